This design comes from an exercise in tuning for small area, a short achievable clock period and few clock cycles per item on the open sky130 flow, not from production work.
Where RTL was checked, it was by simulation tests only, not by an equivalence proof against the original.
Runs are listed by start time; runs that overlapped did not see each other's results, and the first one shown may already differ from the original design.
Not every run is shown, and edits may drop behaviour that the tests do not exercise.
No functional check of the RTL was part of runs 2 to 5.
Power figures rest on the tool's default switching activity, not on a simulated workload.

**flow/run.sh**
```bash
#!/bin/bash
# synth_recipe.tcl (not shown) runs the flow's synth.tcl, then flattens the netlist and writes it again
# the make line also repeats each setting of config.mk as NAME=value (left out here)
make -C /OpenROAD-flow-scripts/flow DESIGN_CONFIG=/design/flow/config.mk WORK_HOME=/design/flow/orfs CLKGATE_MAP_FILE= SYNTH_SCRIPT=/design/flow/synth_recipe.tcl finish
```
**flow/config.mk**
```make
export PLATFORM = sky130hd
export DESIGN_NAME = hashed_core
export DESIGN_NICKNAME = hashed_core
export VERILOG_FILES = /design/flow/design.v
export SDC_FILE = /design/flow/constraint.sdc
export NUM_CORES = 4
export LEC_CHECK = 0
export CAP_MARGIN = 20
export CORE_MARGIN = 2
export CORE_UTILIZATION = 40
export SLEW_MARGIN = 20
```
**flow/constraint.sdc**
```tcl
create_clock -name core_clock -period 10.0 [get_ports {clk}]
set_input_delay 2.0000 -clock core_clock [delete_from_list [all_inputs] [get_ports {clk}]]
set_output_delay 2.0000 -clock core_clock [all_outputs]
set_load 0.01 [all_outputs]
```
**flow/design.v**
```verilog
module hashed_core (
    input  wire        clk,
    input  wire        rst,
    input  wire        cmd_valid,
    output wire        cmd_ready,
    input  wire [7:0]  cmd_op,
    input  wire [31:0] cmd_arg,
    output wire        mem_rd,
    output wire [15:0] mem_addr,
    input  wire [7:0]  mem_rdata,
    output wire [11:0] status,
    output wire [4:0]  digest_count,
    input  wire [4:0]  digest_idx,
    output wire [31:0] digest_data
);
    localparam [15:0] MOD = 16'd65521;
    localparam [1:0] PH_FRESH = 2'd0, PH_ACC = 2'd1, PH_FINAL = 2'd2;
    localparam [7:0] NUL = 8'h00, LF = 8'h0A, CR = 8'h0D;
    localparam QN = 10;
    localparam [2:0] M_DONE = 3'd0, M_ANCHOR = 3'd1, M_SCAN = 3'd2,
                     M_ORD = 3'd3, M_RUN = 3'd4, M_FEMIT = 3'd5;
    reg        ready;
    reg [1:0]  phase;
    reg        fault;
    reg [3:0]  fault_code;
    reg        has_anchor, fin;
    reg [15:0] lo, hi;
    reg [3:0]  ab;              
    reg [15:0] s_lo, s_hi;      
    reg        s_ge8;
    reg [2:0]  mode;
    reg [2:0]  acnt;
    reg [7:0]  rbyte;           
    reg [1:0]  rl;              
    reg        rbig;            
    reg [16:0] left;            
    reg [7:0]  q [0:QN-1];
    reg [3:0]  qn;
    reg        rd;
    reg [15:0] raddr;
    reg [15:0] rrem;            
    reg        vld;             
    reg [31:0] phys [0:19];
    reg [4:0]  h;
    reg [4:0]  len;
    reg [4:0]  cur;
    reg        pend_v;
    reg [31:0] pend;
    reg        seen0;
    reg [4:0]  mc;
    reg        ms;
    assign cmd_ready    = ready;
    assign mem_rd       = rd;
    assign mem_addr     = raddr;
    assign status       = {fault_code, 3'b000, fault, fin, has_anchor, phase};
    assign digest_count = len;
    wire [4:0] rd_pos = (digest_idx >= h) ? digest_idx - h : digest_idx + 5'd20 - h;
    assign digest_data = (digest_idx < len) ? phys[rd_pos] : 32'd0;
    wire [7:0] b   = q[0];
    wire       hv  = (qn != 4'd0);
    wire       cls = (b == NUL) || (b == LF) || (b == CR);
    wire [16:0] lo_sum = {1'b0, lo} + {9'd0, b};
    wire [15:0] lo_n   = (lo_sum >= {1'b0, MOD}) ? lo_sum[15:0] - MOD : lo_sum[15:0];
    wire [16:0] hi_sum = {1'b0, hi} + {1'b0, lo_n};
    wire [15:0] hi_n   = (hi_sum >= {1'b0, MOD}) ? hi_sum[15:0] - MOD : hi_sum[15:0];
    wire [3:0]  ab_n   = ab[3] ? ab : ab + 4'd1;
    wire left_gt8 = (left[16:4] != 13'd0) || (left[3] && left[2:0] != 3'd0);
    wire thr_ok   = fin ? (left != 17'd0) : left_gt8;
    wire last     = (left == 17'd1);
    wire [7:0] r_exp = (rbyte == CR) ? (rl[0] ? LF : CR) : rbyte;
    wire       r_match = (b == r_exp);
    reg        act_absorb, act_ckreset, act_save, act_pop, act_tail;
    reg        em_req;
    reg [31:0] em_val;
    reg [2:0]  mode_n;
    reg        set_anchor;
    reg [1:0]  tail_n;
    always @(*) begin
        act_absorb  = 1'b0;
        act_ckreset = 1'b0;
        act_save    = 1'b0;
        act_pop     = 1'b0;
        act_tail    = 1'b0;
        em_req      = 1'b0;
        em_val      = {hi_n, lo_n};
        mode_n      = mode;
        set_anchor  = 1'b0;
        tail_n      = rl + 2'd1;
        case (mode)
        M_ANCHOR: if (hv) begin
            act_absorb = 1'b1;
            act_pop    = 1'b1;
            if (acnt == 3'd7 || last) begin
                em_req      = 1'b1;
                act_ckreset = 1'b1;
                set_anchor  = 1'b1;
                mode_n      = last ? (fin ? M_FEMIT : M_DONE) : M_SCAN;
            end
        end
        M_SCAN, M_ORD, M_RUN: begin
            if (mode == M_RUN && hv && r_match) begin
                act_pop = 1'b1;
                if (!rbig && rl == 2'd3) begin
                    em_req      = s_ge8;
                    em_val      = {s_hi, s_lo};
                    act_ckreset = 1'b1;
                end else if (!rbig) begin
                    act_absorb = 1'b1;
                end
                if (last) begin
                    act_tail = !fin && (rbig || rl == 2'd3) && (tail_n != 2'd0);
                    mode_n   = fin ? M_FEMIT : M_DONE;
                end
            end else if (mode == M_ORD && hv && !cls) begin
                act_absorb = 1'b1;
                act_pop    = 1'b1;
                if (last)
                    mode_n = fin ? M_FEMIT : M_DONE;
            end else if (mode == M_SCAN && !thr_ok) begin
                mode_n = fin ? M_FEMIT : M_DONE;
            end else if (hv) begin
                if (!thr_ok) begin
                    mode_n = fin ? M_FEMIT : M_DONE;
                end else begin
                    act_absorb = 1'b1;
                    act_pop    = 1'b1;
                    act_save   = cls;
                    mode_n     = last ? (fin ? M_FEMIT : M_DONE) : (cls ? M_RUN : M_ORD);
                end
            end
        end
        M_FEMIT: begin
            em_req = ab[3];
            em_val = {hi, lo};
            mode_n = M_DONE;
        end
        default: ;
        endcase
    end
    wire stall = em_req && pend_v;
    wire [31:0] head = phys[0];
    wire [31:0] xsrc = (h == 5'd19) ? pend : phys[1];
    wire        cmp  = (head == pend);
    wire        h_lt_len = (h < len);
    wire        full = (len == 5'd20);
    reg  [31:0] tail_in;
    reg         op_done, op_append;
    reg         sweep_first;
    always @(*) begin
        tail_in     = head;
        op_done     = 1'b0;
        op_append   = 1'b0;
        sweep_first = 1'b0;
        if (pend_v) begin
            if (!full) begin
                if (h_lt_len && cmp) begin
                    op_done = 1'b1;
                end else if (h == len && (seen0 || h == 5'd0)) begin
                    tail_in   = pend;
                    op_done   = 1'b1;
                    op_append = 1'b1;
                end
            end else if (ms) begin
                tail_in = xsrc;
                op_done = (h == 5'd19);
            end else if (mc != 5'd20) begin
                op_done = cmp;
            end else if (h == cur) begin
                tail_in     = head ^ xsrc;
                sweep_first = 1'b1;
                op_done     = (cur == 5'd19);
            end
        end
    end
    wire pend_v_n = (pend_v && !op_done) || (em_req && !pend_v);
    integer k;
    always @(posedge clk) begin
        for (k = 0; k < 19; k = k + 1)
            phys[k] <= phys[k+1];
        phys[19] <= tail_in;
    end
    always @(posedge clk) begin
        if (rst) begin
            h      <= 5'd0;
            len    <= 5'd0;
            cur    <= 5'd1;
            pend_v <= 1'b0;
        end else begin
            h <= (h == 5'd19) ? 5'd0 : h + 5'd1;
            if (pend_v) begin
                seen0 <= seen0 || (h == 5'd0);
                if (mc != 5'd20)
                    mc <= mc + 5'd1;
                if (sweep_first)
                    ms <= 1'b1;
                if (op_append)
                    len <= len + 5'd1;
                if (full && op_done && (ms || sweep_first))
                    cur <= (cur == 5'd19) ? 5'd1 : cur + 5'd1;
                if (op_done)
                    pend_v <= 1'b0;
            end else if (em_req) begin
                pend_v <= 1'b1;
                pend   <= em_val;
                seen0  <= 1'b0;
                mc     <= 5'd0;
                ms     <= 1'b0;
            end
            if (ready && cmd_valid && is_init) begin
                len    <= 5'd0;
                cur    <= 5'd1;
            end
        end
    end
    wire is_init  = (cmd_op == 8'h01) && (cmd_arg == 32'd0);
    wire is_upd   = (cmd_op == 8'h02) && (cmd_arg[31:16] == 16'd0);
    wire is_final = (cmd_op == 8'h03) && (cmd_arg == 32'd0);
    wire legal    = is_init || is_upd || is_final;
    wire fire     = ready && cmd_valid;
    wire [15:0] arg_len = cmd_arg[15:0];
    wire [16:0] n_upd   = {13'd0, qn} + {1'b0, arg_len};
    wire start_upd = fire && !(fault && !is_init) && legal && !is_init &&
                     phase != PH_FINAL && is_upd && arg_len != 16'd0;
    wire start_fin = fire && !(fault && !is_init) && legal && !is_init &&
                     phase != PH_FINAL && is_final;
    wire       go      = !stall;
    wire       pop     = act_pop && go;
    wire       tail_wr = act_tail && go;
    wire [15:0] rrem_n = rd ? rrem - 16'd1 : rrem;
    wire        space  = ({1'b0, qn} + {4'd0, vld} + {4'd0, rd}) <= (QN - 1);
    wire        rd_n   = (rrem_n != 16'd0) && space;
    wire [3:0]  wpos   = qn - {3'd0, pop};
    wire [2:0]  mode_next = go ? mode_n : mode;
    wire done_n = (mode_next == M_DONE) && (rrem_n == 16'd0) && !rd && !pend_v_n;
    wire [7:0] tpat0 = (rbyte == CR) ? CR : rbyte;
    wire [7:0] tpat1 = (rbyte == CR) ? LF : rbyte;
    always @(posedge clk) begin
        if (tail_wr) begin
            q[0] <= tpat0;
            q[1] <= tpat1;
            q[2] <= tpat0;
        end else begin
            for (k = 0; k < QN; k = k + 1) begin
                if (vld && wpos == k)
                    q[k] <= mem_rdata;
                else if (pop)
                    q[k] <= (k == QN - 1) ? q[k] : q[k+1];
            end
        end
    end
    always @(posedge clk) begin
        if (rst) begin
            ready      <= 1'b1;
            phase      <= PH_FRESH;
            fault      <= 1'b0;
            fault_code <= 4'd0;
            has_anchor <= 1'b0;
            fin        <= 1'b0;
            lo         <= 16'd1;
            hi         <= 16'd0;
            ab         <= 4'd0;
            mode       <= M_DONE;
            qn         <= 4'd0;
            rd         <= 1'b0;
            rrem       <= 16'd0;
            vld        <= 1'b0;
            left       <= 17'd0;
        end else if (ready) begin
            if (fire) begin
                if (fault && !is_init) begin
                end else if (!legal) begin
                    fault      <= 1'b1;
                    fault_code <= 4'd1;
                end else if (is_init) begin
                    phase      <= PH_FRESH;
                    fault      <= 1'b0;
                    fault_code <= 4'd0;
                    has_anchor <= 1'b0;
                    fin        <= 1'b0;
                    lo         <= 16'd1;
                    hi         <= 16'd0;
                    ab         <= 4'd0;
                    qn         <= 4'd0;
                end else if (phase == PH_FINAL) begin
                    fault      <= 1'b1;
                    fault_code <= 4'd2;
                end else if (is_upd) begin
                    if (arg_len != 16'd0) begin
                        phase <= PH_ACC;
                        ready <= 1'b0;
                        rd    <= 1'b1;
                        raddr <= 16'd0;
                        rrem  <= arg_len;
                        left  <= n_upd;
                        acnt  <= 3'd0;
                        mode  <= has_anchor ? M_SCAN :
                                 (n_upd >= 17'd8) ? M_ANCHOR : M_DONE;
                    end
                end else begin
                    fin   <= 1'b1;
                    phase <= PH_FINAL;
                    ready <= 1'b0;
                    left  <= {13'd0, qn};
                    acnt  <= 3'd0;
                    mode  <= has_anchor ? M_SCAN :
                             (qn != 4'd0) ? M_ANCHOR : M_FEMIT;
                end
            end
        end else begin
            rd   <= rd_n;
            vld  <= rd;
            rrem <= rrem_n;
            if (rd)
                raddr <= raddr + 16'd1;
            if (tail_wr)
                qn <= {2'b00, tail_n};
            else
                qn <= qn + {3'd0, vld} - {3'd0, pop};
            if (go) begin
                mode <= mode_n;
                if (act_pop)
                    left <= tail_wr ? {15'd0, tail_n} : left - 17'd1;
                if (mode == M_ANCHOR && act_pop)
                    acnt <= acnt + 3'd1;
                if (set_anchor)
                    has_anchor <= 1'b1;
                if (act_save) begin
                    s_lo  <= lo;
                    s_hi  <= hi;
                    s_ge8 <= ab[3];
                    rbyte <= b;
                    rl    <= 2'd1;
                    rbig  <= 1'b0;
                end else if (mode == M_RUN && act_pop) begin
                    rl <= rl + 2'd1;
                    if (rl == 2'd3)
                        rbig <= 1'b1;
                end
                if (act_ckreset) begin
                    lo <= 16'd1;
                    hi <= 16'd0;
                    ab <= 4'd0;
                end else if (act_absorb) begin
                    lo <= lo_n;
                    hi <= hi_n;
                    ab <= ab_n;
                end
            end
            if (done_n)
                ready <= 1'b1;
        end
    end
endmodule
```
==> results_dict.tcl, run 1 <==
set metrics [dict create \
    grt_use_total_pct 21.0 \
    ys_seq_area_share_pct 56.8 \
    path_class "input pin to output port" \
    ys.flop_type "dfxtp_1" \
    row_count 109 \
    status "finished clean" \
    synth.cell_area_sq_um 35800 \
    cp-end-kind "output port" \
    yosys.area.top_type_share_pct 41.5 \
    die_x_microns 303 \
    ant_nets 0 \
    grt_pass1_vias 25800 \
    layout-drive-gt1-share_pct 9.37 \
    drcViolationCount 0 \
    setup_viol 0 \
    worst_slew_margin_rel_pct 30.1 \
    yosysMostFrequentCell "dfxtp_1" \
    tns_ns 0 \
    clk_pin_slew_worst_paths_ns 0.06 \
    synth_edf_count 182 \
    totalWireLength_microns 97500 \
    hold_viol 0 \
    synth_top_area_cell "dfxtp_1" \
    drt_iter0_markers 2082 \
    path_max_fanout 13 \
    start_util_pct 40.4 \
    r2r_cells 23 \
    cts_setup_buffers 0 \
    fin_skew_ns 0.0457 \
    start_kind "input pin" \
    worst_pin_slew_ns 1.02 \
    tritoncts "built" \
    io_buffers 117 \
    post_drt_wl_per_cell_microns 20.9 \
    antenna_found_initial 0 \
    async_flop_share_pct 0 \
    cts_root_buffer "clkbuf_16" \
    hold_class "flip-flop to flip-flop" \
    power_density_nw_per_um2 184 \
    antenna-diode-count 0 \
    fin_util_pct 46.9 \
    grt-ovfl-total 0 \
    p_leak_uw 0.0147 \
    ys_top_cells_by_area "dfxtp_1 41%, edfxtp_1 15%, a22oi_1 4.4%" \
    clock_path_buffers 3 \
    cts_buffers 93 \
    synth_area_per_cell_sq_um 10.7 \
    finalWorstPathRequiredPeriod_ns 8.93 \
    drv_slew 0 \
    viasPerCell 5.57 \
    grt_pass1_wl_microns 152000 \
    drt_first_pass_iters 7 \
    clk_latency_ns 0.68 \
    grt_max_degree 70 \
    cap_viol_max_count 0 \
    core_sq_um 88500 \
    syn2layout_area_growth_pct 15.9 \
    ys_types 94 \
    htree_levels 3 \
    ys_seq_elements 924 \
    layout.nets 3572 \
    crit_required_ns 8.00 \
    period_share_pct 89.3 \
    cp.arrival_ns 6.93 \
    fp.dieH_microns 303 \
    hold_buffers 0 \
    fmax_mhz 112 \
    cts.sinks 924 \
    hold_depth 0 \
    gp_congestion 0.841 \
    synthCells 3343 \
    peakVddDrop_mv 0.140 \
    yosys-top-cells-count "742 x dfxtp_1, 286 x nor2_1, 211 x nand2_1, 210 x a22oi_1, 192 x o21ai_0" \
    cts_resized 0 \
    io_pins 123 \
    rsz0062_at_grt "no" \
    vias 26000 \
    yosysWarnings 3 \
    dieArea_sq_um 91900 \
    place_hpwl_microns 64400 \
]
## worst paths after layout
kind / from / endpoint / slack (ns)
setup / recovery: digest_idx[0] / digest_data[22] / 1.07
hold / removal: phys[17][4]$_DFF_P_ / phys[16][4]$_DFF_P_ / 0.32
setup reg to reg: q[0][0]$_DFFE_PP_ / pend[18]$_DFFE_PP_ / 1.98
hold reg to reg: phys[17][4]$_DFF_P_ / phys[16][4]$_DFF_P_ / 0.32
## placed cells by master, fill, tap and decap left out, types with 13 or more instances in the layout
master / instances
a211oi_1: 14
a21o_1: 21
a21oi_1: 132
a221oi_1: 67
a222oi_1: 22
a22o_1: 78
a22oi_1: 210
a31oi_1: 39
and3_1: 40
buf_4: 54
clkbuf_1: 14
clkbuf_16: 97
clkbuf_8: 19
clkdlybuf4s50_1: 116
clkinv_2: 13
dfxtp_1: 741
edfxtp_1: 182
ha_1: 79
inv_1: 72
mux2_2: 52
mux2i_1: 69
nand2_1: 211
nand2b_1: 14
nand3_1: 68
nand4_1: 48
nor2_1: 269
nor2_4: 15
nor2b_1: 50
nor3_1: 37
nor4_1: 25
o21a_1: 14
o21ai_0: 190
or3_1: 16
xnor2_1: 89
xor2_1: 63
## cell type report
class,count,area [sq um]
Fill cell,8188,47000
Sequential cell,924,20300
Clock buffer,130,2740
Multi-Input combinational cell,2157,14600
Tap cell,1165,1460
Inverter,75,282
Clock inverter,36,424
Timing Repair Buffer,177,1660
## sequential cells by signal (all words and copies together) (netlist names), 3 cells and up
signal / flops
raddr: 16
hi: 16
s_hi: 16
cur: 5
qn: 4
acnt: 3
s_lo: 16
left: 17
rrem: 16
mode: 3
mc: 5
q: 80
pend: 32
ab: 4
phys: 640
h: 5
lo: 16
rbyte: 8
len: 5
## worst max-delay path, stage by stage
cell             delay [ns]
clkdlybuf4s50_1        0.45
inv_1                  0.06
ha_1                   0.54
nand2b_1               0.16
a31oi_1                0.13
o21ai_0                0.33
mux2i_1                0.47
nand4_1                0.48
nor2_4                 0.69
buf_4                  0.36
a22o_1                 0.18
a21oi_1                0.04
and3_1                 0.16
a31oi_1                0.25
clkdlybuf4s50_1        0.59
## metrics by stage
step           area (sq um)  cells  total power [uW]  hold WS, ns  setup slack, ns
2_1_floorplan         35800   3347              4020        0.326             2.96
3_3_place_gp          38300   4495              4180        0.331             1.07
6_report              41500   4664              7650        0.320             1.07
5_1_grt               41500   4664              7870        0.326            0.718
3_5_place_dp          38300   4497              4180        0.334             1.06
4_1_cts               41500   4663              7700        0.321             1.06
## cell families (layout without fill, tap and decap cells)
logic type / after synthesis / in the layout / synth area share [%]
buffers and inverters: 266 / 418 / 2.96
adder cells (fa/ha/maj): 88 / 88 / 3.26
other: 1 / 5 / 0.0105
AND/OR/NAND/NOR: 892 / 892 / 12.3
XOR/XNOR: 152 / 152 / 3.72
AO/OA/AOI/OAI: 898 / 898 / 17.4
flip-flops: 924 / 924 / 56.8
multiplexers: 122 / 122 / 3.59
## where the power goes
group / leakage [uW] / switching, uW / internal (uW)
Combinational: 0.00550 / 217 / 86.1
Sequential: 0.00761 / 6.59 / 3790
Clock: 0.00155 / 1520 / 2030
## metal layers
metal | part of all wire (%) | global-route usage [%]
met2 | 48 | 35.6
met3 | 4.3 | 2.65
met1 | 45 | 28.0
met5 | 0 | 0
met4 | 2.5 | 6.29
Testbench counts, summed over its fixed seeds: cycles 64,485, bytes 55,928.
==> run 2: changes to the inputs <==
--- a/flow/design.v
+++ b/flow/design.v
@@ -18,3 +18,3 @@
     localparam [7:0] NUL = 8'h00, LF = 8'h0A, CR = 8'h0D;
-    localparam QN = 10;
+    localparam QN = 9;
     localparam [2:0] M_DONE = 3'd0, M_ANCHOR = 3'd1, M_SCAN = 3'd2,
@@ -35,3 +35,2 @@
     reg        rbig;            
-    reg [16:0] left;            
     reg [7:0]  q [0:QN-1];
@@ -66,5 +65,8 @@
     wire [3:0]  ab_n   = ab[3] ? ab : ab + 4'd1;
-    wire left_gt8 = (left[16:4] != 13'd0) || (left[3] && left[2:0] != 3'd0);
-    wire thr_ok   = fin ? (left != 17'd0) : left_gt8;
-    wire last     = (left == 17'd1);
+    wire [5:0] left_lo  = {2'b00, rrem[3:0]} + {2'b00, qn} + {5'd0, vld};
+    wire       rrem_hi  = (rrem[15:4] != 12'd0);
+    wire       left_gt8 = rrem_hi || (left_lo > 6'd8);
+    wire       left_nz  = rrem_hi || (left_lo != 6'd0);
+    wire       thr_ok   = fin ? left_nz : left_gt8;
+    wire       last     = !rrem_hi && (left_lo == 6'd1);
     wire [7:0] r_exp = (rbyte == CR) ? (rl[0] ? LF : CR) : rbyte;
@@ -229,3 +231,3 @@
     wire [15:0] rrem_n = rd ? rrem - 16'd1 : rrem;
-    wire        space  = ({1'b0, qn} + {4'd0, vld} + {4'd0, rd}) <= (QN - 1);
+    wire        space  = ({1'b0, qn} + {4'd0, vld} + {4'd0, rd}) <= (QN - 1 + pop);
     wire        rd_n   = (rrem_n != 16'd0) && space;
@@ -266,3 +268,2 @@
             vld        <= 1'b0;
-            left       <= 17'd0;
         end else if (ready) begin
@@ -293,3 +294,2 @@
                         rrem  <= arg_len;
-                        left  <= n_upd;
                         acnt  <= 3'd0;
@@ -302,3 +302,2 @@
                     ready <= 1'b0;
-                    left  <= {13'd0, qn};
                     acnt  <= 3'd0;
@@ -320,4 +319,2 @@
                 mode <= mode_n;
-                if (act_pop)
-                    left <= tail_wr ? {15'd0, tail_n} : left - 17'd1;
                 if (mode == M_ANCHOR && act_pop)
--- a/flow/config.mk
+++ b/flow/config.mk
@@ -10,2 +10,3 @@
 export CORE_UTILIZATION = 40
+export SETUP_SLACK_MARGIN = 5
 export SLEW_MARGIN = 20
==> run 2 against run 1 <==
Effect of this change: clock skew rose by 0.010 ns; utilization rose by 4.6 points; critical path depth rose by 1; die area fell by 0.88%.
==> results_dict.tcl, run 2 <==
set metrics [dict create \
    post_drt_wl_per_cell_microns 23.0 \
    antenna-diode-count 0 \
    ant_nets 0 \
    cp.arrival_ns 5.25 \
    htree_levels 3 \
    tritoncts "built" \
    antenna_found_initial 2 \
    grt_pass1_vias 27200 \
    fin_skew_ns 0.0558 \
    fin_util_pct 51.4 \
    start_kind "input pin" \
    grt_use_total_pct 23.6 \
    row_count 109 \
    yosysWarnings 3 \
    hold_viol 0 \
    place_hpwl_microns 67600 \
    drt_first_pass_iters 7 \
    cp-end-kind "output port" \
    synth-simple-area-share_pct 12.1 \
    dp.cells 4435 \
    reg.largest.list "phys (640), q (72), pend (32)" \
    worst_slew_margin_rel_pct 40.3 \
    ys_top_cells_by_area "dfxtp_1 41%, edfxtp_1 15%, a21oi_1 2.9%" \
    grt_pass1_wl_microns 167000 \
    period_share_pct 72.5 \
    synthMuxAreaShare_pct 3.78 \
    clk_latency_ns 0.68 \
    cts_root_buffer "clkbuf_16" \
    worst_pin_slew_ns 0.895 \
    grt_max_degree 65 \
    viasPerCell 5.74 \
    syn2layout_area_growth_pct 27.7 \
    ys.flop_type "dfxtp_1" \
    setup_viol 0 \
    synth_compound_area_share_pct 18.9 \
    synthCells 3270 \
    ys_types 105 \
    crit_required_ns 8.00 \
    totalWireLength_microns 111000 \
    p_leak_uw 0.0165 \
    grt-ovfl-total 0 \
    layout-drive-gt1-share_pct 22.2 \
    synthAdderAreaFrac_pct 3.44 \
    hold_buffers 0 \
    ys_seq_area_share_pct 55.6 \
    synth_comb_area_leader "compound AO/OA/AOI/OAI gates" \
    status "finished clean" \
    power_uw 8000 \
    io_buffers 117 \
    synth_area_per_cell_sq_um 10.9 \
    path_max_fanout 7 \
    io_pins 123 \
    start_util_pct 40.3 \
    synth.cell_area_sq_um 35500 \
    cts_buffers 93 \
    largest_register_ffs 640 \
    async_flop_share_pct 0 \
    hold_class "flip-flop to flip-flop" \
    core_sq_um 88100 \
    tns_ns 0 \
    yosys.area.top_type_share_pct 40.9 \
    die_x_microns 302 \
    fp.dieH_microns 302 \
    power_density_nw_per_um2 176 \
    top_register "phys" \
    rsz0062_at_grt "yes" \
    finalWorstPathRequiredPeriod_ns 7.25 \
    synth_edf_count 174 \
    drt_iter0_markers 2409 \
    cts.sinks 899 \
    cap_viol_max_count 0 \
    ys_seq_elements 899 \
    peakVddDrop_mv 0.174 \
    vias 27700 \
    dieArea_sq_um 91100 \
    finalNonFillerCells 4826 \
    synth_top_area_cell "dfxtp_1" \
    drv_slew 0 \
    yosys-top-cells-count "725 x dfxtp_1, 209 x a21oi_1, 206 x nand2_1, 184 x nor2_1, 174 x edfxtp_1" \
    fmax_mhz 138 \
    clock_path_buffers 3 \
    path_class "input pin to output port" \
    gp_congestion 0.869 \
    layout.nets 3730 \
    fin_hold_ws_ns 0.313 \
    drcViolationCount 0 \
    yosysMostFrequentCell "dfxtp_1" \
    synth_xor_area_share_pct 3.04 \
    final_cell_mix "721 x dfxtp_1, 200 x a21oi_1, 192 x nand2_1, 174 x edfxtp_1, 168 x nor2_1" \
    final_common_cell "dfxtp_1" \
    clk_pin_slew_worst_paths_ns 0.06 \
]
run 2: metal layers:
layer | GRT usage [%] | vias up | wire (microns) | part of all wire (%)
li1 | - | 13000 | - | -
met1 | 31.1 | 13600 | 47500 | 43
met2 | 39.9 | 905 | 53300 | 48
met3 | 3.67 | 206 | 6760 | 6.1
met4 | 7.66 | 2 | 3520 | 3.2
met5 | 0 | - | 11 | 0.0099
run 2: critical path: stages:
cell and delay, ns:
buf_8 0.10, ha_4 0.26, ha_4 0.17, fa_2 0.53, o211ai_1 0.09, buf_4 0.16
buf_4 0.13, o21a_4 0.16, nor4_4 0.40, and2_4 0.26, buf_12 0.15, buf_12 0.14
a222oi_1 0.09, and3_1 0.18, a31oi_4 0.29, buf_6 0.15
run 2: cell type report:
class                      instances  area, sq um
clock buffer                     130         2700
clock inverter                    43          583
fill                            7759        42800
inverter                          84          323
multi-input combinational       2117        16500
sequential                       899        19700
tap                             1165         1460
timing repair buffer             388         4000
run 2: logic make-up (layout without fill, tap and decap cells):
logic type,count (synthesis),after routing
multiplexers,126,126
AO/OA/AOI/OAI,945,949
adder cells (fa/ha/maj),91,91
XOR/XNOR,123,123
flip-flops,899,899
other,1,5
buffers and inverters,266,645
AND/OR/NAND/NOR,819,823
run 2: stage by stage:
stage / area (sq um) / setup slack, ns
after floorplan: 36200 / 3.22
after global placement: 38500 / 1.02
after detailed placement: 38500 / 0.953
after CTS: 44400 / 2.75
after global routing: 45300 / 2.68
final: 45300 / 2.75
run 2: path summary, 6_finish.rpt:
path	startpoint	cells past startpoint	slack, ns	end
min	phys[10][9]$_DFF_P_	0	0.31	phys[9][9]$_DFF_P_
max reg2reg	q[0][1]$_DFFE_PP_	25	3.46	pend[24]$_DFFE_PP_
min reg2reg	phys[10][9]$_DFF_P_	0	0.31	phys[9][9]$_DFF_P_
max	digest_idx[1]	16	2.75	digest_data[9]
run 2: where the power goes:
| group | total, uW | internal, uW | switching, uW |
|---|---|---|---|
| sequential | 3700 | 3690 | 11.1 |
| clock | 3670 | 2160 | 1510 |
| combinational | 621 | 258 | 363 |
| total | 8000 | 6110 | 1880 |
run 2: repair_timing:
action	4_1_cts	5_1_grt
endpoints found under the setup margin	195	228
setup buffers	160	44
resized for setup	389	117
cloned	13	1
pin swaps	129	104
==> run 3: changes to the inputs <==
--- a/flow/design.v
+++ b/flow/design.v
@@ -20,3 +20,3 @@
     localparam [2:0] M_DONE = 3'd0, M_ANCHOR = 3'd1, M_SCAN = 3'd2,
-                     M_ORD = 3'd3, M_RUN = 3'd4, M_FEMIT = 3'd5;
+                     M_ORD = 3'd3, M_RUN = 3'd4, M_FEMIT = 3'd5, M_AEMIT = 3'd6;
     reg        ready;
@@ -42,3 +42,3 @@
     reg [31:0] phys [0:19];
-    reg [4:0]  h;
+    reg [2:0]  g;               
     reg [4:0]  len;
@@ -48,3 +48,3 @@
     reg        seen0;
-    reg [4:0]  mc;
+    reg [2:0]  mc;
     reg        ms;
@@ -55,4 +55,20 @@
     assign digest_count = len;
-    wire [4:0] rd_pos = (digest_idx >= h) ? digest_idx - h : digest_idx + 5'd20 - h;
-    assign digest_data = (digest_idx < len) ? phys[rd_pos] : 32'd0;
+    reg  [19:0] sel;
+    reg  [4:0]  gsel;
+    reg  [2:0]  glab;
+    reg  [31:0] dd;
+    integer m, a, jj;
+    always @(*) begin
+        for (m = 0; m < 5; m = m + 1) begin
+            glab = (g + m >= 5) ? g + m - 5 : g + m;
+            gsel[m] = (digest_idx[4:2] == glab);
+            for (jj = 0; jj < 4; jj = jj + 1)
+                sel[4*m+jj] = gsel[m] && (digest_idx[1:0] == jj) &&
+                              ({glab, 2'b00} + jj < len);
+        end
+        dd = 32'd0;
+        for (m = 0; m < 20; m = m + 1)
+            dd = dd | (phys[m] & {32{sel[m]}});
+    end
+    assign digest_data = dd;
     wire [7:0] b   = q[0];
@@ -62,4 +78,6 @@
     wire [15:0] lo_n   = (lo_sum >= {1'b0, MOD}) ? lo_sum[15:0] - MOD : lo_sum[15:0];
-    wire [16:0] hi_sum = {1'b0, hi} + {1'b0, lo_n};
-    wire [15:0] hi_n   = (hi_sum >= {1'b0, MOD}) ? hi_sum[15:0] - MOD : hi_sum[15:0];
+    wire [17:0] t0 = {2'b00, hi} + {2'b00, lo} + {10'd0, b};
+    wire [18:0] t1 = {1'b0, t0} - {3'b000, MOD};
+    wire [18:0] t2 = {1'b0, t0} - {2'b00, MOD, 1'b0};
+    wire [15:0] hi_n = !t2[18] ? t2[15:0] : !t1[18] ? t1[15:0] : t0[15:0];
     wire [3:0]  ab_n   = ab[3] ? ab : ab + 4'd1;
@@ -86,3 +104,3 @@
         em_req      = 1'b0;
-        em_val      = {hi_n, lo_n};
+        em_val      = {hi, lo};
         mode_n      = mode;
@@ -94,8 +112,11 @@
             act_pop    = 1'b1;
-            if (acnt == 3'd7 || last) begin
-                em_req      = 1'b1;
-                act_ckreset = 1'b1;
-                set_anchor  = 1'b1;
-                mode_n      = last ? (fin ? M_FEMIT : M_DONE) : M_SCAN;
-            end
+            if (acnt == 3'd7 || last)
+                mode_n = M_AEMIT;
+        end
+        M_AEMIT: begin
+            em_req      = 1'b1;
+            em_val      = {hi, lo};
+            act_ckreset = 1'b1;
+            set_anchor  = 1'b1;
+            mode_n      = M_SCAN;
         end
@@ -142,12 +163,25 @@
     wire stall = em_req && pend_v;
-    wire [31:0] head = phys[0];
-    wire [31:0] xsrc = (h == 5'd19) ? pend : phys[1];
-    wire        cmp  = (head == pend);
-    wire        h_lt_len = (h < len);
+    wire [31:0] hw [0:3];
+    wire [31:0] nw [0:3];
+    assign hw[0] = phys[0];
+    assign hw[1] = phys[1];
+    assign hw[2] = phys[2];
+    assign hw[3] = phys[3];
+    assign nw[0] = phys[1];
+    assign nw[1] = phys[2];
+    assign nw[2] = phys[3];
+    assign nw[3] = (g == 3'd4) ? pend : phys[4];
+    wire [4:0] sbase = {g, 2'b00};
+    reg  [3:0] hitv;
+    reg  [31:0] tail_in [0:3];
+    reg         op_done, op_append, sweep_first, sweep_any;
     wire        full = (len == 5'd20);
-    reg  [31:0] tail_in;
-    reg         op_done, op_append;
-    reg         sweep_first;
+    wire        in_grp = (g == len[4:2]);
+    wire        hit = |hitv;
+    integer j;
     always @(*) begin
-        tail_in     = head;
+        for (j = 0; j < 4; j = j + 1) begin
+            hitv[j]    = (hw[j] == pend) && ((sbase + j) < len);
+            tail_in[j] = hw[j];
+        end
         op_done     = 1'b0;
@@ -155,8 +189,9 @@
         sweep_first = 1'b0;
+        sweep_any   = 1'b0;
         if (pend_v) begin
             if (!full) begin
-                if (h_lt_len && cmp) begin
+                if (hit) begin
                     op_done = 1'b1;
-                end else if (h == len && (seen0 || h == 5'd0)) begin
-                    tail_in   = pend;
+                end else if (in_grp && (seen0 || g == 3'd0)) begin
+                    tail_in[len[1:0]] = pend;
                     op_done   = 1'b1;
@@ -164,11 +199,14 @@
                 end
-            end else if (ms) begin
-                tail_in = xsrc;
-                op_done = (h == 5'd19);
-            end else if (mc != 5'd20) begin
-                op_done = cmp;
-            end else if (h == cur) begin
-                tail_in     = head ^ xsrc;
-                sweep_first = 1'b1;
-                op_done     = (cur == 5'd19);
+            end else if (mc != 3'd5) begin
+                op_done = hit;
+            end else if (ms || g == cur[4:2]) begin
+                sweep_first = !ms;
+                sweep_any   = 1'b1;
+                op_done     = (g == 3'd4);
+                for (j = 0; j < 4; j = j + 1) begin
+                    if (ms || (sbase + j) > cur)
+                        tail_in[j] = nw[j];
+                    else if ((sbase + j) == cur)
+                        tail_in[j] = hw[j] ^ nw[j];
+                end
             end
@@ -179,5 +217,6 @@
     always @(posedge clk) begin
-        for (k = 0; k < 19; k = k + 1)
-            phys[k] <= phys[k+1];
-        phys[19] <= tail_in;
+        for (k = 0; k < 16; k = k + 1)
+            phys[k] <= phys[k+4];
+        for (k = 0; k < 4; k = k + 1)
+            phys[16+k] <= tail_in[k];
     end
@@ -185,3 +224,3 @@
         if (rst) begin
-            h      <= 5'd0;
+            g      <= 3'd0;
             len    <= 5'd0;
@@ -190,7 +229,7 @@
         end else begin
-            h <= (h == 5'd19) ? 5'd0 : h + 5'd1;
+            g <= (g == 3'd4) ? 3'd0 : g + 3'd1;
             if (pend_v) begin
-                seen0 <= seen0 || (h == 5'd0);
-                if (mc != 5'd20)
-                    mc <= mc + 5'd1;
+                seen0 <= seen0 || (g == 3'd0);
+                if (mc != 3'd5)
+                    mc <= mc + 3'd1;
                 if (sweep_first)
@@ -199,3 +238,3 @@
                     len <= len + 5'd1;
-                if (full && op_done && (ms || sweep_first))
+                if (sweep_any && op_done)
                     cur <= (cur == 5'd19) ? 5'd1 : cur + 5'd1;
@@ -207,3 +246,3 @@
                 seen0  <= 1'b0;
-                mc     <= 5'd0;
+                mc     <= 3'd0;
                 ms     <= 1'b0;
--- a/flow/config.mk
+++ b/flow/config.mk
@@ -9,4 +9,4 @@
 export CORE_MARGIN = 2
-export CORE_UTILIZATION = 40
-export SETUP_SLACK_MARGIN = 5
+export CORE_UTILIZATION = 60
+export SETUP_SLACK_MARGIN = 4.2
 export SLEW_MARGIN = 20
==> run 3 against run 2 <==
Effect of this change: still clean; clock power fell by 6.8%; largest cell class unchanged; critical path depth fell by 1; clock skew fell by 0.015 ns.
==> results_dict.tcl, run 3 <==
set metrics [dict create \
    status "finished clean" \
    grt-ovfl-total 0 \
    synth_xor_area_share_pct 7.46 \
    synth_top_area_cell "dfxtp_1" \
    clk_pin_slew_worst_paths_ns 0.06 \
    peakVddDrop_mv 0.158 \
    layout-drive-gt1-share_pct 15.6 \
    crit_top_cell "buf_12" \
    cp_slowest_cell "or3_4" \
    critPathLaunch "digest_idx[3]" \
    yosysMostFrequentCell "dfxtp_1" \
    clk_latency_ns 0.67 \
    layout.nets 4306 \
    synth_edf_count 172 \
    cts_root_buffer "clkbuf_16" \
    final_common_cell "dfxtp_1" \
    worst_slew_margin_rel_pct 27.2 \
    antenna_found_initial 1 \
    p_leak_uw 0.0175 \
    setup_viol 0 \
    hold_viol 0 \
    grt_max_degree 76 \
    io_pins 123 \
    row_count 94 \
    fmax_mhz 156 \
    synth_area_per_cell_sq_um 9.92 \
    rrSetupSlack_ns 4.28 \
    cp-end-kind "output port" \
    final_cell_mix "718 x dfxtp_1, 562 x nand2_1, 214 x o21ai_0, 175 x a22o_1, 172 x edfxtp_1" \
    path_max_fanout 5 \
    yosys-top-cells-count "723 x dfxtp_1, 567 x nand2_1, 221 x o21ai_0, 205 x a22oi_1, 180 x a21oi_1" \
    syn2layout_area_growth_pct 18.8 \
    core_sq_um 65400 \
    ys_top_cells_by_area "dfxtp_1 37%, edfxtp_1 13%, nand2_1 5.4%" \
    totalWireLength_microns 143000 \
    start_util_pct 60.3 \
    io_buffers 117 \
    hold_buffers 0 \
    cts.sinks 895 \
    hold_class "flip-flop to flip-flop" \
    clock_path_buffers 3 \
    die_x_microns 260 \
    synth-simple-area-share_pct 13.7 \
    place_hpwl_microns 83600 \
    synth_compound_area_share_pct 18.1 \
    ys_seq_area_share_pct 49.8 \
    htree_levels 3 \
    tns_ns 0 \
    ant_nets 0 \
    synth_comb_area_leader "compound AO/OA/AOI/OAI gates" \
    async_flop_share_pct 0 \
    crit_required_ns 8.00 \
    cts_buffers 90 \
    synthAdderAreaFrac_pct 4.33 \
    drv_slew 0 \
    fin_skew_ns 0.0405 \
    grt_pass1_vias 33000 \
    grt_pass1_wl_microns 208000 \
    cp.arrival_ns 4.43 \
    tritoncts "built" \
    path_cells "buf_12, xnor2_4, nor2_2, nand2_2, o21ai_2, a21oi_2, a2111oi_4, buf_4, o211a_4, buf_12, buf_12, a222oi_1, nand4_1, or3_4, buf_6" \
    drt_first_pass_iters 9 \
    top_register "phys" \
    ys_types 99 \
    largest_register_ffs 640 \
    r2r_cells 12 \
    hold_depth 0 \
    synthCells 3976 \
    rsz0062_at_grt "yes" \
    dieArea_sq_um 67800 \
    grt_use_total_pct 40.7 \
    synthMuxAreaShare_pct 3.07 \
    gp_congestion 0.960 \
    synth.cell_area_sq_um 39500 \
    power_density_nw_per_um2 162 \
    antenna-diode-count 0 \
    reg.largest.list "phys (640), q (72), pend (32)" \
    post_drt_wl_per_cell_microns 28.2 \
    vias 34200 \
    start_kind "input pin" \
    drt_iter0_markers 3985 \
    period_share_pct 64.3 \
    drcViolationCount 0 \
    cap_viol_max_count 0 \
    endpoint "digest_data[23]" \
    cpPeakStageDelay_ns 0.41 \
    finalWorstPathRequiredPeriod_ns 6.43 \
    worstReg2RegStart "len[2]$_SDFFE_PP0P_" \
    viasPerCell 6.77 \
    path_class "input pin to output port" \
    yosys.area.top_type_share_pct 36.7 \
    fp.dieH_microns 260 \
    nFillCells 4732 \
    yosysWarnings 4 \
    ys.flop_type "dfxtp_1" \
    power_uw 7570 \
    reg2reg_to "phys[19][12]$_DFF_P_" \
    ys_seq_elements 895 \
    worst_pin_slew_ns 1.09 \
]
==> run 3: cell count changes in the layout (fill, tap and decap cells not counted), moves of 33 or more <==
cell,delta
buf_4,-53
ha_1,+40
mux2i_1,-39
xnor2_1,+127
nand2_1,+370
a21boi_0,-35
nand3b_1,-33
xor2_1,+99
nand4_1,+67
a22o_1,+129
a22oi_1,+38
o21ai_0,+125
a22oi_2,+39
==> run 3: worst min-delay path by stage <==
stage / startpoint / to / slack, ns
3_5_place_dp: phys[11][9]$_DFF_P_ / phys[7][9]$_DFF_P_ / 0.34
2_1_floorplan: phys[10][23]$_DFF_P_ / phys[6][23]$_DFF_P_ / 0.33
5_1_grt: phys[19][28]$_DFF_P_ / phys[15][28]$_DFF_P_ / 0.35
6_report: phys[8][4]$_DFF_P_ / phys[4][4]$_DFF_P_ / 0.33
3_3_place_gp: phys[7][5]$_DFF_P_ / phys[3][5]$_DFF_P_ / 0.33
4_1_cts: phys[9][29]$_DFF_P_ / phys[5][29]$_DFF_P_ / 0.34
==> run 3: through the flow <==
stage	hold WS [ns]	std cells	cell area [sq um]	util (%)	setup WS, ns
6_report	0.333	5057	46900	71.6	3.57
5_1_grt	0.350	5057	46900	71.6	3.51
4_1_cts	0.342	5037	46300	70.8	3.72
3_5_place_dp	0.337	4754	41200	63.0	1.91
3_3_place_gp	0.333	4754	41200	63.0	1.94
2_1_floorplan	0.330	3980	39700	-	4.03
==> run 3: layer usage <==
metal,part of all wire (%),GRT usage [%],vias to the layer above
met2,45,64.2,2237
met3,11,10.7,698
met1,37,49.4,16600
met4,7.7,26.6,2
met5,0.0091,0,-
li1,-,-,14700
==> run 3: cells by family after synthesis <==
| family | Yosys count |
|---|---|
| DFF | 895 |
| muxes | 112 |
| AOI/OAI and AO/OA | 1023 |
| other | 1 |
| buffers and inverters | 332 |
| adders and majority gates | 127 |
| and+or+nand+nor | 1150 |
| xor gates and xnor gates | 336 |
==> run 3: area by class of cell <==
type                       count  area [sq um]  area share [%]
clock buffer                 120          2540            5.41
sequential                   895         19700            41.9
multi-input combinational   2755         19500            41.5
tap                          864          1080            2.31
timing repair buffer         313          3410            7.29
clock inverter                41           437           0.932
inverter                      69           267           0.569
==> run 3: critical path, delay by kind of cell <==
family / cells / cell delay, ns
xor gates and xnor gates: 1 / 0.18
AOI/OAI and AO/OA: 5 / 0.77
buffers and inverters: 5 / 0.70
and+or+nand+nor: 4 / 0.76
==> run 3: power by group <==
group / switching [uW] / internal [uW]
Clock: 1490 / 1930
Sequential: 10.0 / 3670
Combinational: 286 / 187
Total: 1790 / 5780
==> run 3: what timing repair did <==
action,CTS,global route
pin swaps,86,62
resized for setup,346,86
setup buffers,108,18
endpoints found under the setup margin,48,104
gates cloned,14,2
==> run 4: changes to the inputs <==
--- a/flow/config.mk
+++ b/flow/config.mk
@@ -10,2 +10,3 @@
 export CORE_UTILIZATION = 60
+export CTS_BUF_LIST = sky130_fd_sc_hd__clkbuf_4 sky130_fd_sc_hd__clkbuf_8
 export SETUP_SLACK_MARGIN = 4.2
==> run 4 against run 3 <==
Effect of this change: cell area is 0.76% lower; clock power barely moved; utilization shrank 0.55 points; clock skew grew 0.011 ns; setup slack worse by 0.055 ns; synthesized cell count stayed put; first-iteration DRC count is 5.6% higher; non-clock buffer count shrank 33; critical path type unchanged.
==> results_dict.tcl, run 4 <==
set metrics [dict create \
    start_util_pct 60.3 \
    yosysMostFrequentCell "dfxtp_1" \
    place_hpwl_microns 83600 \
    largest_register_ffs 640 \
    reg2reg_to "phys[18][0]$_DFF_P_" \
    cpPeakStageDelay_ns 0.42 \
    fp.dieH_microns 260 \
    synthMuxAreaShare_pct 3.07 \
    drt_iter0_markers 4210 \
    cts_root_buffer "clkbuf_8" \
    synth.cell_area_sq_um 39500 \
    internal-power_uw 5730 \
    worst_pin_slew_ns 1.16 \
    core_sq_um 65400 \
    async_flop_share_pct 0 \
    grt-ovfl-total 0 \
    postLayoutCellArea_sq_um 46500 \
    hold_class "flip-flop to flip-flop" \
    viasPerCell 6.69 \
    crit_top_cell "buf_6" \
    layout.nets 4325 \
    synth_top_area_cell "dfxtp_1" \
    vias 34300 \
    crit_required_ns 8.00 \
    drv_slew 0 \
    ys_types 99 \
    synth_area_per_cell_sq_um 9.92 \
    p_switching_uw 1790 \
    htree_levels 4 \
    synth_edf_count 172 \
    grt_pass1_vias 33200 \
    period_share_pct 64.9 \
    final_common_cell "dfxtp_1" \
    dieArea_sq_um 67800 \
    switching_share_pct 23.8 \
    fmax_mhz 154 \
    seqPwrFrac_pct 48.9 \
    path_cells "buf_6, xnor2_4, nor2_1, nand2_1, o21ai_1, a21oi_2, a2111oi_4, buf_4, o211a_4, buf_12, buf_6, a22oi_1, nand4_1, or3_4, dlygate4sd2_1" \
    critPathTopFamily "buffers and inverters" \
    io_pins 123 \
    synth_comb_area_leader "compound AO/OA/AOI/OAI gates" \
    ys.flop_type "dfxtp_1" \
    row_count 94 \
    fin_skew_ns 0.0515 \
    grt_pass1_wl_microns 204000 \
    cp.arrival_ns 4.49 \
    ys_top_cells_by_area "dfxtp_1 37%, edfxtp_1 13%, nand2_1 5.4%" \
    grt_use_total_pct 40.1 \
    status "finished clean" \
    grt_max_degree 76 \
    clk_latency_ns 0.83 \
    critical_path_buf_inv_count 5 \
    cp_slowest_cell "or3_4" \
    clock_path_buffers 3 \
    antenna_found_initial 4 \
    hold_depth 0 \
    p_comb_share_pct 6.0 \
    yosys-top-cells-count "723 x dfxtp_1, 567 x nand2_1, 221 x o21ai_0, 205 x a22oi_1, 180 x a21oi_1" \
    synthCells 3976 \
    rrSetupSlack_ns 4.25 \
    ys_seq_area_share_pct 49.8 \
    path_max_fanout 13 \
    synth_xor_area_share_pct 7.46 \
    worstReg2RegStart "len[2]$_SDFFE_PP0P_" \
    nFillCells 4870 \
    cts.sinks 895 \
    gp_congestion 0.960 \
    drt_first_pass_iters 8 \
    whs_endpoint "phys[9][4]$_DFF_P_" \
    drcViolationCount 0 \
    ant_nets 0 \
    path_class "input pin to output port" \
    clk_pin_slew_worst_paths_ns 0.06 \
    final_cell_mix "718 x dfxtp_1, 563 x nand2_1, 214 x o21ai_0, 177 x a22oi_1" \
    peakVddDrop_mv 0.117 \
    synth_compound_area_share_pct 18.1 \
    tritoncts "built" \
    tns_ns 0 \
    reg.largest.list "phys (640), q (72), pend (32)" \
    yosysWarnings 4 \
    layout-drive-gt1-share_pct 16.6 \
    syn2layout_area_growth_pct 17.9 \
    top_register "phys" \
    post_drt_wl_per_cell_microns 27.4 \
    setup_viol 0 \
    worst_slew_margin_rel_pct 22.7 \
    yosys.area.top_type_share_pct 36.7 \
    cts_buffers 142 \
    post_dp_cell_area_sq_um 41200 \
    hold_viol 0 \
    clockPowerShare_pct 45.1 \
    start_kind "input pin" \
    cp-end-kind "output port" \
    rsz0062_at_grt "yes" \
    synthAdderAreaFrac_pct 4.33 \
    power_density_nw_per_um2 162 \
    p_leak_uw 0.0174 \
    cap_viol_max_count 0 \
    ys_seq_elements 895 \
    finalWorstPathRequiredPeriod_ns 6.49 \
    r2r_cells 11 \
    die_x_microns 260 \
    synth-simple-area-share_pct 13.7 \
    totalWireLength_microns 141000 \
    min_from "phys[13][4]$_DFF_P_" \
    io_buffers 117 \
]
-- run 4: cell type report --
type	instances	area, sq um	area share (%)
multi-input combinational	2755	19400	41.7
inverter	69	267	0.573
sequential	895	19700	42.3
tap	864	1080	2.32
clock buffer	219	2740	5.89
clock inverter	38	362	0.778
timing repair buffer	280	2980	6.40
antenna	5	12.5	0.0269
-- run 4: worst max-delay path by stage --
stage               slack (ns)              end  cells after the start             from
detailed placement        1.91  digest_data[12]                     14    digest_idx[3]
global route              3.44  digest_data[11]                     15    digest_idx[3]
floorplan                 4.03  digest_data[30]                     14    digest_idx[3]
CTS                       3.57  digest_data[17]                     15  g[0]$_SDFF_PP0_
finish                    3.51  digest_data[17]                     15    digest_idx[3]
global placement          1.94  digest_data[24]                     13    digest_idx[3]
-- run 4: metrics by stage --
step           hold slack [ns]  total power (uW)  setup WS, ns  utilization [%]  cells
2_1_floorplan            0.330              3940          4.03                -   3980
4_1_cts                  0.328              7480          3.57             70.2   5094
3_5_place_dp             0.337              4050          1.91             63.0   4754
3_3_place_gp             0.333              4050          1.94             63.0   4754
6_report                 0.331              7520          3.51             71.1   5125
5_1_grt                  0.340              7700          3.44             71.1   5122
-- run 4: repair_timing --
action / in CTS / in global routing
hold buffers: 0 / 0
gates resized for setup: 297 / 71
pin swaps: 62 / 55
endpoints found under the setup margin: 40 / 104
setup buffers: 73 / 25
cloned: 10 / 1
-- run 4: power groups by stage --
stage | clock (uW) | sequential, uW | combinational, uW
floorplan | 0 | 3750 | 183
global placement | 0 | 3760 | 288
detailed placement | 0 | 3760 | 295
CTS | 3400 | 3680 | 400
global route | 3560 | 3680 | 468
finish | 3390 | 3680 | 454
-- run 4: cell families (layout without fill, tap and decap cells) --
kind of cell	Yosys count	count (layout)
flops	895	895
buf+inv	332	606
xor+xnor	336	336
mux	112	112
other cells	1	10
fa+ha+maj	127	127
simple gates	1150	1151
compound gates	1023	1024
-- run 4: layer usage --
metal	global-route usage, %	share of wire, %	vias up
li1	-	-	14800
met1	49.1	37	16600
met2	63.0	45	2243
met3	10.0	11	639
met4	26.2	6.9	2
met5	0	0.0071	-
==> run 5: changes to the inputs <==
--- a/flow/design.v
+++ b/flow/design.v
@@ -19,2 +19,6 @@
     localparam QN = 9;
+    localparam W  = 2;
+    localparam WB = (W == 1) ? 1 : (W == 2) ? 1 : 2;
+    localparam NG = 20 / W;
+    localparam GB = (NG > 16) ? 5 : (NG > 8) ? 4 : 3;
     localparam [2:0] M_DONE = 3'd0, M_ANCHOR = 3'd1, M_SCAN = 3'd2,
@@ -42,3 +46,3 @@
     reg [31:0] phys [0:19];
-    reg [2:0]  g;               
+    reg [GB-1:0] g;             
     reg [4:0]  len;
@@ -48,3 +52,3 @@
     reg        seen0;
-    reg [2:0]  mc;
+    reg [GB-1:0] mc;
     reg        ms;
@@ -56,13 +60,15 @@
     reg  [19:0] sel;
-    reg  [4:0]  gsel;
-    reg  [2:0]  glab;
+    wire        idx_ok = (digest_idx < len);
+    reg  [NG-1:0] gsel;
+    reg  [GB:0] glab;
     reg  [31:0] dd;
-    integer m, a, jj;
+    integer m, jj;
     always @(*) begin
-        for (m = 0; m < 5; m = m + 1) begin
-            glab = (g + m >= 5) ? g + m - 5 : g + m;
-            gsel[m] = (digest_idx[4:2] == glab);
-            for (jj = 0; jj < 4; jj = jj + 1)
-                sel[4*m+jj] = gsel[m] && (digest_idx[1:0] == jj) &&
-                              ({glab, 2'b00} + jj < len);
+        for (m = 0; m < NG; m = m + 1) begin
+            glab = g + m;
+            if (glab >= NG)
+                glab = glab - NG;
+            gsel[m] = ((digest_idx / W) == glab);
+            for (jj = 0; jj < W; jj = jj + 1)
+                sel[W*m+jj] = gsel[m] && ((digest_idx % W) == jj) && idx_ok;
         end
@@ -163,18 +169,20 @@
     wire stall = em_req && pend_v;
-    wire [31:0] hw [0:3];
-    wire [31:0] nw [0:3];
-    assign hw[0] = phys[0];
-    assign hw[1] = phys[1];
-    assign hw[2] = phys[2];
-    assign hw[3] = phys[3];
-    assign nw[0] = phys[1];
-    assign nw[1] = phys[2];
-    assign nw[2] = phys[3];
-    assign nw[3] = (g == 3'd4) ? pend : phys[4];
-    wire [4:0] sbase = {g, 2'b00};
-    reg  [3:0] hitv;
-    reg  [31:0] tail_in [0:3];
+    wire [31:0] hw [0:W-1];
+    wire [31:0] nw [0:W-1];
+    genvar gj;
+    generate
+        for (gj = 0; gj < W; gj = gj + 1) begin : g_hw
+            assign hw[gj] = phys[gj];
+            if (gj < W - 1)
+                assign nw[gj] = phys[gj+1];
+            else
+                assign nw[gj] = (g == NG - 1) ? pend : phys[W];
+        end
+    endgenerate
+    wire [5:0]  sbase = W * g;
+    reg  [W-1:0] hitv;
+    reg  [31:0] tail_in [0:W-1];
     reg         op_done, op_append, sweep_first, sweep_any;
     wire        full = (len == 5'd20);
-    wire        in_grp = (g == len[4:2]);
+    wire        in_grp = (g == len / W);
     wire        hit = |hitv;
@@ -182,3 +190,3 @@
     always @(*) begin
-        for (j = 0; j < 4; j = j + 1) begin
+        for (j = 0; j < W; j = j + 1) begin
             hitv[j]    = (hw[j] == pend) && ((sbase + j) < len);
@@ -194,4 +202,6 @@
                     op_done = 1'b1;
-                end else if (in_grp && (seen0 || g == 3'd0)) begin
-                    tail_in[len[1:0]] = pend;
+                end else if (in_grp && (seen0 || g == 0)) begin
+                    for (j = 0; j < W; j = j + 1)
+                        if (len % W == j)
+                            tail_in[j] = pend;
                     op_done   = 1'b1;
@@ -199,9 +209,9 @@
                 end
-            end else if (mc != 3'd5) begin
+            end else if (mc != NG) begin
                 op_done = hit;
-            end else if (ms || g == cur[4:2]) begin
+            end else if (ms || g == cur / W) begin
                 sweep_first = !ms;
                 sweep_any   = 1'b1;
-                op_done     = (g == 3'd4);
-                for (j = 0; j < 4; j = j + 1) begin
+                op_done     = (g == NG - 1);
+                for (j = 0; j < W; j = j + 1) begin
                     if (ms || (sbase + j) > cur)
@@ -217,6 +227,6 @@
     always @(posedge clk) begin
-        for (k = 0; k < 16; k = k + 1)
-            phys[k] <= phys[k+4];
-        for (k = 0; k < 4; k = k + 1)
-            phys[16+k] <= tail_in[k];
+        for (k = 0; k < 20 - W; k = k + 1)
+            phys[k] <= phys[k+W];
+        for (k = 0; k < W; k = k + 1)
+            phys[20-W+k] <= tail_in[k];
     end
@@ -224,3 +234,3 @@
         if (rst) begin
-            g      <= 3'd0;
+            g      <= 0;
             len    <= 5'd0;
@@ -229,7 +239,7 @@
         end else begin
-            g <= (g == 3'd4) ? 3'd0 : g + 3'd1;
+            g <= (g == NG - 1) ? 0 : g + 1;
             if (pend_v) begin
-                seen0 <= seen0 || (g == 3'd0);
-                if (mc != 3'd5)
-                    mc <= mc + 3'd1;
+                seen0 <= seen0 || (g == 0);
+                if (mc != NG)
+                    mc <= mc + 1;
                 if (sweep_first)
@@ -246,3 +256,3 @@
                 seen0  <= 1'b0;
-                mc     <= 3'd0;
+                mc     <= 0;
                 ms     <= 1'b0;
--- a/flow/config.mk
+++ b/flow/config.mk
@@ -10,4 +10,3 @@
 export CORE_UTILIZATION = 60
-export CTS_BUF_LIST = sky130_fd_sc_hd__clkbuf_4 sky130_fd_sc_hd__clkbuf_8
-export SETUP_SLACK_MARGIN = 4.2
+export SETUP_SLACK_MARGIN = 4.3
 export SLEW_MARGIN = 20
==> run 5 against run 4 <==
Effect of this change: clock-buffer cell count decreased by 99; largest cell class unchanged; critical path type unchanged; maximum frequency decreased by 1.6%; die area decreased by 6.7%; largest power group unchanged.
==> results_dict.tcl, run 5 <==
set metrics [dict create \
    ys_types 99 \
    start_kind "input pin" \
    synth_top_area_cell "dfxtp_1" \
    die_x_microns 251 \
    cts_buffers 89 \
    finalWorstPathRequiredPeriod_ns 6.59 \
    htree_levels 3 \
    yosysMostFrequentCell "dfxtp_1" \
    grt-ovfl-total 0 \
    largest_register_ffs 640 \
    grt_pass1_wl_microns 185000 \
    cp_slowest_cell "a222oi_1" \
    ys_top_cells_by_area "dfxtp_1 39%, edfxtp_1 14%, nand2_1 4.1%" \
    synth.cell_area_sq_um 36800 \
    yosysWarnings 4 \
    async_flop_share_pct 0 \
    reg.largest.list "phys (640), q (72), pend (32)" \
    ys_seq_area_share_pct 53.6 \
    path_class "input pin to output port" \
    yosys.area.top_type_share_pct 39.4 \
    hold_class "flip-flop to flip-flop" \
    tns_ns 0 \
    place_hpwl_microns 71100 \
    row_count 90 \
    crit_required_ns 8.00 \
    gp_congestion 0.924 \
    io_buffers 117 \
    path_max_fanout 6 \
    cts.sinks 897 \
    power_uw 7710 \
    synthCells 3516 \
    worst_slew_margin_rel_pct 19.5 \
    grt_max_degree 80 \
    setup_viol 0 \
    syn2layout_area_growth_pct 24.1 \
    ys_seq_elements 897 \
    antenna_found_initial 5 \
    rsz0062_at_grt "yes" \
    power_density_nw_per_um2 169 \
    nFillCells 3972 \
    ant_nets 0 \
    clk_pin_slew_worst_paths_ns 0.06 \
    hold_viol 0 \
    io_pins 123 \
    cp.arrival_ns 4.59 \
    postLayoutCellArea_sq_um 45600 \
    core_sq_um 60500 \
    layout-drive-gt1-share_pct 19.0 \
    drt_iter0_markers 4034 \
    path_cells "buf_8, ha_4, a21o_1, a21o_1, a21o_1, a21boi_4, buf_6, buf_6, a22o_1, a222oi_1, nand4_1, nor2_1, nand3_2, buf_6" \
    drcViolationCount 0 \
    cpPeakStageDelay_ns 0.50 \
    final_common_cell "dfxtp_1" \
    synth_area_per_cell_sq_um 10.5 \
    yosys-top-cells-count "724 x dfxtp_1, 400 x nand2_1, 177 x nor2_1, 176 x a21oi_1, 173 x edfxtp_1" \
    worst_pin_slew_ns 1.21 \
    clk_latency_ns 0.69 \
    drt_first_pass_iters 10 \
    post_drt_wl_per_cell_microns 27.1 \
    tritoncts "built" \
    rrSetupSlack_ns 4.72 \
    fp.dieH_microns 251 \
    peakVddDrop_mv 0.155 \
    fmax_mhz 152 \
    post_dp_cell_area_sq_um 38900 \
    layout.nets 3992 \
    vias 31300 \
    ys.flop_type "dfxtp_1" \
    hold_buffers 0 \
    cts_root_buffer "clkbuf_16" \
    totalWireLength_microns 126000 \
    status "finished clean" \
    final_cell_mix "719 x dfxtp_1, 394 x nand2_1, 173 x edfxtp_1, 166 x a21oi_1" \
    viasPerCell 6.70 \
    start_util_pct 60.8 \
    grt_use_total_pct 38.3 \
    p_leak_uw 0.0173 \
    top_register "phys" \
    period_share_pct 65.9 \
    drv_slew 0 \
    synth_edf_count 173 \
    clock_path_buffers 3 \
    fin_skew_ns 0.0644 \
    grt_pass1_vias 30500 \
    cap_viol_max_count 0 \
    dieArea_sq_um 63200 \
    cp-end-kind "output port" \
]
## run 5: area by class of cell
class | count | area [sq um] | share of cell area [%]
well taps | 782 | 978 | 2.15
multi-input cells | 2378 | 17300 | 37.9
clock inverters | 46 | 686 | 1.50
repair buffers | 374 | 4190 | 9.18
clock buffers | 120 | 2470 | 5.43
diodes | 2 | 5.00 | 0.0110
flip-flops and latches | 897 | 19700 | 43.2
inverters | 75 | 297 | 0.650
## run 5: repair_timing
| item | 4_1_cts | 5_1_grt |
|---|---|---|
| cloned | 19 | 5 |
| pin swaps | 115 | 85 |
| setup buffers | 157 | 36 |
| gates resized for setup | 391 | 88 |
| hold endpoints to repair | 0 | 0 |
| setup endpoints to repair | 40 | 124 |
## run 5: power by group
part / switching, uW / internal (uW) / total [uW]
clock: 1500 / 2060 / 3560
sequential: 12.0 / 3680 / 3700
combinational: 263 / 192 / 455
total: 1780 / 5930 / 7710
## run 5: metal layers
layer / track usage [%] / share of wire (%)
met4: 22.4 / 6.8
met1: 47.8 / 38
met3: 9.52 / 11
met2: 60.5 / 45
met5: 0 / 0.0071
## run 5: logic make-up (layout without fill, tap and decap cells)
logic type | Yosys count | after routing | share of synthesized area, %
other | 1 | 7 | 0.0102
adder cells (fa/ha/maj) | 121 | 121 | 4.45
flip-flops | 897 | 897 | 53.6
multiplexers | 109 | 109 | 3.22
buffers and inverters | 253 | 615 | 2.85
AO/OA/AOI/OAI | 931 | 931 | 17.8
XOR/XNOR | 232 | 232 | 5.57
AND/OR/NAND/NOR | 972 | 980 | 12.6
## run 5: path summary, 6_finish.rpt
check	start	endpoint	cells past startpoint
min	phys[10][30]$_DFF_P_	phys[8][30]$_DFF_P_	0
min reg2reg	phys[10][30]$_DFF_P_	phys[8][30]$_DFF_P_	0
max reg2reg	qn[2]$_SDFFE_PP0P_	q[6][5]$_DFFE_PP_	18
max	digest_idx[1]	digest_data[1]	14
## run 5: per-stage QoR
stage | hold slack, ns | std cells | util [%] | setup WS [ns]
after floorplan | 0.330 | 3520 | - | 4.00
after global placement | 0.333 | 4286 | 64.3 | 1.57
after detailed placement | 0.336 | 4287 | 64.3 | 1.54
after CTS | 0.313 | 4629 | 74.1 | 3.51
after global routing | 0.331 | 4672 | 75.4 | 3.34
final | 0.313 | 4674 | 75.4 | 3.41
## run 5: worst max-delay path, delay by kind of cell
| family | cells | cell delay [ns] |
|---|---|---|
| AO/OA/AOI/OAI | 6 | 1.36 |
| adder cells (fa/ha/maj) | 1 | 0.25 |
| AND/OR/NAND/NOR | 3 | 0.46 |
| buffers and inverters | 4 | 0.51 |
==> run 6: changes to the inputs <==
--- a/flow/design.v
+++ b/flow/design.v
@@ -32,7 +32,6 @@
     reg [3:0]  ab;              
-    reg [15:0] s_lo, s_hi;      
-    reg        s_ge8;
+    reg        s_ge8;           
     reg [2:0]  mode;
     reg [2:0]  acnt;
-    reg [7:0]  rbyte;           
+    reg [1:0]  rtype;           
     reg [1:0]  rl;              
@@ -50,3 +49,3 @@
     reg        pend_v;
-    reg [31:0] pend;
+    reg [31:0] pend;            
     reg        seen0;
@@ -95,3 +94,3 @@
     wire       last     = !rrem_hi && (left_lo == 6'd1);
-    wire [7:0] r_exp = (rbyte == CR) ? (rl[0] ? LF : CR) : rbyte;
+    wire [7:0] r_exp = rtype[1] ? (rl[0] ? LF : CR) : rtype[0] ? LF : NUL;
     wire       r_match = (b == r_exp);
@@ -133,3 +132,3 @@
                     em_req      = s_ge8;
-                    em_val      = {s_hi, s_lo};
+                    em_val      = pend;
                     act_ckreset = 1'b1;
@@ -168,3 +167,3 @@
     end
-    wire stall = em_req && pend_v;
+    wire stall = (em_req || (act_save && ab[3])) && pend_v;
     wire [31:0] hw [0:W-1];
@@ -252,3 +251,5 @@
                     pend_v <= 1'b0;
-            end else if (em_req) begin
+            end else if (act_save && !ready) begin
+                pend   <= {hi, lo};
+            end else if (em_req && !ready) begin
                 pend_v <= 1'b1;
@@ -285,4 +286,4 @@
     wire done_n = (mode_next == M_DONE) && (rrem_n == 16'd0) && !rd && !pend_v_n;
-    wire [7:0] tpat0 = (rbyte == CR) ? CR : rbyte;
-    wire [7:0] tpat1 = (rbyte == CR) ? LF : rbyte;
+    wire [7:0] tpat0 = rtype[1] ? CR : rtype[0] ? LF : NUL;
+    wire [7:0] tpat1 = rtype[1] ? LF : rtype[0] ? LF : NUL;
     always @(posedge clk) begin
@@ -373,6 +374,4 @@
                 if (act_save) begin
-                    s_lo  <= lo;
-                    s_hi  <= hi;
                     s_ge8 <= ab[3];
-                    rbyte <= b;
+                    rtype <= {b == CR, b == LF};
                     rl    <= 2'd1;
==> run 6 against run 5 <==
Effect of this change: critical path depth increased by 4; synthesized area is 3.4% lower; setup slack lost 0.12 ns; wire length is 8.2% lower; synthesized cell count decreased by 1.3%; sequential share of layout area shrank 0.25 points; clock power decreased by 7.3%; non-clock buffer count down 80; first-iteration DRC count down 25%; global-route usage decreased by 1.2 points; total power fell by 6.6%; combinational power shrank 14%.
==> results_dict.tcl, run 6 <==
set metrics [dict create \
    status "finished clean" \
    rsz0062_at_grt "yes" \
    tritoncts "built" \
    async_flop_share_pct 0 \
    synth.cell_area_sq_um 35500 \
    cp-end-kind "output port" \
    cts_root_buffer "clkbuf_16" \
    syn2layout_area_growth_pct 21.7 \
    synth_edf_count 135 \
    core_sq_um 58800 \
    finalNonFillerCells 4518 \
    reg.largest.list "phys (640), q (72), pend (32)" \
    io_buffers 117 \
    yosys-top-cells-count "724 x dfxtp_1, 371 x nand2_1, 234 x a22oi_1, 210 x nor2_1, 193 x a21oi_1" \
    setup_viol 0 \
    r2r_cells 19 \
    dieArea_sq_um 61100 \
    crit_required_ns 8.00 \
    ys_top_cells_by_area "dfxtp_1 41%, edfxtp_1 11%, a22oi_1 4.9%" \
    largest_register_ffs 640 \
    dp.cells 4222 \
    cpPeakStageDelay_ns 0.32 \
    hold_viol 0 \
    fin_skew_ns 0.0761 \
    cts_buffers 86 \
    p_leak_uw 0.0165 \
    gp_congestion 0.933 \
    grt_max_degree 82 \
    grt_use_total_pct 37.0 \
    path_class "input pin to output port" \
    cp.arrival_ns 4.71 \
    p_comb_share_pct 5.4 \
    grt-ovfl-total 0 \
    ys_types 102 \
    worst_slew_margin_rel_pct 26.5 \
    period_share_pct 67.1 \
    top_register "phys" \
    seqPwrFrac_pct 48.7 \
    cap_viol_max_count 0 \
    start_util_pct 60.4 \
    hold_class "flip-flop to flip-flop" \
    worst_pin_slew_ns 1.10 \
    multi_input_area_sq_um 17100 \
    start_kind "input pin" \
    path_max_fanout 14 \
    reg2reg_to "q[1][3]$_DFFE_PP_" \
    path_cells "buf_6, ha_1, a21o_1, a21oi_4, buf_6, o21ai_4, buf_12, buf_6, nor2_4, buf_6, buf_12, buf_4, buf_4, a22oi_1, nand2_1, a221oi_2, nand4_1, buf_2" \
    clk_pin_slew_worst_paths_ns 0.06 \
    peakVddDrop_mv 0.229 \
    die_x_microns 247 \
    synthCells 3469 \
    power_uw 7200 \
    power_density_nw_per_um2 167 \
    post_drt_wl_per_cell_microns 25.7 \
    fin_hold_ws_ns 0.287 \
    cp_slowest_cell "ha_1" \
    internal-power_uw 5560 \
    final_cell_mix "716 x dfxtp_1, 366 x nand2_1, 191 x nor2_1, 185 x a21oi_1, 180 x a22oi_1" \
    min_from "phys[10][0]$_DFF_P_" \
    drv_slew 0 \
    antenna-diode-count 0 \
    ff_latch_area_sq_um 18600 \
    place_hpwl_microns 70700 \
    htree_levels 3 \
    fmax_mhz 149 \
    critPathTopFamily "buffers and inverters" \
    finalWorstPathRequiredPeriod_ns 6.71 \
    ant_nets 0 \
    drt_first_pass_iters 7 \
    clock_path_buffers 3 \
    nFillCells 4004 \
    totalWireLength_microns 116000 \
    tns_ns 0 \
    drt_iter0_markers 3039 \
    worst-path-stages 18 \
    worstReg2RegStart "vld$_SDFFE_PP0N_" \
    antenna_found_initial 1 \
    critical_path_buf_inv_count 9 \
    whs_endpoint "phys[8][0]$_DFF_P_" \
    crit_top_cell "buf_6" \
    viasPerCell 6.55 \
    synth_area_per_cell_sq_um 10.2 \
    grt_pass1_wl_microns 173000 \
    p_switching_uw 1640 \
    critPathLaunch "digest_idx[2]" \
    yosysMostFrequentCell "dfxtp_1" \
    io_pins 123 \
    fp.dieH_microns 247 \
    ys_seq_area_share_pct 52.2 \
    cts.sinks 859 \
    layout-drive-gt1-share_pct 16.6 \
    drcViolationCount 0 \
    ys_seq_elements 859 \
    hold_depth 0 \
    clk_latency_ns 0.68 \
    ys.flop_type "dfxtp_1" \
    yosys.area.top_type_share_pct 40.8 \
    fin_util_pct 73.5 \
    vias 29600 \
    yosysWarnings 4 \
    switching_share_pct 22.7 \
    row_count 89 \
    layout.nets 3852 \
    synth_top_area_cell "dfxtp_1" \
    hold_buffers 0 \
    rrSetupSlack_ns 4.62 \
    final_common_cell "dfxtp_1" \
    grt_pass1_vias 29200 \
    clockPowerShare_pct 45.9 \
]
[run 6: metrics by stage]
stage                     instance area [sq um]  setup WS, ns
after CTS                                 42700          3.57
after global placement                    37600          1.97
after global routing                      43200          3.26
after floorplan                           35900          4.18
final                                     43200          3.29
after detailed placement                  37600          1.87
[run 6: worst max-delay path by stage]
| stage | to | slack, ns |
|---|---|---|
| 6_report | digest_data[31] | 3.29 |
| 5_1_grt | digest_data[0] | 3.26 |
| 4_1_cts | digest_data[18] | 3.57 |
| 3_5_place_dp | digest_data[14] | 1.87 |
| 3_3_place_gp | digest_data[23] | 1.97 |
| 2_1_floorplan | digest_data[24] | 4.18 |
[run 6: kinds of logic after synthesis]
| family | Yosys count | synth area share, % |
|---|---|---|
| flops | 859 | 52.2 |
| other cells | 1 | 0.0106 |
| compound gates | 948 | 19.2 |
| xor+xnor | 209 | 5.20 |
| buf+inv | 265 | 2.98 |
| mux | 81 | 2.45 |
| fa+ha+maj | 122 | 4.63 |
| simple gates | 984 | 13.3 |
[run 6: cell type report]
| cell class | instances | share of cell area, % |
|---|---|---|
| Clock buffer | 118 | 5.56 |
| Inverter | 82 | 0.730 |
| Clock inverter | 40 | 1.21 |
| Sequential cell | 859 | 43.0 |
| Tap cell | 773 | 2.24 |
| Multi-Input combinational cell | 2352 | 39.5 |
| Timing Repair Buffer | 294 | 7.82 |
[run 6: worst reg2reg max path, stage by stage, from the launching register on]
cell and delay (ns):
dfxtp_2 0.48, fa_1 0.27, inv_1 0.06, fa_1 0.45, xnor2_1 0.18, or3b_1 0.40
maj3_2 0.39, o21ai_0 0.29, a21oi_1 0.16, o21ai_4 0.19, inv_1 0.15, ha_1 0.24
ha_1 0.22, xnor2_2 0.34, nand2b_1 0.27, nor2_1 0.33, nand3_4 0.24, mux2_2 0.34
nor2_1 0.08, nor2_1 0.05
[run 6: per-layer routing]
| layer | up-vias | routed length [microns] | global-route usage [%] | share of wire (%) |
|---|---|---|---|---|
| li1 | 13200 | - | - | - |
| met1 | 14300 | 44500 | 45.1 | 38 |
| met2 | 1617 | 54500 | 61.4 | 47 |
| met3 | 437 | 9910 | 6.94 | 8.5 |
| met4 | 2 | 7230 | 21.6 | 6.2 |
| met5 | - | 11 | 0 | 0.0095 |
[run 6: power by group through the flow]
stage               Clock (uW)  Combinational [uW]  Sequential [uW]
finish                    3300                 391             3500
floorplan                    0                 183             3580
detailed placement           0                 284             3580
global placement             0                 276             3580
CTS                       3300                 360             3500
global route              3460                 411             3500
[run 6: repair_timing]
action,4_1_cts,5_1_grt
endpoints found under the setup margin,144,168
gates resized for setup,341,63
cloned,14,1
pin swaps,102,62
setup buffers,95,28
Testbench counts for the RTL of run 6, summed over its fixed seeds: cycles 61,940, bytes 55,928.
==> run 7: changes to the inputs <==
--- a/flow/design.v
+++ b/flow/design.v
@@ -45,3 +45,4 @@
     reg [31:0] phys [0:19];
-    reg [GB-1:0] g;             
+    reg [GB-1:0] lab [0:NG-1];  
+    wire [GB-1:0] g = lab[0];
     reg [4:0]  len;
@@ -59,5 +60,3 @@
     reg  [19:0] sel;
-    wire        idx_ok = (digest_idx < len);
     reg  [NG-1:0] gsel;
-    reg  [GB:0] glab;
     reg  [31:0] dd;
@@ -66,8 +65,6 @@
         for (m = 0; m < NG; m = m + 1) begin
-            glab = g + m;
-            if (glab >= NG)
-                glab = glab - NG;
-            gsel[m] = ((digest_idx / W) == glab);
+            gsel[m] = ((digest_idx / W) == lab[m]);
             for (jj = 0; jj < W; jj = jj + 1)
-                sel[W*m+jj] = gsel[m] && ((digest_idx % W) == jj) && idx_ok;
+                sel[W*m+jj] = gsel[m] && ((digest_idx % W) == jj) &&
+                              (W * lab[m] + jj < len);
         end
@@ -233,3 +230,4 @@
         if (rst) begin
-            g      <= 0;
+            for (k = 0; k < NG; k = k + 1)
+                lab[k] <= k;
             len    <= 5'd0;
@@ -238,3 +236,5 @@
         end else begin
-            g <= (g == NG - 1) ? 0 : g + 1;
+            for (k = 0; k < NG - 1; k = k + 1)
+                lab[k] <= lab[k+1];
+            lab[NG-1] <= lab[0];
             if (pend_v) begin
==> run 7 against run 6 <==
Effect of this change: first-iteration DRC count is 16% higher; still clean; synthesized area increased by 0.65%; clock power is 8.2% higher; cell area is 2.0% higher; total power rose by 3.4%; sequential cell count is 36 higher; critical path type unchanged; critical endpoint is now digest_data[3]; utilization up 1.3 points; hold slack gained 0.046 ns; sequential power up 5%; clock-buffer cell count is 5 higher; maximum frequency is 5.9% higher.
==> results_dict.tcl, run 7 <==
set metrics [dict create \
    grt-ovfl-total 0 \
    post_drt_wl_per_cell_microns 27.1 \
    synth_compound_area_share_pct 18.3 \
    synthMuxAreaShare_pct 2.25 \
    start_kind "input pin" \
    period_share_pct 63.4 \
    p_switching_uw 1640 \
    fin_skew_ns 0.0559 \
    ys_seq_elements 895 \
    seqPwrFrac_pct 49.2 \
    synth-simple-area-share_pct 12.1 \
    ys_seq_area_share_pct 53.9 \
    synth.cell_area_sq_um 35700 \
    cts.sinks 895 \
    start_util_pct 60.7 \
    path_cells "buf_16, buf_12, xnor2_4, nand4_1, a2111oi_4, o211a_4, buf_6, buf_4, a22oi_1, nand3_1, a211o_1, buf_2" \
    status "finished clean" \
    io_buffers 117 \
    ys.flop_type "dfxtp_1" \
    globalRoute.busiestLayer "met2" \
    power_density_nw_per_um2 169 \
    layout-drive-gt1-share_pct 16.4 \
    cts_root_buffer "clkbuf_16" \
    row_count 89 \
    async_flop_share_pct 0 \
    place_hpwl_microns 69400 \
    reg.largest.list "phys (640), q (72), lab (40)" \
    worst_pin_slew_ns 1.06 \
    grt_pass1_vias 28500 \
    drt_first_pass_iters 7 \
    synth_comb_area_leader "compound AO/OA/AOI/OAI gates" \
    synth_area_per_cell_sq_um 10.6 \
    clock_path_buffers 3 \
    tns_ns 0 \
    totalWireLength_microns 120000 \
    largest_register_ffs 640 \
    cpPeakStageDelay_ns 0.43 \
    setup_viol 0 \
    pre_cts_ws_ns 1.95 \
    clk_pin_slew_worst_paths_ns 0.06 \
    finalWorstPathRequiredPeriod_ns 6.34 \
    hold_class "flip-flop to flip-flop" \
    gr-usage-met1_pct 45.6 \
    gp_congestion 0.935 \
    synth_edf_count 135 \
    clk_latency_ns 0.69 \
    r2r_cells 18 \
    clockPowerShare_pct 47.9 \
    drv_slew 0 \
    setup_slack_ns 3.66 \
    fin_hold_ws_ns 0.333 \
    cts_buffers 90 \
    synth_xor_area_share_pct 5.52 \
    internal-power_uw 5810 \
    cp_slowest_cell "a2111oi_4" \
    grt_use_total_pct 37.0 \
    cap_viol_max_count 0 \
    yosysWarnings 5 \
    synthAdderAreaFrac_pct 5.11 \
    syn2layout_area_growth_pct 23.4 \
    cp.arrival_ns 4.34 \
    core_sq_um 58900 \
    hold_buffers 0 \
    grt_pass1_wl_microns 173000 \
    grt_max_degree 79 \
    yosys.area.top_type_share_pct 42.6 \
    fp.dieH_microns 248 \
    hold_depth 0 \
    top_register "phys" \
    drcViolationCount 0 \
    synthCells 3369 \
    ys_top_cells_by_area "dfxtp_1 43%, edfxtp_1 11%, ha_1 4.3%" \
    htree_levels 3 \
    dieArea_sq_um 61500 \
    rsz0062_at_grt "yes" \
    fmax_mhz 158 \
    synth_top_area_cell "dfxtp_1" \
    tritoncts "built" \
    path_class "input pin to output port" \
    p_comb_share_pct 2.9 \
    ant_nets 0 \
    crit_required_ns 8.00 \
    switching_share_pct 22.0 \
    drt_iter0_markers 3537 \
    final_common_cell "dfxtp_1" \
    globalRouteMet2Util_pct 60.7 \
    peakVddDrop_mv 0.182 \
    antenna_found_initial 0 \
    hold_viol 0 \
    die_x_microns 248 \
    grtUsageMet3_pct 6.25 \
    worst_slew_margin_rel_pct 29.1 \
    p_leak_uw 0.0167 \
    cp-end-kind "output port" \
    yosys-top-cells-count "760 x dfxtp_1, 312 x nand2_1, 168 x nor2_1, 161 x a22oi_1, 155 x xnor2_1" \
    viasPerCell 6.62 \
    path_max_fanout 8 \
    yosysMostFrequentCell "dfxtp_1" \
    ys_types 86 \
    io_pins 123 \
    vias 29400 \
    layout.nets 3789 \
    final_cell_mix "757 x dfxtp_1, 307 x nand2_1, 160 x nor2_1, 150 x a21oi_1, 141 x a22oi_1" \
]
## run 7: cell types whose count changed after synthesis, sizes merged, moves of 23 or more
| cell | before | now |
|---|---|---|
| a22oi | 234 | 161 |
| nand2 | 372 | 312 |
| nand3 | 54 | 97 |
| nor2 | 211 | 168 |
| a21oi | 196 | 154 |
| xnor2 | 114 | 155 |
| and3 | 57 | 19 |
| dfxtp | 724 | 760 |
| nor3 | 66 | 35 |
| a211o | 12 | 41 |
| a221oi | 44 | 72 |
| xor2 | 95 | 70 |
| nand4 | 51 | 74 |
| o21ai | 119 | 142 |
## run 7: routing by layer
metal,share of wire [%],wire length (microns),vias to the layer above
li1,-,-,13000
met1,38,45300,14200
met2,46,55500,1766
met3,9.0,10900,521
met4,7.2,8620,2
met5,0.045,54,-
## run 7: cells by family (layout without fill, tap and decap cells)
kind of cell / after synthesis / in the layout
AOI/OAI and AO/OA: 898 / 898
DFF: 895 / 895
and+or+nand+nor: 890 / 890
buffers and inverters: 248 / 543
xor gates and xnor gates: 225 / 225
adders and majority gates: 137 / 137
muxes: 75 / 75
other: 1 / 6
## run 7: path summary, 6_finish.rpt
| kind | startpoint | end | slack [ns] |
|---|---|---|---|
| max | digest_idx[4] | digest_data[3] | 3.66 |
| min | phys[4][23]$_DFF_P_ | phys[2][23]$_DFF_P_ | 0.33 |
| max reg2reg | vld$_SDFFE_PP0N_ | q[7][6]$_DFFE_PP_ | 4.52 |
| min reg2reg | phys[4][23]$_DFF_P_ | phys[2][23]$_DFF_P_ | 0.33 |
## run 7: power groups by stage
stage	Clock [uW]	Sequential (uW)	Combinational [uW]
6_report	3570	3660	213
2_1_floorplan	0	3740	90.1
3_3_place_gp	0	3740	147
5_1_grt	3720	3660	222
4_1_cts	3560	3660	190
3_5_place_dp	0	3740	153
## run 7: what timing repair did
action                                  in CTS  in global routing
pin swaps                                   86                 99
endpoints found under the setup margin     160                146
gates resized for setup                    377                 91
gates cloned                                17                  7
setup buffers                               86                 38
## run 7: area by class of cell
| type | count | area, sq um |
|---|---|---|
| Antenna cell | 1 | 2.50 |
| Clock buffer | 123 | 2500 |
| Clock inverter | 41 | 649 |
| Fill cell | 3884 | 14800 |
| Inverter | 70 | 274 |
| Multi-Input combinational cell | 2230 | 16600 |
| Sequential cell | 895 | 19300 |
| Tap cell | 773 | 967 |
| Timing Repair Buffer | 309 | 3800 |
## run 7: stage by stage
stage | cells | utilization [%] | power [uW] | cell area [sq um]
after floorplan | 3373 | - | 3830 | 35900
after global placement | 4128 | 63.9 | 3890 | 37600
after detailed placement | 4129 | 63.9 | 3890 | 37600
after CTS | 4396 | 73.0 | 7420 | 43000
after global routing | 4441 | 74.8 | 7600 | 44100
final | 4442 | 74.8 | 7440 | 44100
## run 7: worst max-delay path: cells and delay by family
kind	cells	cell delay, ns
buf+inv	5	0.79
compound gates	4	1.03
xor+xnor	1	0.16
simple gates	2	0.34
Testbench counts for the RTL of run 7, summed over its fixed seeds: cycles 61,940, bytes 55,928.
==> run 8: changes to the inputs <==
--- a/flow/config.mk
+++ b/flow/config.mk
@@ -10,3 +10,3 @@
 export CORE_UTILIZATION = 60
-export SETUP_SLACK_MARGIN = 4.3
+export SETUP_SLACK_MARGIN = 4.7
 export SLEW_MARGIN = 20
==> run 8 against run 7 <==
Effect of this change: critical path type unchanged; highest routed layer unchanged; via count grew 1.5%; synthesized area is the same; still clean; sequential power is essentially flat.
==> results_dict.tcl, run 8 <==
set metrics [dict create \
    layout-drive-gt1-share_pct 17.9 \
    cp-end-kind "output port" \
    synth_compound_area_share_pct 18.3 \
    hold_class "flip-flop to flip-flop" \
    yosys-top-cells-count "760 x dfxtp_1, 312 x nand2_1, 168 x nor2_1, 161 x a22oi_1, 155 x xnor2_1" \
    antenna_found_initial 1 \
    drcViolationCount 0 \
    multi_input_area_sq_um 16800 \
    worst_slew_margin_rel_pct 35.8 \
    final_cell_mix "756 x dfxtp_1, 308 x nand2_1, 157 x nor2_1, 150 x a21oi_1, 139 x a22oi_1" \
    dieArea_sq_um 61500 \
    r2r_cells 15 \
    min_from "phys[5][23]$_DFF_P_" \
    grt_max_degree 79 \
    hold_depth 0 \
    peakVddDrop_mv 0.229 \
    rsz0062_at_grt "yes" \
    drv_slew 0 \
    vias 29900 \
    synth_xor_area_share_pct 5.52 \
    clk_pin_slew_worst_paths_ns 0.06 \
    async_flop_share_pct 0 \
    reg2reg_to "q[5][6]$_DFFE_PP_" \
    largest_register_ffs 640 \
    nFillCells 3763 \
    rrSetupSlack_ns 4.90 \
    synthAdderAreaFrac_pct 5.11 \
    cts.sinks 895 \
    ff_latch_area_sq_um 19300 \
    ys_seq_area_share_pct 53.9 \
    gr-usage-met1_pct 47.5 \
    gp_congestion 0.903 \
    clk_latency_ns 0.68 \
    crit_required_ns 8.00 \
    reg.largest.list "phys (640), q (72), lab (40)" \
    grt_pass1_wl_microns 180000 \
    place_hpwl_microns 67700 \
    antenna-diode-count 0 \
    viasPerCell 6.70 \
    ys.flop_type "dfxtp_1" \
    row_count 89 \
    p_comb_share_pct 3.0 \
    cpPeakStageDelay_ns 0.30 \
    grt_pass1_vias 29200 \
    synthCells 3369 \
    synth.cell_area_sq_um 35700 \
    hold_viol 0 \
    syn2layout_area_growth_pct 24.9 \
    layout.nets 3809 \
    clockPowerShare_pct 47.3 \
    internal-power_uw 5770 \
    grtUsageMet3_pct 7.94 \
    yosysMostFrequentCell "dfxtp_1" \
    yosys.area.top_type_share_pct 42.6 \
    finalWorstPathRequiredPeriod_ns 6.24 \
    p_switching_uw 1610 \
    start_kind "input pin" \
    worst_pin_slew_ns 0.963 \
    ys_seq_elements 895 \
    cp.arrival_ns 4.24 \
    ys_top_cells_by_area "dfxtp_1 43%, edfxtp_1 11%, ha_1 4.3%" \
    totalWireLength_microns 125000 \
    tns_ns 0 \
    post_drt_wl_per_cell_microns 27.9 \
    p_leak_uw 0.0169 \
    cap_viol_max_count 0 \
    fin_util_pct 75.7 \
    synth-simple-area-share_pct 12.1 \
    setup_viol 0 \
    path_class "input pin to output port" \
    tritoncts "built" \
    io_buffers 117 \
    worstReg2RegStart "qn[0]$_SDFFE_PP0P_" \
    start_util_pct 60.7 \
    io_pins 123 \
    path_max_fanout 6 \
    path_cells "buf_16, xnor2_2, nand4_1, a2111oi_4, o211a_4, buf_6, buf_12, buf_12, a22o_1, a221oi_2, nand4_1, a211o_1, buf_2" \
    period_share_pct 62.4 \
    die_x_microns 248 \
    switching_share_pct 21.8 \
    core_sq_um 58900 \
    synth_edf_count 135 \
    yosysWarnings 5 \
    grt_use_total_pct 38.8 \
    fmax_mhz 160 \
    power_density_nw_per_um2 165 \
    seqPwrFrac_pct 49.7 \
    cp_slowest_cell "a211o_1" \
    final_common_cell "dfxtp_1" \
    fin_skew_ns 0.0488 \
    cts_buffers 88 \
    globalRouteMet2Util_pct 63.2 \
    status "finished clean" \
    clock_path_buffers 3 \
    synth_comb_area_leader "compound AO/OA/AOI/OAI gates" \
    drt_first_pass_iters 6 \
    globalRoute.busiestLayer "met2" \
    top_register "phys" \
    drt_iter0_markers 3804 \
    cts_root_buffer "clkbuf_16" \
    htree_levels 3 \
    synth_area_per_cell_sq_um 10.6 \
    fp.dieH_microns 248 \
    synth_top_area_cell "dfxtp_1" \
    ys_types 86 \
    hold_buffers 0 \
    grt-ovfl-total 0 \
    synthMuxAreaShare_pct 2.25 \
    ant_nets 0 \
    whs_endpoint "phys[3][23]$_DFF_P_" \
]
==> run 8: repair_timing <==
item | 4_1_cts | 5_1_grt
resized for setup | 419 | 62
cloned | 29 | 5
setup buffers | 110 | 30
pin swaps | 118 | 58
endpoints found under the setup margin | 189 | 189
==> run 8: kinds of logic after synthesis <==
group	after synthesis
compound gates	898
flops	895
simple gates	890
buf+inv	248
xor+xnor	225
fa+ha+maj	137
mux	75
other cells	1
==> run 8: cell type report <==
| type | count | area share, % |
|---|---|---|
| clock buffer | 124 | 5.74 |
| clock inverter | 38 | 1.20 |
| inverter | 70 | 0.600 |
| multi-input combinational | 2231 | 37.7 |
| sequential | 895 | 43.2 |
| tap | 773 | 2.17 |
| timing repair buffer | 330 | 9.34 |
==> run 8: metrics by stage <==
stage	power [uW]	instances	setup WS, ns	hold WS [ns]	area [sq um]
floorplan	3840	3373	4.39	0.330	36400
global placement	3890	4124	1.79	0.333	37800
detailed placement	3900	4124	1.75	0.336	37800
CTS	7360	4425	3.91	0.326	43900
global route	7540	4461	3.77	0.341	44600
finish	7380	4461	3.76	0.320	44600
==> run 8: power by group through the flow <==
stage	combinational (uW)	sequential, uW	clock (uW)
after floorplan	98.9	3740	0
after global placement	150	3740	0
after detailed placement	155	3740	0
after CTS	199	3660	3490
after global routing	232	3660	3650
final	222	3660	3490
==> run 8: worst max path at each step <==
stage,cells after the start,startpoint,endpoint
after floorplan,10,digest_idx[1],digest_data[1]
after global placement,11,digest_idx[3],digest_data[15]
after detailed placement,11,digest_idx[3],digest_data[15]
after CTS,13,digest_idx[3],digest_data[17]
after global routing,12,digest_idx[4],digest_data[20]
final,13,digest_idx[4],digest_data[31]
==> run 8: critical path, delay by kind of cell <==
kind	cells	cell delay, ns
buffers and inverters	5	0.70
xor gates and xnor gates	1	0.14
and+or+nand+nor	2	0.38
AOI/OAI and AO/OA	5	1.04
==> run 8: routing by layer <==
metal / wire length [microns] / part of all wire (%)
met1: 45700 / 37
met2: 57300 / 46
met5: 11 / 0.0088
met4: 8780 / 7.0
met3: 12700 / 10
==> run 9: changes to the inputs <==
--- a/flow/design.v
+++ b/flow/design.v
@@ -47,2 +47,3 @@
     wire [GB-1:0] g = lab[0];
+    reg  [19:0]   vb;           
     reg [4:0]  len;
@@ -67,4 +68,3 @@
             for (jj = 0; jj < W; jj = jj + 1)
-                sel[W*m+jj] = gsel[m] && ((digest_idx % W) == jj) &&
-                              (W * lab[m] + jj < len);
+                sel[W*m+jj] = gsel[m] && ((digest_idx % W) == jj) && vb[W*m+jj];
         end
@@ -187,3 +187,3 @@
         for (j = 0; j < W; j = j + 1) begin
-            hitv[j]    = (hw[j] == pend) && ((sbase + j) < len);
+            hitv[j]    = (hw[j] == pend) && vb[j];
             tail_in[j] = hw[j];
@@ -232,2 +232,3 @@
                 lab[k] <= k;
+            vb     <= 20'd0;
             len    <= 5'd0;
@@ -239,2 +240,7 @@
             lab[NG-1] <= lab[0];
+            vb <= {vb[W-1:0], vb[19:W]};
+            if (pend_v && op_append)
+                for (k = 0; k < W; k = k + 1)
+                    if (len % W == k)
+                        vb[20-W+k] <= 1'b1;
             if (pend_v) begin
@@ -261,2 +267,3 @@
             if (ready && cmd_valid && is_init) begin
+                vb     <= 20'd0;
                 len    <= 5'd0;
--- a/flow/config.mk
+++ b/flow/config.mk
@@ -10,3 +10,3 @@
 export CORE_UTILIZATION = 60
-export SETUP_SLACK_MARGIN = 4.7
+export SETUP_SLACK_MARGIN = 4.5
 export SLEW_MARGIN = 20
==> run 9 against run 8 <==
Effect of this change: utilization grew 0.24 points; critical endpoint unchanged; critical path type unchanged; maximum frequency grew 0.15%; hold slack gained 0.016 ns; register-to-register slack lost 0.25 ns.
==> results_dict.tcl, run 9 <==
set metrics [dict create \
    cp-end-kind "output port" \
    hold_buffers 0 \
    synth.cell_area_sq_um 35900 \
    r2r_cells 17 \
    cpPeakStageDelay_ns 0.38 \
    ys_seq_elements 915 \
    hold_depth 0 \
    async_flop_share_pct 0 \
    clk_pin_slew_worst_paths_ns 0.07 \
    drt_iter0_markers 3943 \
    grt-ovfl-total 0 \
    top_register "phys" \
    yosysWarnings 5 \
    cts.sinks 915 \
    fin_hold_ws_ns 0.336 \
    syn2layout_area_growth_pct 25.0 \
    ys_types 103 \
    fin_skew_ns 0.0335 \
    drcViolationCount 0 \
    worstReg2RegStart "qn[0]$_SDFFE_PP0P_" \
    antenna_found_initial 5 \
    grt_pass1_wl_microns 180000 \
    power_density_nw_per_um2 166 \
    hold_class "flip-flop to flip-flop" \
    io_buffers 117 \
    ys_top_cells_by_area "dfxtp_1 43%, edfxtp_1 11%, a22o_1 4.6%" \
    cts_root_buffer "clkbuf_16" \
    path_max_fanout 5 \
    worst_pin_slew_ns 1.10 \
    yosysMostFrequentCell "dfxtp_1" \
    worst_slew_margin_rel_pct 26.3 \
    clk_latency_ns 0.68 \
    min_from "phys[15][2]$_DFF_P_" \
    cp_slowest_cell "nand4_1" \
    core_sq_um 59100 \
    largest_register_ffs 640 \
    cap_viol_max_count 0 \
    whs_endpoint "phys[13][2]$_DFF_P_" \
    htree_levels 3 \
    reg.largest.list "phys (640), q (72), lab (40)" \
    final_cell_mix "778 x dfxtp_1, 323 x nand2_1, 190 x a22o_1, 145 x nor2_1, 144 x a21oi_1" \
    totalWireLength_microns 124000 \
    grt_max_degree 80 \
    synth_top_area_cell "dfxtp_1" \
    setup_viol 0 \
    fmax_mhz 160 \
    dieArea_sq_um 61900 \
    post_drt_wl_per_cell_microns 27.5 \
    peakVddDrop_mv 0.134 \
    path_cells "buf_16, buf_6, xor2_4, nor4_4, buf_4, and3_4, buf_12, a221oi_2, and3_1, nand4_1, buf_2" \
    rrSetupSlack_ns 4.65 \
    crit_required_ns 8.00 \
    viasPerCell 6.69 \
    drv_slew 0 \
    ant_nets 0 \
    fp.dieH_microns 249 \
    grt_pass1_vias 29400 \
    synth_area_per_cell_sq_um 10.6 \
    finalNonFillerCells 4492 \
    ys_seq_area_share_pct 54.7 \
    reg2reg_to "q[6][1]$_DFFE_PP_" \
    gp_congestion 0.917 \
    row_count 89 \
    die_x_microns 249 \
    cp.arrival_ns 4.23 \
    hold_viol 0 \
    dp.cells 4099 \
    cts_buffers 88 \
    start_kind "input pin" \
    tns_ns 0 \
    critical_path_buf_inv_count 5 \
    io_pins 123 \
    ys.flop_type "dfxtp_1" \
    period_share_pct 62.3 \
    synthCells 3375 \
    synth_edf_count 135 \
    yosys-top-cells-count "780 x dfxtp_1, 326 x nand2_1, 190 x a22o_1, 165 x clkbuf_1, 151 x nor2_1" \
    grt_use_total_pct 37.9 \
    finalWorstPathRequiredPeriod_ns 6.23 \
    vias 30000 \
    drt_first_pass_iters 8 \
    tritoncts "built" \
    path_class "input pin to output port" \
    clock_path_buffers 3 \
    status "finished clean" \
    layout.nets 3785 \
    p_leak_uw 0.0170 \
    layout-drive-gt1-share_pct 18.8 \
    rsz0062_at_grt "yes" \
    critPathTopFamily "simple AND/OR/NAND/NOR gates" \
    yosys.area.top_type_share_pct 43.4 \
    start_util_pct 60.8 \
    place_hpwl_microns 67800 \
    final_common_cell "dfxtp_1" \
]
run 9: cell count changes in the layout (fill, tap and decap cells not counted), moves of 30 or more:
cell      previous run  this run
nand3_1             95        46
a221oi_1            23        72
a211o_1             40         5
a22o_1             101       190
xnor2_1            128        91
and3_1              18        50
a222oi_1            33         0
ha_1               122        72
xor2_1              64        94
buf_4               97       138
a22oi_1            139        80
run 9: what timing repair did:
action,in CTS,in global routing
pin swaps,87,53
setup buffers,179,25
cloned,19,3
setup endpoints to repair,161,168
gates resized for setup,430,72
run 9: routing by layer:
layer  GRT usage [%]  wire [microns]  vias up
li1                -               -    13000
met1            46.1           45000    14500
met2            61.1           57000     1952
met3            8.51           12400      602
met4            24.0            9180        4
met5               0              27        -
run 9: report_power, final:
part / internal [uW] / total, uW / switching, uW
Clock: 2090 / 3570 / 1490
Combinational: 72.3 / 155 / 82.7
Sequential: 3730 / 3740 / 14.3
run 9: cells by family after synthesis:
kind of cell | Yosys count | synth area share [%]
XOR/XNOR | 228 | 5.63
buffers and inverters | 258 | 2.84
AND/OR/NAND/NOR | 917 | 12.9
adder cells (fa/ha/maj) | 89 | 3.40
other | 1 | 0.0104
AO/OA/AOI/OAI | 893 | 18.3
multiplexers | 74 | 2.21
flip-flops | 915 | 54.7
run 9: worst max path at each step:
stage	to	slack (ns)	start	cells after the start
finish	digest_data[31]	3.77	digest_idx[4]	11
global route	digest_data[31]	3.71	digest_idx[1]	11
CTS	digest_data[14]	4.07	digest_idx[4]	11
detailed placement	digest_data[14]	2.16	digest_idx[3]	10
global placement	digest_data[31]	2.21	digest_idx[3]	8
floorplan	digest_data[25]	4.48	digest_idx[2]	10
run 9: layout make-up:
class | count | area, sq um
clock buffers | 128 | 2570
repair buffers | 373 | 4270
inverters | 49 | 184
multi-input cells | 2215 | 16700
well taps | 773 | 967
flip-flops and latches | 915 | 19700
fillers | 3721 | 14200
diodes | 2 | 5.00
clock inverters | 37 | 571
run 9: per-stage QoR:
stage                     setup slack (ns)  utilization (%)  instance area, sq um  power, uW
after detailed placement              2.16             63.6                 37600       3920
final                                 3.77             76.0                 44900       7470
after global routing                  3.71             76.0                 44900       7620
after floorplan                       4.48                -                 36500       3870
after global placement                2.21             63.6                 37600       3910
after CTS                             4.07             74.7                 44200       7440
Testbench counts for the RTL of run 9, summed over its fixed seeds: cycles 61,940, bytes 55,928.
==> run 10: changes to the inputs <==
--- a/flow/config.mk
+++ b/flow/config.mk
@@ -9,4 +9,4 @@
 export CORE_MARGIN = 2
-export CORE_UTILIZATION = 60
-export SETUP_SLACK_MARGIN = 4.5
+export CORE_UTILIZATION = 70
+export SETUP_SLACK_MARGIN = 4.8
 export SLEW_MARGIN = 20
==> run 10 against run 9 <==
Effect of this change: the run now fails in 5_1_grt; synthesized area unchanged; synthesized cell count unchanged.
==> results_dict.tcl, run 10 <==
set metrics [dict create \
    status "did not finish" \
    row_count 83 \
    ys_types 103 \
    cts_root_buffer "clkbuf_16" \
    io_pins 123 \
    worstEpCategory "output port" \
    grt_max_degree 80 \
    ys.flop_type "dfxtp_1" \
    ys_seq_elements 915 \
    synth_top_area_cell "dfxtp_1" \
    ys_top_cells_by_area "dfxtp_1 43%, edfxtp_1 11%, a22o_1 4.6%" \
    yosys.area.top_type_share_pct 43.4 \
    error "[ERROR GRT-0232] Routing congestion too high. Check the congestion heatmap in the GUI." \
    grt-ovfl-total 178 \
    die_x_microns 231 \
    async_flop_share_pct 0 \
    fp.dieH_microns 231 \
    synth_area_per_cell_sq_um 10.6 \
    start_util_pct 70.5 \
    synth_edf_count 135 \
    yosys-top-cells-count "780 x dfxtp_1, 326 x nand2_1, 190 x a22o_1, 165 x clkbuf_1, 151 x nor2_1" \
    yosysWarnings 5 \
    clock_path_buffers 3 \
    gp_congestion 0.985 \
    yosysMostFrequentCell "dfxtp_1" \
    crit_endpoint "digest_data[31]" \
    place_hpwl_microns 66300 \
    grt_use_total_pct 77.2 \
    synth.cell_area_sq_um 35900 \
    cts_buffers 89 \
    cts.sinks 915 \
    io_buffers 117 \
    synthCells 3375 \
    ys_seq_area_share_pct 54.7 \
    last-stage-reached "5_1_grt" \
    htree_levels 3 \
]
-- run 10: logic make-up after synthesis --
kind of cell             synth area share, %
XOR/XNOR                                5.63
AO/OA/AOI/OAI                           18.3
multiplexers                            2.21
other                                 0.0104
adder cells (fa/ha/maj)                 3.40
flip-flops                              54.7
buffers and inverters                   2.84
AND/OR/NAND/NOR                         12.9
-- run 10: layer usage --
| metal | overflow | GRT usage, % |
|---|---|---|
| met4 | 80 | 72.1 |
| met2 | 88 | 92.3 |
| met5 | 0 | 42.0 |
| met1 | 3 | 78.6 |
| met3 | 7 | 62.9 |
-- run 10: power groups by stage --
| stage | clock network (uW) | logic [uW] | registers (uW) |
|---|---|---|---|
| after CTS | 3660 | 150 | 3740 |
| after global placement | 0 | 95.4 | 3820 |
| after floorplan | 0 | 57.4 | 3820 |
| after detailed placement | 0 | 98.5 | 3820 |
-- run 10: repair_timing --
item / 4_1_cts
hold buffers: 0
setup endpoints to repair: 168
hold endpoints to repair: 0
gates cloned: 21
pin swaps: 79
gates resized for setup: 464
setup buffers: 166
-- run 10: how the worst max path moves through the flow --
| stage | end | slack [ns] | depth (start not counted) | startpoint |
|---|---|---|---|---|
| 2_1_floorplan | digest_data[11] | 4.52 | 10 | digest_idx[3] |
| 3_3_place_gp | digest_data[17] | 2.12 | 10 | digest_idx[1] |
| 3_5_place_dp | digest_data[17] | 1.96 | 10 | digest_idx[3] |
| 4_1_cts | digest_data[18] | 4.04 | 12 | digest_idx[3] |
-- run 10: per-stage QoR --
stage | hold WS, ns | area, sq um | utilization, % | worst slack (ns) | std cells
after detailed placement | 0.336 | 37700 | 73.9 | 1.96 | 3998
after floorplan | 0.331 | 36700 | - | 4.52 | 3379
after global placement | 0.333 | 37700 | 73.9 | 2.12 | 3998
after CTS | 0.326 | 44700 | 87.6 | 4.04 | 4348
==> run 11: changes to the inputs <==
--- a/flow/config.mk
+++ b/flow/config.mk
@@ -9,4 +9,6 @@
 export CORE_MARGIN = 2
-export CORE_UTILIZATION = 70
-export SETUP_SLACK_MARGIN = 4.8
+export CORE_UTILIZATION = 60
+export CTS_CLUSTER_DIAMETER = 100
+export CTS_CLUSTER_SIZE = 22
+export SETUP_SLACK_MARGIN = 4.5
 export SLEW_MARGIN = 20
==> run 11 against run 10 <==
Effect of this change: the run now finishes clean; synthesized cell count did not move; synthesized area did not move.
==> results_dict.tcl, run 11 <==
set metrics [dict create \
    synth_top_area_cell "dfxtp_1" \
    yosysMostFrequentCell "dfxtp_1" \
    totalWireLength_microns 121000 \
    gp_congestion 0.917 \
    hold_viol 0 \
    viasPerCell 6.67 \
    die_x_microns 249 \
    htree_levels 2 \
    final_common_cell "dfxtp_1" \
    hold_depth 0 \
    io_buffers 117 \
    yosys.area.top_type_share_pct 43.4 \
    ys_top_cells_by_area "dfxtp_1 43%, edfxtp_1 11%, a22o_1 4.6%" \
    ys_seq_area_share_pct 54.7 \
    drv_slew 0 \
    fin_skew_ns 0.0425 \
    grt_max_degree 80 \
    drt_first_pass_iters 6 \
    vias 29400 \
    worst_slew_margin_rel_pct 29.2 \
    io_pins 123 \
    syn2layout_area_growth_pct 19.8 \
    peakVddDrop_mv 0.129 \
    cp.arrival_ns 4.24 \
    top_register "phys" \
    cts_root_buffer "clkbuf_16" \
    rrSetupSlack_ns 4.66 \
    start_util_pct 60.8 \
    ys.flop_type "dfxtp_1" \
    finalWorstPathRequiredPeriod_ns 6.24 \
    layout-drive-gt1-share_pct 16.5 \
    setup_viol 0 \
    grt_pass1_wl_microns 178000 \
    drcViolationCount 0 \
    p_leak_uw 0.0161 \
    ant_nets 0 \
    path_max_fanout 5 \
    dieArea_sq_um 61900 \
    synth_area_per_cell_sq_um 10.6 \
    synthCells 3375 \
    path_class "input pin to output port" \
    place_hpwl_microns 67800 \
    tns_ns 0 \
    start_kind "input pin" \
    rsz0062_at_grt "yes" \
    ys_seq_elements 915 \
    post_drt_wl_per_cell_microns 27.5 \
    layout.nets 3754 \
    reg.largest.list "phys (640), q (72), lab (40)" \
    core_sq_um 59100 \
    nFillCells 4011 \
    synth_edf_count 135 \
    row_count 89 \
    clk_latency_ns 0.66 \
    synth.cell_area_sq_um 35900 \
    fmax_mhz 160 \
    grt-ovfl-total 0 \
    r2r_cells 16 \
    cp-end-kind "output port" \
    antenna-diode-count 0 \
    period_share_pct 62.4 \
    tritoncts "built" \
    final_cell_mix "778 x dfxtp_1, 323 x nand2_1, 189 x a22o_1, 145 x buf_4, 144 x a21oi_1" \
    grt_pass1_vias 28600 \
    cts.sinks 915 \
    drt_iter0_markers 3706 \
    cap_viol_max_count 0 \
    fin_hold_ws_ns 0.316 \
    yosys-top-cells-count "780 x dfxtp_1, 326 x nand2_1, 190 x a22o_1, 165 x clkbuf_1, 151 x nor2_1" \
    largest_register_ffs 640 \
    antenna_found_initial 0 \
    worst_pin_slew_ns 1.06 \
    crit_required_ns 8.00 \
    hold_buffers 0 \
    power_density_nw_per_um2 140 \
    hold_class "flip-flop to flip-flop" \
    clk_pin_slew_worst_paths_ns 0.09 \
    clock_path_buffers 3 \
    yosysWarnings 5 \
    status "finished clean" \
    grt_use_total_pct 37.4 \
    async_flop_share_pct 0 \
    fp.dieH_microns 249 \
    ys_types 103 \
    cts_buffers 49 \
]
-- run 11: cell counts after synthesis --
Identical to the previous run, type by type.
-- run 11: layout make-up --
type	count	area, sq um	share of cell area [%]
multi-input cells	2214	16500	38.4
flip-flops and latches	915	19700	45.7
inverters	49	184	0.427
well taps	773	967	2.25
repair buffers	382	4320	10.0
clock inverters	10	126	0.294
clock buffers	59	1260	2.94
-- run 11: repair_timing --
item / 4_1_cts / 5_1_grt
cloned: 18 / 3
pin swaps: 71 / 51
setup buffers: 189 / 24
endpoints found under the setup margin: 163 / 168
gates resized for setup: 430 / 51
-- run 11: worst paths after layout --
check	endpoint	startpoint
worst max-delay path	digest_data[3]	digest_idx[2]
worst min-delay path	phys[6][29]$_DFF_P_	phys[8][29]$_DFF_P_
worst max register to register	q[3][0]$_DFFE_PP_	qn[0]$_SDFFE_PP0P_
worst min register to register	phys[6][29]$_DFF_P_	phys[8][29]$_DFF_P_
-- run 11: kinds of logic (layout without fill, tap and decap cells) --
logic type | after synthesis | after routing | share of synthesized area (%)
muxes | 74 | 74 | 2.21
and+or+nand+nor | 917 | 925 | 12.9
other | 1 | 5 | 0.0104
AOI/OAI and AO/OA | 893 | 893 | 18.3
DFF | 915 | 915 | 54.7
adders and majority gates | 89 | 89 | 3.40
xor gates and xnor gates | 228 | 228 | 5.63
buffers and inverters | 258 | 500 | 2.84
-- run 11: through the flow --
step	cell area, sq um	utilization [%]	power (uW)	instances	worst slack [ns]
6_report	43000	72.8	6030	4402	3.76
5_1_grt	43000	72.8	6170	4402	3.81
4_1_cts	42400	71.8	6010	4375	4.04
3_5_place_dp	37600	63.6	3920	4099	2.16
3_3_place_gp	37600	63.6	3910	4099	2.21
2_1_floorplan	36500	-	3870	3379	4.48
-- run 11: critical path: stages --
cell and delay, ns:
buf_16 0.13, xor2_1 0.25, nor4_2 0.12, and3b_4 0.24, buf_12 0.15, buf_4 0.14, a22o_1 0.23, a221oi_1 0.24
and3_1 0.22, nand4_1 0.26, buf_2 0.25
-- run 11: report_power, final --
group	total (uW)	switching [uW]	leakage, uW	internal [uW]
clock network	2140	1230	0.000677	916
logic	148	80.0	0.00786	67.6
registers	3740	14.1	0.00754	3720
-- run 11: layer usage --
layer | track usage, % | wire length, microns | up-vias
met5 | 0 | 0 | -
met4 | 23.6 | 8930 | 0
met3 | 7.76 | 11500 | 506
met2 | 60.3 | 55500 | 1749
met1 | 45.9 | 44900 | 14300
li1 | - | - | 12800
==> run 12: changes to the inputs <==
--- a/flow/config.mk
+++ b/flow/config.mk
@@ -9,6 +9,6 @@
 export CORE_MARGIN = 2
-export CORE_UTILIZATION = 60
-export CTS_CLUSTER_DIAMETER = 100
-export CTS_CLUSTER_SIZE = 22
-export SETUP_SLACK_MARGIN = 4.5
+export CORE_UTILIZATION = 62
+export CTS_CLUSTER_DIAMETER = 80
+export CTS_CLUSTER_SIZE = 26
+export SETUP_SLACK_MARGIN = 4.6
 export SLEW_MARGIN = 20
==> run 12 against run 11 <==
Effect of this change: still clean; first-iteration DRC count is 4.3% lower; sequential cell count stayed put; register-to-register slack better by 0.17 ns; clock skew is 0.0014 ns higher; synthesized area stayed put; sequential power hardly changed; cell area is 1.5% lower; critical path depth is 2 lower; clock-buffer cell count is 3 lower; critical endpoint is now digest_data[2]; largest power group unchanged.
==> results_dict.tcl, run 12 <==
set metrics [dict create \
    cp-end-kind "output port" \
    cp.arrival_ns 4.06 \
    start_kind "input pin" \
    async_flop_share_pct 0 \
    final_common_cell "dfxtp_1" \
    yosysMostFrequentCell "dfxtp_1" \
    drt_first_pass_iters 9 \
    yosys.area.top_type_share_pct 43.4 \
    gp_congestion 0.924 \
    yosysWarnings 5 \
    top_register "phys" \
    syn2layout_area_growth_pct 18.0 \
    cts_buffers 45 \
    postLayoutCellArea_sq_um 42400 \
    finalWorstPathRequiredPeriod_ns 6.06 \
    synthCells 3375 \
    peakVddDrop_mv 0.177 \
    die_x_microns 245 \
    p_comb_share_pct 2.5 \
    fmax_mhz 165 \
    drt_iter0_markers 3545 \
    met2_length_microns 54700 \
    reg.largest.list "phys (640), q (72), lab (40)" \
    dieArea_sq_um 59900 \
    path_max_fanout 5 \
    highest_layer "met5" \
    setup_viol 0 \
    io_pins 123 \
    p_leak_uw 0.0156 \
    ys_types 103 \
    seqPwrFrac_pct 62.1 \
    ys_seq_area_share_pct 54.7 \
    dr_wl_met3_microns 11900 \
    clockPowerShare_pct 35.5 \
    path_cells "clkbuf_16, xor2_1, nor4_4, and3b_4, buf_4, a221oi_1, and3_1, nand4_1, buf_2" \
    yosys-top-cells-count "780 x dfxtp_1, 326 x nand2_1, 190 x a22o_1, 165 x clkbuf_1, 151 x nor2_1" \
    ys_seq_elements 915 \
    cap_viol_max_count 0 \
    largest_register_ffs 640 \
    final_cell_mix "778 x dfxtp_1, 323 x nand2_1, 190 x a22o_1, 144 x nor2_1, 144 x a21oi_1" \
    post_drt_wl_per_cell_microns 27.3 \
    grt_max_degree 80 \
    row_count 88 \
    tritoncts "built" \
    period_share_pct 60.6 \
    p_switching_uw 1330 \
    htree_levels 2 \
    tns_ns 0 \
    place_hpwl_microns 67900 \
    power_uw 6020 \
    grt_pass1_vias 28300 \
    critical_path_buf_inv_count 3 \
    path_class "input pin to output port" \
    fp.dieH_microns 245 \
    clk_latency_ns 0.67 \
    hold_class "flip-flop to flip-flop" \
    synth_area_per_cell_sq_um 10.6 \
    internal-power_uw 4690 \
    clock_path_buffers 3 \
    grt_pass1_wl_microns 176000 \
    start_util_pct 62.5 \
    crit_required_ns 8.00 \
    clk_pin_slew_worst_paths_ns 0.10 \
    fin_skew_ns 0.0439 \
    wl_met1_microns 43800 \
    nFillCells 3868 \
    switching_share_pct 22.1 \
    grt-ovfl-total 0 \
    io_buffers 117 \
    hold_buffers 0 \
    drcViolationCount 0 \
    core_sq_um 57500 \
    fin_hold_ws_ns 0.336 \
    post_dp_cell_area_sq_um 37800 \
    viasPerCell 6.70 \
    worst_pin_slew_ns 1.21 \
    synth.cell_area_sq_um 35900 \
    drv_slew 0 \
    status "finished clean" \
    antenna_found_initial 5 \
    totalWireLength_microns 118000 \
    synth_top_area_cell "dfxtp_1" \
    grt_use_total_pct 38.6 \
    cts.sinks 915 \
    worst_slew_margin_rel_pct 19.6 \
    ys_top_cells_by_area "dfxtp_1 43%, edfxtp_1 11%, a22o_1 4.6%" \
    ant_nets 0 \
    cts_root_buffer "clkbuf_16" \
    layout.nets 3675 \
    rsz0062_at_grt "yes" \
    vias 29000 \
    synth_edf_count 135 \
    power_density_nw_per_um2 142 \
    cp_slowest_cell "xor2_1" \
    critPathTopFamily "simple AND/OR/NAND/NOR gates" \
    layout-drive-gt1-share_pct 15.7 \
    ys.flop_type "dfxtp_1" \
    hold_viol 0 \
    cpPeakStageDelay_ns 0.34 \
]
-- run 12: final timing paths --
path / from / to / cells after the start / slack (ns)
min reg2reg: phys[17][31]$_DFF_P_ / phys[15][31]$_DFF_P_ / 0 / 0.34
min: phys[17][31]$_DFF_P_ / phys[15][31]$_DFF_P_ / 0 / 0.34
max: digest_idx[4] / digest_data[2] / 9 / 3.94
max reg2reg: qn[0]$_SDFFE_PP0P_ / q[3][4]$_DFFE_PP_ / 17 / 4.83
-- run 12: kinds of logic (layout without fill, tap and decap cells) --
family                   after synthesis  in the layout  share of synthesized area (%)
AND/OR/NAND/NOR                      917            929                           12.9
flip-flops                           915            915                           54.7
AO/OA/AOI/OAI                        893            893                           18.3
buffers and inverters                258            418                           2.84
XOR/XNOR                             228            228                           5.63
adder cells (fa/ha/maj)               89             89                           3.40
multiplexers                          74             74                           2.21
other                                  1             12                         0.0104
-- run 12: power groups by stage --
stage               clock [uW]  combinational [uW]  sequential (uW)
detailed placement           0                97.7             3820
global placement             0                95.2             3820
CTS                       2120                 137             3740
floorplan                    0                57.4             3820
global route              2260                 155             3740
finish                    2140                 148             3740
-- run 12: metrics by stage --
step | instances | utilization, % | worst slack [ns]
final | 4323 | 73.8 | 3.94
after global routing | 4316 | 73.7 | 3.89
after CTS | 4299 | 73.0 | 4.04
after detailed placement | 4091 | 65.8 | 2.00
after global placement | 4091 | 65.8 | 2.18
after floorplan | 3379 | - | 4.52
-- run 12: what timing repair did --
item,CTS,global route
gates resized for setup,410,54
endpoints found under the setup margin,168,132
pin swaps,66,44
gates cloned,19,1
setup buffers,123,16
-- run 12: area by class of cell --
type / instances / area, sq um / share of cell area [%]
Tap cell: 765 / 957 / 2.26
Clock inverter: 10 / 154 / 0.363
Sequential cell: 915 / 19700 / 46.4
Inverter: 49 / 184 / 0.434
Clock buffer: 56 / 1220 / 2.88
Timing Repair Buffer: 303 / 3490 / 8.24
Multi-Input combinational cell: 2218 / 16700 / 39.4
Antenna cell: 7 / 17.5 / 0.0413
-- run 12: routing by layer --
metal | up-vias | GRT usage, %
met5 | - | 0
met4 | 2 | 21.4
met3 | 482 | 8.82
met2 | 1809 | 62.7
met1 | 14000 | 47.7
li1 | 12700 | -
==> run 13: changes to the inputs <==
--- a/flow/design.v
+++ b/flow/design.v
@@ -45,4 +45,4 @@
     reg [31:0] phys [0:19];
-    reg [GB-1:0] lab [0:NG-1];  
-    wire [GB-1:0] g = lab[0];
+    reg [NG-1:0] gh;            
+    reg [GB-1:0] g;
     reg  [19:0]   vb;           
@@ -66,3 +66,6 @@
         for (m = 0; m < NG; m = m + 1) begin
-            gsel[m] = ((digest_idx / W) == lab[m]);
+            gsel[m] = 1'b0;
+            for (jj = 0; jj < NG; jj = jj + 1)
+                if ((digest_idx / W) == jj && gh[(jj - m + NG) % NG])
+                    gsel[m] = 1'b1;
             for (jj = 0; jj < W; jj = jj + 1)
@@ -230,4 +233,4 @@
         if (rst) begin
-            for (k = 0; k < NG; k = k + 1)
-                lab[k] <= k;
+            g  <= 0;
+            gh <= 1;
             vb     <= 20'd0;
@@ -237,5 +240,4 @@
         end else begin
-            for (k = 0; k < NG - 1; k = k + 1)
-                lab[k] <= lab[k+1];
-            lab[NG-1] <= lab[0];
+            g  <= (g == NG - 1) ? 0 : g + 1;
+            gh <= {gh[NG-2:0], gh[NG-1]};
             vb <= {vb[W-1:0], vb[19:W]};
==> run 13 against run 12 <==
Effect of this change: still clean on timing, DRC and antenna; synthesized area shrank 2.2%; total power shrank 3.3%; hold slack worse by 0.0065 ns; wire length shrank 4.4%; clock skew fell by 0.00074 ns; cell area fell by 2.5%; sequential share of layout area shrank 0.072 points; utilization down 0.14 points; combinational power grew 3%; clock power fell by 5%; critical endpoint is now digest_data[30]; largest cell class unchanged.
==> results_dict.tcl, run 13 <==
set metrics [dict create \
    status "finished clean" \
    row_count 87 \
    post_drt_wl_per_cell_microns 26.2 \
    syn2layout_area_growth_pct 17.7 \
    dieArea_sq_um 58600 \
    synth.cell_area_sq_um 35200 \
    peakVddDrop_mv 0.162 \
    hold_viol 0 \
    io_pins 123 \
    period_share_pct 66.8 \
    rsz0062_at_grt "yes" \
    yosys.area.top_type_share_pct 42.9 \
    grt-ovfl-total 0 \
    path_max_fanout 7 \
    synth_edf_count 135 \
    tritoncts "built" \
    viasPerCell 6.69 \
    synth_area_per_cell_sq_um 10.5 \
    finalNonFillerCells 4309 \
    drv_slew 0 \
    htree_levels 2 \
    worst_slew_margin_rel_pct 25.7 \
    power_density_nw_per_um2 141 \
    final_common_cell "dfxtp_1" \
    setup_viol 0 \
    start_util_pct 62.6 \
    final_cell_mix "749 x dfxtp_1, 338 x nand2_1, 176 x a22oi_1, 149 x nor2_1, 139 x o21ai_0" \
    place_hpwl_microns 67400 \
    antenna_found_initial 2 \
    fp.dieH_microns 242 \
    hold_buffers 0 \
    top_register "phys" \
    cap_viol_max_count 0 \
    fin_skew_ns 0.0432 \
    power_uw 5820 \
    finalWorstPathRequiredPeriod_ns 6.68 \
    gr-usage-met1_pct 46.4 \
    grt_max_degree 65 \
    hold_depth 0 \
    grt_pass1_vias 27900 \
    die_x_microns 242 \
    ys_types 105 \
    yosysWarnings 4 \
    drcViolationCount 0 \
    ys_top_cells_by_area "dfxtp_1 43%, edfxtp_1 12%, a22oi_1 4.4%" \
    reg.largest.list "phys (640), q (72), pend (32)" \
    p_leak_uw 0.0153 \
    cp.arrival_ns 4.68 \
    core_sq_um 56200 \
    cts.sinks 889 \
    fin_hold_ws_ns 0.330 \
    yosysMostFrequentCell "dfxtp_1" \
    clock_path_buffers 3 \
    r2r_cells 19 \
    clk_latency_ns 0.64 \
    grt_use_total_pct 37.0 \
    io_buffers 117 \
    clk_pin_slew_worst_paths_ns 0.10 \
    totalWireLength_microns 113000 \
    vias 28800 \
    yosys-top-cells-count "754 x dfxtp_1, 343 x nand2_1, 206 x a22oi_1, 164 x nor2_1, 154 x clkbuf_1" \
    cts_buffers 44 \
    largest_register_ffs 640 \
    globalRoute.busiestLayer "met2" \
    drt_first_pass_iters 8 \
    async_flop_share_pct 0 \
    grt_pass1_wl_microns 169000 \
    crit_required_ns 8.00 \
    hold_class "flip-flop to flip-flop" \
    ys_seq_elements 889 \
    path_class "input pin to output port" \
    dp.cells 4075 \
    cts_root_buffer "clkbuf_16" \
    ant_nets 0 \
    tns_ns 0 \
    layout-drive-gt1-share_pct 16.6 \
    synthCells 3334 \
    cp-end-kind "output port" \
    drt_iter0_markers 3540 \
    ys.flop_type "dfxtp_1" \
    worst_pin_slew_ns 1.11 \
    globalRouteMet2Util_pct 60.7 \
    layout.nets 3680 \
    fmax_mhz 150 \
    gp_congestion 0.931 \
    grtUsageMet3_pct 7.08 \
    synth_top_area_cell "dfxtp_1" \
    start_kind "input pin" \
    ys_seq_area_share_pct 54.5 \
]
run 13: cell count changes after synthesis, moves of 17 or more:
cell / change
a221oi_1: -28
a222oi_1: +19
a22o_1: -91
a22oi_1: +122
and3_1: -30
dfxtp_1: -26
nand2_1: +17
nor2b_1: -24
xor2_1: -25
run 13: worst max-delay path, cell delays in order:
cell	delay, ns
buf_12	0.11
nor4bb_4	0.16
buf_4	0.16
a22o_1	0.20
a221oi_2	0.17
nand4_1	0.20
and3b_2	0.31
buf_12	0.17
a22o_1	0.22
a221oi_4	0.19
nand4_1	0.16
a221oi_2	0.23
nand4_1	0.19
buf_2	0.19
run 13: cell families after synthesis:
family | Yosys count | share of synthesized area, %
AO/OA/AOI/OAI | 904 | 18.6
XOR/XNOR | 192 | 4.78
adder cells (fa/ha/maj) | 90 | 3.52
buffers and inverters | 254 | 3.07
flip-flops | 889 | 54.5
multiplexers | 71 | 2.17
other | 1 | 0.0107
AND/OR/NAND/NOR | 933 | 13.3
run 13: path summary, 6_finish.rpt:
path | startpoint | endpoint | slack, ns
setup / recovery | digest_idx[2] | digest_data[30] | 3.32
hold reg to reg | phys[6][3]$_DFF_P_ | phys[4][3]$_DFF_P_ | 0.33
setup reg to reg | qn[0]$_SDFFE_PP0P_ | q[6][5]$_DFFE_PP_ | 4.93
hold / removal | phys[6][3]$_DFF_P_ | phys[4][3]$_DFF_P_ | 0.33
run 13: power by group:
| group | internal (uW) | leakage (uW) | switching, uW |
|---|---|---|---|
| registers | 3620 | 0.00732 | 12.2 |
| logic | 68.1 | 0.00732 | 85.0 |
| clock network | 845 | 0.000631 | 1190 |
| total | 4540 | 0.0153 | 1290 |
run 13: per-layer routing:
layer | share of wire, % | up-vias
met1 | 38 | 14000
li1 | - | 12800
met2 | 46 | 1652
met3 | 9.3 | 409
met5 | 0.0097 | -
met4 | 6.3 | 2
run 13: final cells by class:
type                            instances  area, sq um
Sequential cell                       889        19200
Multi-Input combinational cell       2199        16100
Fill cell                            3918        14800
Timing Repair Buffer                  340         3640
Clock buffer                           52         1130
Tap cell                              756          946
Inverter                               60          229
Clock inverter                         12          171
Antenna cell                            1         2.50
run 13: repair_timing:
item | in CTS | in global routing
pin swaps | 68 | 73
gates resized for setup | 325 | 89
hold endpoints to repair | 0 | 0
endpoints found under the setup margin | 158 | 187
setup buffers | 97 | 51
gates cloned | 15 | 5
run 13: metrics by stage:
| stage | cell area, sq um | setup WS [ns] | util [%] |
|---|---|---|---|
| final | 41400 | 3.32 | 73.6 |
| after global routing | 41400 | 3.21 | 73.6 |
| after CTS | 40400 | 3.42 | 71.9 |
| after detailed placement | 37300 | 1.58 | 66.4 |
| after global placement | 37300 | 1.67 | 66.4 |
| after floorplan | 35700 | 3.88 | - |
Testbench counts for the RTL of run 13, summed over its fixed seeds: cycles 61,940, bytes 55,928.
==> run 14: changes to the inputs <==
--- a/flow/design.v
+++ b/flow/design.v
@@ -45,4 +45,4 @@
     reg [31:0] phys [0:19];
-    reg [NG-1:0] gh;            
-    reg [GB-1:0] g;
+    reg [GB-1:0] lab [0:NG-1];  
+    wire [GB-1:0] g = lab[0];
     reg  [19:0]   vb;           
@@ -66,6 +66,3 @@
         for (m = 0; m < NG; m = m + 1) begin
-            gsel[m] = 1'b0;
-            for (jj = 0; jj < NG; jj = jj + 1)
-                if ((digest_idx / W) == jj && gh[(jj - m + NG) % NG])
-                    gsel[m] = 1'b1;
+            gsel[m] = ((digest_idx / W) == lab[m]);
             for (jj = 0; jj < W; jj = jj + 1)
@@ -233,4 +230,4 @@
         if (rst) begin
-            g  <= 0;
-            gh <= 1;
+            for (k = 0; k < NG; k = k + 1)
+                lab[k] <= k;
             vb     <= 20'd0;
@@ -240,4 +237,5 @@
         end else begin
-            g  <= (g == NG - 1) ? 0 : g + 1;
-            gh <= {gh[NG-2:0], gh[NG-1]};
+            for (k = 0; k < NG - 1; k = k + 1)
+                lab[k] <= lab[k+1];
+            lab[NG-1] <= lab[0];
             vb <= {vb[W-1:0], vb[19:W]};
--- a/flow/config.mk
+++ b/flow/config.mk
@@ -12,3 +12,3 @@
 export CTS_CLUSTER_SIZE = 26
-export SETUP_SLACK_MARGIN = 4.6
+export SETUP_SLACK_MARGIN = 4.8
 export SLEW_MARGIN = 20
==> run 14 against run 13 <==
Effect of this change: clock-buffer cell count fell by 2; first-iteration DRC count grew 6.6%; register-to-register slack better by 0.08 ns; largest power group unchanged; critical path type unchanged; largest cell class unchanged.
==> results_dict.tcl, run 14 <==
set metrics [dict create \
    clk_pin_slew_worst_paths_ns 0.10 \
    cp.arrival_ns 4.20 \
    clk_latency_ns 0.68 \
    yosysMostFrequentCell "dfxtp_1" \
    drv_slew 0 \
    fp.dieH_microns 245 \
    yosysWarnings 5 \
    worst_pin_slew_ns 1.21 \
    synthCells 3375 \
    power_density_nw_per_um2 139 \
    start_kind "input pin" \
    place_hpwl_microns 67400 \
    row_count 88 \
    fin_skew_ns 0.0488 \
    ys_top_cells_by_area "dfxtp_1 43%, edfxtp_1 11%, a22o_1 4.6%" \
    layout.nets 3730 \
    fmax_mhz 161 \
    worst-path-stages 10 \
    cp_slowest_cell "a221oi_2" \
    gp_congestion 0.939 \
    vias 29600 \
    ys.flop_type "dfxtp_1" \
    layout-drive-gt1-share_pct 17.6 \
    htree_levels 2 \
    die_x_microns 245 \
    io_buffers 117 \
    largest_register_ffs 640 \
    p_switching_uw 1360 \
    critPathTopFamily "compound AO/OA/AOI/OAI gates" \
    viasPerCell 6.77 \
    hold_buffers 0 \
    path_max_fanout 7 \
    cap_viol_max_count 0 \
    ant_nets 0 \
    period_share_pct 62.0 \
    ys_types 103 \
    cts_root_buffer "clkbuf_16" \
    path_cells "buf_16, xor2_2, nor4_4, and3b_2, buf_12, buf_4, a22o_1, a221oi_2, nand4_1, buf_2" \
    internal-power_uw 4660 \
    seqPwrFrac_pct 62.1 \
    grt_pass1_wl_microns 181000 \
    ys_seq_area_share_pct 54.7 \
    hold_class "flip-flop to flip-flop" \
    async_flop_share_pct 0 \
    clock_path_buffers 3 \
    tritoncts "built" \
    post_drt_wl_per_cell_microns 28.3 \
    nFillCells 3801 \
    hold_depth 0 \
    synth_top_area_cell "dfxtp_1" \
    io_pins 123 \
    tns_ns 0 \
    yosys.area.top_type_share_pct 43.4 \
    finalWorstPathRequiredPeriod_ns 6.20 \
    final_common_cell "dfxtp_1" \
    setup_viol 0 \
    reg.largest.list "phys (640), q (72), lab (40)" \
    hold_viol 0 \
    grt-ovfl-total 0 \
    core_sq_um 57500 \
    syn2layout_area_growth_pct 20.3 \
    fin_util_pct 75.2 \
    synth_edf_count 135 \
    grt_pass1_vias 28900 \
    finalNonFillerCells 4372 \
    clockPowerShare_pct 35.4 \
    critical_path_buf_inv_count 4 \
    ys_seq_elements 915 \
    grt_max_degree 80 \
    yosys-top-cells-count "780 x dfxtp_1, 326 x nand2_1, 190 x a22o_1, 165 x clkbuf_1, 151 x nor2_1" \
    final_cell_mix "776 x dfxtp_1, 322 x nand2_1, 190 x a22o_1, 144 x a21oi_1, 143 x nor2_1" \
    cpPeakStageDelay_ns 0.45 \
    start_util_pct 62.5 \
    cts_buffers 45 \
    status "finished clean" \
    synth.cell_area_sq_um 35900 \
    path_class "input pin to output port" \
    dieArea_sq_um 59900 \
    drcViolationCount 0 \
    antenna_found_initial 3 \
    p_comb_share_pct 2.6 \
    p_leak_uw 0.0161 \
    grt_use_total_pct 40.1 \
    cts.sinks 915 \
    drt_iter0_markers 3775 \
    r2r_cells 15 \
    crit_required_ns 8.00 \
    totalWireLength_microns 124000 \
    fin_hold_ws_ns 0.321 \
    top_register "phys" \
    rsz0062_at_grt "yes" \
    worst_slew_margin_rel_pct 19.1 \
    switching_share_pct 22.6 \
    peakVddDrop_mv 0.177 \
    power_uw 6020 \
    synth_area_per_cell_sq_um 10.6 \
    drt_first_pass_iters 7 \
    dp.cells 4087 \
    cp-end-kind "output port" \
]
run 14: cell types whose count changed after synthesis, moves of 24 or more:
cell / previous run / this run
a22oi_1: 206 / 84
a22o_1: 99 / 190
and3_1: 30 / 60
a221oi_1: 100 / 128
dfxtp_1: 754 / 780
xor2_1: 108 / 133
nor2b_1: 25 / 49
run 14: cell families (layout without fill, tap and decap cells):
family | count (synthesis) | count (layout) | synth area share (%)
AND/OR/NAND/NOR | 917 | 924 | 12.9
flip-flops | 915 | 915 | 54.7
AO/OA/AOI/OAI | 893 | 893 | 18.3
buffers and inverters | 258 | 478 | 2.84
XOR/XNOR | 228 | 228 | 5.63
adder cells (fa/ha/maj) | 89 | 89 | 3.40
multiplexers | 74 | 74 | 2.21
other | 1 | 6 | 0.0104
run 14: through the flow:
stage / cell area, sq um / setup WS (ns)
after floorplan: 36700 / 4.52
after global placement: 37800 / 2.17
after detailed placement: 37800 / 2.10
after CTS: 42700 / 4.04
after global routing: 43200 / 3.83
final: 43200 / 3.80
run 14: power groups by stage:
| stage | Sequential [uW] | Combinational [uW] | Clock [uW] |
|---|---|---|---|
| global route | 3740 | 160 | 2250 |
| detailed placement | 3820 | 98.1 | 0 |
| floorplan | 3820 | 57.4 | 0 |
| global placement | 3820 | 95.8 | 0 |
| CTS | 3740 | 135 | 2110 |
| finish | 3740 | 154 | 2130 |
run 14: routing by layer:
layer	GRT usage, %	part of all wire, %	vias to the layer above	routed length [microns]
met1	48.6	36	14300	44900
met5	0.0817	0.078	-	96
met3	10.3	11	603	13200
met2	63.4	45	1926	55400
met4	26.5	8.2	6	10100
li1	-	-	12800	-
run 14: final cells by class:
| type | count | area (sq um) | area share (%) |
|---|---|---|---|
| sequential | 915 | 19700 | 45.5 |
| multi-input combinational | 2213 | 16800 | 38.8 |
| timing repair buffer | 363 | 4280 | 9.91 |
| clock buffer | 50 | 1150 | 2.67 |
| tap | 765 | 957 | 2.21 |
| clock inverter | 16 | 186 | 0.431 |
| inverter | 49 | 184 | 0.425 |
| antenna | 1 | 2.50 | 0.00579 |
run 14: path summary, 6_finish.rpt:
| kind | from | to | slack, ns |
|---|---|---|---|
| max | digest_idx[1] | digest_data[2] | 3.80 |
| min | phys[10][25]$_DFF_P_ | phys[8][25]$_DFF_P_ | 0.32 |
| max reg2reg | qn[0]$_SDFFE_PP0P_ | q[4][6]$_DFFE_PP_ | 5.01 |
| min reg2reg | phys[10][25]$_DFF_P_ | phys[8][25]$_DFF_P_ | 0.32 |
run 14: repair_timing:
item / in CTS / in global routing
setup buffers: 173 / 23
gates resized for setup: 454 / 55
endpoints found under the setup margin: 168 / 150
hold endpoints to repair: 0 / 0
pin swaps: 83 / 42
gates cloned: 22 / 0
Testbench counts for the RTL of run 14, summed over its fixed seeds: cycles 61,940, bytes 55,928.

## re-timing with driven ports
Ports are ideal in the flow. The routed layouts listed here were re-timed in OpenROAD.
Step 1, drivers: a clkbuf_16 drives clk and a buf_2 each remaining input, both assumed.
Step 2 also shifts input and output timing later by t, the mid clock arrival at the registers, as if the neighbouring blocks saw the same clock.
a / b / c = ideal / step 1 / step 2; a / b = the first two.
| run | t, ns | setup slack, ns | worst setup path after step 2 | latest minus earliest clock arrival (ns) | worst data-port slew with drivers (ns) |
|---|---|---|---|---|---|
| run 1 | 0.720 | 1.073 / 1.051 / 1.051 | input to output | 0.050 / 0.050 | 0.05 |
| run 2 | 0.715 | 2.750 / 2.700 / 2.700 | input to output | 0.057 / 0.056 | 0.06 |
| run 3 | 0.724 | 3.569 / 3.521 / 3.521 | input to output | 0.040 / 0.041 | 0.06 |
| run 4 | 0.860 | 3.514 / 3.467 / 3.482 | input to output | 0.056 / 0.056 | 0.04 |
| run 5 | 0.723 | 3.411 / 3.369 / 3.369 | input to output | 0.068 / 0.068 | 0.08 |
| run 6 | 0.703 | 3.287 / 3.255 / 3.255 | input to output | 0.079 / 0.079 | 0.07 |
| run 7 | 0.728 | 3.663 / 3.595 / 3.595 | input to output | 0.056 / 0.056 | 0.18 |
| run 8 | 0.728 | 3.758 / 3.620 / 3.620 | input to output | 0.051 / 0.050 | 0.20 |
| run 9 | 0.724 | 3.767 / 3.582 / 3.582 | input to output | 0.053 / 0.053 | 0.19 |
| run 11 | 0.709 | 3.757 / 3.596 / 3.596 | input to output | 0.044 / 0.043 | 0.20 |
| run 12 | 0.720 | 3.937 / 3.807 / 3.807 | input to output | 0.047 / 0.046 | 0.19 |
| run 13 | 0.679 | 3.321 / 3.224 / 3.224 | input to output | 0.043 / 0.043 | 0.15 |
| run 14 | 0.726 | 3.803 / 3.585 / 3.585 | input to output | 0.055 / 0.055 | 0.24 |
After both steps every run listed still meets setup and hold. For run 14, which loses most, drivers alone change the setup slack by -0.218 ns; drivers and shift together by -0.218 ns.
